Source: an optimization exercise on an open RTL-to-GDS flow (aim: small area). Production flows keep margins and buffers that such runs may drop. RTL that was checked went through simulation tests only; none was proved equivalent to the original. Runs are listed by start time; runs that overlapped did not see each other's results, and the first one shown may already differ from the original design. The series may have gaps, and a smaller design here may also do less where the tests do not look. The RTL of runs 1 and 3 was laid out without a check of its function. Power is estimated from default activity; no workload was simulated.

## config.mk

```make
export PLATFORM = sky130hd
export DESIGN_NAME = swx_top
export DESIGN_NICKNAME = swx_top
export VERILOG_FILES = /design/flow/design.v
export SDC_FILE = /design/flow/constraint.sdc
export NUM_CORES = 4
export LEC_CHECK = 0
export CAP_MARGIN = 20
export CORE_MARGIN = 2
export CORE_UTILIZATION = 40
export SLEW_MARGIN = 20
```

## constraint.sdc

```tcl
create_clock -name core_clock -period 10.0 [get_ports {clk}]
set_input_delay 2.0000 -clock core_clock [delete_from_list [all_inputs] [get_ports {clk}]]
set_output_delay 2.0000 -clock core_clock [all_outputs]
set_load 0.01 [all_outputs]
```

## design.v

```verilog
module swx_top (
    input  wire        clk,
    input  wire        rst,
    input  wire        req_valid,
    input  wire [7:0]  req_data,
    output wire        req_ready,
    output wire        res_valid,
    output wire        res_ok,
    output wire [39:0] res_data,
    output wire        fault,
    output wire [2:0]  fault_code,
    output wire [7:0]  fault_info,
    output wire        bus_valid,
    output wire [7:0]  bus_data,
    output wire        bus_last,
    input  wire        bus_ready,
    input  wire [7:0]  bus_rdata,
    output reg         ce,
    output wire [2:0]  pstate,
    output wire        wait_valid,
    output wire [2:0]  wait_id,
    output wire [31:0] wait_us,
    input  wire        wait_ready,
    output wire        rxb_we,
    output wire [5:0]  rxb_addr,
    output wire [7:0]  rxb_wdata
);
    localparam [4:0] OP_READ_REG    = 5'h01;
    localparam [4:0] OP_WRITE_REG   = 5'h02;
    localparam [4:0] OP_READ_ADDR   = 5'h03;
    localparam [4:0] OP_WRITE_ADDR  = 5'h04;
    localparam [4:0] OP_ADDR_ENCODE = 5'h05;
    localparam [4:0] OP_ADDR_DECODE = 5'h06;
    localparam [4:0] OP_ADDR_PARSE  = 5'h07;
    localparam [4:0] OP_POWER_UP    = 5'h08;
    localparam [4:0] OP_POWER_DOWN  = 5'h09;
    localparam [4:0] OP_START_RADIO = 5'h0A;
    localparam [4:0] OP_STOP_RADIO  = 5'h0B;
    localparam [4:0] OP_START_RX    = 5'h0C;
    localparam [4:0] OP_STOP_RX     = 5'h0D;
    localparam [4:0] OP_RX_READY    = 5'h0E;
    localparam [4:0] OP_RX_DYN      = 5'h0F;
    localparam [4:0] OP_RX_FIXED    = 5'h10;
    localparam [4:0] OP_TX          = 5'h11;
    localparam [4:0] OP_FLUSH_TX    = 5'h12;
    localparam [4:0] OP_FLUSH_RX    = 5'h13;
    localparam [4:0] OP_INIT        = 5'h14;
    localparam [4:0] OP_RX_LOOP     = 5'h15;
    localparam [4:0] OP_SHUTDOWN    = 5'h16;
    localparam [4:0] OP_WAIT        = 5'h17;
    localparam [5:0] S_IDLE = 6'd0;
    localparam [5:0] S_DONE = 6'd1;
    localparam [5:0] S_RR1  = 6'd2;     
    localparam [5:0] S_RFF  = 6'd3;     
    localparam [5:0] S_WR1  = 6'd4;     
    localparam [5:0] S_WR2  = 6'd5;     
    localparam [5:0] S_RA1  = 6'd6;     
    localparam [5:0] S_RA2  = 6'd7;     
    localparam [5:0] S_RR2  = 6'd8;     
    localparam [5:0] S_WA1  = 6'd9;     
    localparam [5:0] S_WA2  = 6'd10;    
    localparam [5:0] S_EN1  = 6'd11;    
    localparam [5:0] S_LD   = 6'd12;    
    localparam [5:0] S_PA1  = 6'd13;    
    localparam [5:0] S_PA2  = 6'd14;    
    localparam [5:0] S_PCHK = 6'd15;    
    localparam [5:0] S_RD0A = 6'd16;    
    localparam [5:0] S_RD0B = 6'd17;
    localparam [5:0] S_WR0A = 6'd18;    
    localparam [5:0] S_WR0B = 6'd19;
    localparam [5:0] S_ST0  = 6'd20;    
    localparam [5:0] S_ST1  = 6'd21;
    localparam [5:0] S_DN0  = 6'd22;    
    localparam [5:0] S_DN1  = 6'd23;
    localparam [5:0] S_DP0  = 6'd24;    
    localparam [5:0] S_DP1  = 6'd25;
    localparam [5:0] S_DT   = 6'd26;    
    localparam [5:0] S_CL0  = 6'd27;    
    localparam [5:0] S_CL1  = 6'd28;
    localparam [5:0] S_E1   = 6'd29;    
    localparam [5:0] S_E2   = 6'd30;    
    localparam [5:0] S_TX1  = 6'd31;    
    localparam [5:0] S_TXA0 = 6'd32;    
    localparam [5:0] S_TXD  = 6'd33;    
    localparam [5:0] S_INIT = 6'd34;    
    localparam [5:0] S_LCHK = 6'd35;    
    localparam [5:0] S_W0   = 6'd48;
    localparam [5:0] S_W1   = 6'd49;
    localparam [5:0] S_W2   = 6'd50;
    localparam [5:0] S_W3   = 6'd51;
    localparam [5:0] S_W4   = 6'd52;
    localparam [5:0] S_W5   = 6'd53;
    localparam [5:0] S_W6   = 6'd54;
    localparam [5:0] S_F1   = 6'd57;
    localparam [5:0] S_F2   = 6'd58;
    localparam [5:0] S_F3   = 6'd59;
    localparam [5:0] S_F4   = 6'd60;
    localparam [5:0] S_F6   = 6'd62;
    reg [5:0]  st;
    reg [4:0]  op;
    reg [7:0]  b;         
    reg [5:0]  p;         
    reg [39:0] r;         
    reg        okf;       
    reg        nz;        
    reg        open;
    reg [1:0]  cs;        
    assign res_valid  = (st == S_DONE);
    assign res_ok     = okf;
    assign res_data   = r;
    assign fault      = (st[5:3] == 3'b111);
    assign fault_code = st[2:0];
    assign fault_info = b;
    assign wait_valid = (st[5:3] == 3'b110);
    assign wait_id    = st[2:0];
    assign wait_us    = r[31:0];
    assign pstate     = (cs == 2'd0) ? 3'd0 :
                        (cs == 2'd1) ? 3'd1 :
                        !ce          ? 3'd2 :
                        cs[0]        ? 3'd3 : 3'd4;
    assign rxb_addr   = p;
    assign rxb_wdata  = (st == S_DT) ? 8'h00 : bus_rdata;
    wire [4:0] rq_m   = req_data[4:0];
    wire rq_long  = (rq_m == 5'h0A) || (rq_m == 5'h0B) || (rq_m == 5'h10);
    wire rq_short = (rq_m[4:2] == 3'b011);
    wire b_long   = (b[4:0] == 5'h0A) || (b[4:0] == 5'h0B) || (b[4:0] == 5'h10);
    wire s_ready  = (bus_rdata[3:1] != 3'b111);
    wire is_dyn   = (op == OP_RX_DYN);
    wire is_loop  = (op == OP_RX_LOOP);
    wire is_tx    = (op == OP_TX);
    reg  [4:0] hv;
    always @* begin
        if (req_data >= 8'h30 && req_data <= 8'h39)      hv = {1'b0, req_data[3:0]};
        else if ((req_data >= 8'h61 && req_data <= 8'h66) ||
                 (req_data >= 8'h41 && req_data <= 8'h46)) hv = {1'b0, req_data[3:0] + 4'd9};
        else                                               hv = 5'h10;
    end
    reg [7:0] init_byte;
    reg       init_pass;
    reg       init_last;
    always @* begin
        init_pass = 1'b0;
        init_last = 1'b0;
        init_byte = 8'h00;
        case (p[4:0])
            5'd0:  init_byte = 8'h30;
            5'd1, 5'd2, 5'd3, 5'd4: init_pass = 1'b1;
            5'd5:  begin init_pass = 1'b1; init_last = 1'b1; end
            5'd6:  init_byte = 8'h2B;
            5'd7, 5'd8, 5'd9, 5'd10: init_pass = 1'b1;
            5'd11: begin init_pass = 1'b1; init_last = 1'b1; end
            5'd12: init_byte = 8'h26;
            5'd13: begin init_byte = 8'h0F; init_last = 1'b1; end
            5'd14: init_byte = 8'h3C;
            5'd15: begin init_byte = 8'h3F; init_last = 1'b1; end
            5'd16: init_byte = 8'h3D;
            5'd17: begin init_byte = 8'h04; init_last = 1'b1; end
            5'd18: init_byte = 8'h25;
            5'd19: begin init_pass = 1'b1; init_last = 1'b1; end
            5'd20: init_byte = 8'h20;
            5'd21: begin init_byte = 8'h0C; init_last = 1'b1; end
            5'd22: init_byte = 8'h24;
            default: begin init_pass = 1'b1; init_last = 1'b1; end
        endcase
    end
    reg        bv;           
    reg        pt;           
    reg        tk;           
    reg [7:0]  bd;
    reg        bl;
    always @* begin
        bv = 1'b0; pt = 1'b0; tk = 1'b0; bd = 8'hFF; bl = 1'b0;
        case (st)
            S_IDLE, S_EN1, S_PA1, S_PA2, S_TX1: tk = 1'b1;
            S_RR1:  begin pt = 1'b1; bd = {3'b000, rq_m}; end
            S_RFF:  begin bv = 1'b1; bl = 1'b1; end
            S_WR1:  begin pt = 1'b1; bd = {3'b001, rq_m}; end
            S_WR2:  begin pt = 1'b1; bd = req_data; bl = 1'b1; end
            S_RA1:  begin
                        if ((rq_long || rq_short) && open) pt = 1'b1; else tk = 1'b1;
                        bd = rq_long ? {3'b000, rq_m} : 8'h0B;
                    end
            S_RA2:  begin bv = 1'b1; bl = (p[2:0] == 3'd4); end
            S_RR2:  begin bv = 1'b1; bd = {3'b000, b[4:0]}; end
            S_WA1:  begin
                        if ((rq_long || rq_short) && open) pt = 1'b1; else tk = 1'b1;
                        bd = {3'b001, rq_m};
                    end
            S_WA2:  begin
                        if (b_long || p[2:0] == 3'd0) pt = 1'b1; else tk = 1'b1;
                        bd = req_data; bl = !b_long || (p[2:0] == 3'd4);
                    end
            S_LD:   tk = !((op == OP_ADDR_DECODE) && (p[2:0] >= b[2:0])) &&
                         !(is_loop && !p[1]);
            S_RD0A: begin bv = 1'b1; bd = 8'h00; end
            S_RD0B: begin bv = 1'b1; bl = 1'b1; end
            S_WR0A: begin bv = 1'b1; bd = 8'h20; end
            S_WR0B: begin
                        bv = 1'b1; bl = 1'b1;
                        if (op == OP_START_RADIO || op == OP_INIT) bd = b | 8'h02;
                        else if (op == OP_STOP_RADIO || op == OP_SHUTDOWN)    bd = b & 8'hFD;
                        else if (op == OP_START_RX || (is_loop && !okf))      bd = b | 8'h01;
                        else                                                  bd = b & 8'hFE;
                    end
            S_ST0:  begin bv = 1'b1; bd = 8'h07; end
            S_ST1:  begin bv = 1'b1; bl = 1'b1; end
            S_DN0:  begin bv = 1'b1; bd = 8'h60; end
            S_DN1:  begin bv = 1'b1; bl = 1'b1; end
            S_DP0:  begin bv = 1'b1; bd = 8'h61; bl = (b[5:0] == 6'd0); end
            S_DP1:  begin bv = 1'b1; bl = (p + 6'd1 == b[5:0]); end
            S_CL0:  begin bv = 1'b1; bd = 8'h27; end
            S_CL1:  begin
                        bv = 1'b1; bl = 1'b1;
                        bd = !is_tx ? 8'h40 : okf ? 8'h20 : 8'h10;
                    end
            S_E1:   begin bv = 1'b1; bd = 8'hE1; bl = 1'b1; end
            S_E2:   begin bv = 1'b1; bd = 8'hE2; bl = 1'b1; end
            S_TXA0: begin bv = 1'b1; bd = 8'hA0; bl = (b[5:0] == 6'd0); end
            S_TXD:  begin pt = 1'b1; bd = req_data; bl = (p + 6'd1 == b[5:0]); end
            S_INIT: begin
                        if (init_pass) begin pt = 1'b1; bd = req_data; end
                        else begin bv = 1'b1; bd = init_byte; end
                        bl = init_last;
                    end
            default: ;
        endcase
    end
    assign bus_valid = bv || (pt && req_valid);
    assign bus_data  = bd;
    assign bus_last  = bl;
    assign req_ready = tk || (pt && bus_ready);
    wire req_fire  = req_valid && req_ready;
    wire bus_fire  = bus_valid && bus_ready;
    wire wait_fire = wait_valid && wait_ready;
    assign rxb_we = (st == S_DT) || ((st == S_DP1) && bus_fire);
    wire [15:0] lcnt = r[31:16];
    integer k;
    always @(posedge clk) begin
        if (rst) begin
            st   <= S_IDLE;
            open <= 1'b1;
            cs   <= 2'd0;
            ce   <= 1'b0;
        end else begin
            case (st)
                S_IDLE: if (req_fire) begin
                    b  <= req_data;
                    op <= req_data[4:0];
                    p  <= 6'd0;
                    if (req_data == 8'h00 || req_data > 8'h17)
                        st <= S_F1;
                    else if (!open && !(req_data[4:0] == OP_ADDR_ENCODE ||
                                        req_data[4:0] == OP_ADDR_DECODE ||
                                        req_data[4:0] == OP_ADDR_PARSE ||
                                        req_data[4:0] == OP_WAIT ||
                                        req_data[4:0] == OP_READ_ADDR ||
                                        req_data[4:0] == OP_WRITE_ADDR ||
                                        req_data[4:0] == OP_TX))
                        st <= S_F6;
                    else case (req_data[4:0])
                        OP_READ_REG:    st <= S_RR1;
                        OP_WRITE_REG:   st <= S_WR1;
                        OP_READ_ADDR:   st <= S_RA1;
                        OP_WRITE_ADDR:  st <= S_WA1;
                        OP_ADDR_ENCODE, OP_ADDR_DECODE: st <= S_EN1;
                        OP_ADDR_PARSE:  st <= S_PA1;
                        OP_POWER_UP, OP_START_RX: begin st <= S_W0; ce <= 1'b1; end
                        OP_POWER_DOWN, OP_STOP_RX: begin st <= S_W1; ce <= 1'b0; end
                        OP_START_RADIO, OP_STOP_RADIO, OP_SHUTDOWN: st <= S_RD0A;
                        OP_RX_READY, OP_RX_DYN, OP_RX_FIXED: st <= S_ST0;
                        OP_TX:          st <= S_TX1;
                        OP_FLUSH_TX:    st <= S_E1;
                        OP_FLUSH_RX:    st <= S_E2;
                        OP_INIT:        st <= S_INIT;
                        default:        begin st <= S_LD; okf <= 1'b0; end   
                    endcase
                end
                S_DONE: st <= S_IDLE;
                S_RR1: if (bus_fire) st <= S_RFF;
                S_RFF: if (bus_fire) begin r[7:0] <= bus_rdata; st <= S_DONE; end
                S_WR1: if (bus_fire) begin b <= req_data; st <= S_WR2; end
                S_WR2: if (bus_fire) begin
                    if (b[4:0] == 5'd0) cs <= req_data[1] ? {1'b1, req_data[0]} : 2'd1;
                    st <= S_DONE;
                end
                S_RA1, S_WA1: if (req_fire) begin
                    p <= 6'd0;
                    if (!(rq_long || rq_short)) begin b <= req_data; st <= S_F3; end
                    else if (!open) st <= S_F6;
                    else begin b <= req_data; st <= (st == S_RA1) ? S_RA2 : S_WA2; end
                end
                S_RA2: if (bus_fire) begin
                    case (p[2:0])
                        3'd0: r[7:0]   <= bus_rdata;
                        3'd1: r[15:8]  <= bus_rdata;
                        3'd2: r[23:16] <= bus_rdata;
                        3'd3: r[31:24] <= bus_rdata;
                        default: r[39:32] <= bus_rdata;
                    endcase
                    p <= p + 6'd1;
                    if (bus_last) st <= b_long ? S_DONE : S_RR2;
                end
                S_RR2: if (bus_fire) st <= S_RFF;
                S_WA2: if (req_fire) begin
                    p <= p + 6'd1;
                    if (p[2:0] == 3'd4) st <= S_DONE;
                end
                S_EN1: if (req_fire) begin
                    b <= req_data;
                    if (req_data == 8'd0 || req_data > 8'd5) st <= S_F2;
                    else st <= S_LD;
                end
                S_LD: if (req_fire || !tk) begin
                    case (p[2:0])
                        3'd0: r[7:0]   <= tk ? req_data : 8'h00;
                        3'd1: r[15:8]  <= tk ? req_data : 8'h00;
                        3'd2: r[23:16] <= tk ? req_data : 8'h00;
                        3'd3: r[31:24] <= tk ? req_data : 8'h00;
                        default: r[39:32] <= tk ? req_data : 8'h00;
                    endcase
                    if (op == OP_ADDR_ENCODE && p[2:0] >= b[2:0])
                        case (p[2:0])
                            3'd0: r[7:0]   <= 8'h00;
                            3'd1: r[15:8]  <= 8'h00;
                            3'd2: r[23:16] <= 8'h00;
                            3'd3: r[31:24] <= 8'h00;
                            default: r[39:32] <= 8'h00;
                        endcase
                    p <= p + 6'd1;
                    if (op == OP_ADDR_ENCODE || op == OP_ADDR_DECODE) begin
                        if (p[2:0] == 3'd4) st <= S_DONE;
                    end else if (p[2:0] == 3'd3) begin
                        st <= is_loop ? S_W0 : S_W6;
                        if (is_loop) ce <= 1'b1;
                    end
                end
                S_PA1: if (req_fire) begin
                    b   <= req_data;
                    okf <= (req_data >= 8'd10);
                    nz  <= 1'b0;
                    p   <= 6'd0;
                    st  <= (req_data == 8'd0) ? S_PCHK : S_PA2;
                end
                S_PA2: if (req_fire) begin
                    if (p < 6'd10) begin
                        for (k = 0; k < 10; k = k + 1)
                            if (p == 9 - k) r[4*k +: 4] <= hv[3:0];
                        if (hv[4]) okf <= 1'b0;
                        if (hv[3:0] != 4'd0) nz <= 1'b1;
                        p <= p + 6'd1;
                    end
                    b <= b - 8'd1;
                    if (b == 8'd1) st <= S_PCHK;
                end
                S_PCHK: begin
                    if (!(okf && nz)) begin r <= 40'd0; okf <= 1'b0; end
                    st <= S_DONE;
                end
                S_RD0A: if (bus_fire) st <= S_RD0B;
                S_RD0B: if (bus_fire) begin b <= bus_rdata; st <= S_WR0A; end
                S_WR0A: if (bus_fire) st <= S_WR0B;
                S_WR0B: if (bus_fire) begin
                    cs <= bd[1] ? {1'b1, bd[0]} : 2'd1;
                    if (op[4:2] == 3'b011 || is_loop) st <= S_W3;    
                    else st <= S_W2;
                end
                S_ST0: if (bus_fire) st <= S_ST1;
                S_ST1: if (bus_fire) begin
                    if (is_tx) begin
                        if (bus_rdata[5])      begin okf <= 1'b1; st <= S_CL0; end
                        else if (bus_rdata[4]) begin okf <= 1'b0; st <= S_CL0; end
                        else st <= S_W4;
                    end else begin
                        okf <= s_ready;
                        b   <= 8'd8;
                        if (op == OP_RX_FIXED) st <= s_ready ? S_DP0 : S_DONE;
                        else if (op == OP_RX_READY) st <= S_DONE;
                        else if (s_ready) st <= S_DN0;
                        else begin
                            if (is_dyn) r[7:0] <= 8'h00;
                            st <= is_loop ? S_W5 : S_DONE;
                        end
                    end
                end
                S_DN0: if (bus_fire) st <= S_DN1;
                S_DN1: if (bus_fire) begin
                    b <= bus_rdata;
                    p <= 6'd0;
                    if (bus_rdata > 8'd32) begin
                        if (is_dyn) r[7:0] <= 8'h00;
                        st <= S_E2;
                    end else begin
                        if (is_dyn) r[7:0] <= bus_rdata;
                        if (is_loop && bus_rdata != 8'd0) r[15:0] <= r[15:0] + 16'd1;
                        st <= S_DP0;
                    end
                end
                S_DP0: if (bus_fire) begin
                    p  <= 6'd0;
                    st <= (b[5:0] == 6'd0) ? S_DT : S_DP1;
                end
                S_DP1: if (bus_fire) begin
                    p <= p + 6'd1;
                    if (bus_last) st <= (op == OP_RX_FIXED) ? S_CL0 : S_DT;
                end
                S_DT: st <= S_CL0;
                S_CL0: if (bus_fire) st <= S_CL1;
                S_CL1: if (bus_fire) begin
                    if (is_tx) st <= okf ? S_W1 : S_E1;
                    else if (is_loop) st <= S_W5;
                    else st <= S_DONE;
                    if (is_tx && okf) ce <= 1'b0;
                end
                S_E1: if (bus_fire) begin
                    if (!is_tx) st <= S_DONE;
                    else if (okf) st <= S_TXA0;
                    else if (b == 8'd100) st <= S_DONE;
                    else begin st <= S_W1; ce <= 1'b0; end
                end
                S_E2: if (bus_fire) st <= is_loop ? S_W5 : S_DONE;
                S_TX1: if (req_fire) begin
                    if (req_data > 8'd32) begin b <= req_data; st <= S_F4; end
                    else if (!open) st <= S_F6;
                    else begin b <= req_data; okf <= 1'b1; st <= S_E1; end
                end
                S_TXA0: if (bus_fire) begin
                    p <= 6'd0;
                    if (b[5:0] == 6'd0) begin st <= S_W0; ce <= 1'b1; end
                    else st <= S_TXD;
                end
                S_TXD: if (bus_fire) begin
                    p <= p + 6'd1;
                    if (bus_last) begin st <= S_W0; ce <= 1'b1; end
                end
                S_INIT: if (bus_fire) begin
                    p <= p + 6'd1;
                    if (p[4:0] == 5'd21) cs <= 2'd1;
                    if (p[4:0] == 5'd23) st <= S_RD0A;
                end
                S_LCHK: begin
                    if (lcnt == 16'd0) begin okf <= 1'b1; st <= S_W1; ce <= 1'b0; end
                    else st <= S_ST0;
                end
                S_W0: if (wait_fire) begin
                    b <= 8'd0;
                    if (op == OP_POWER_UP) st <= S_DONE;
                    else if (is_tx) st <= S_ST0;
                    else st <= S_RD0A;
                end
                S_W1: if (wait_fire) begin
                    if (op == OP_POWER_DOWN) st <= S_DONE;
                    else if (is_tx) st <= (b == 8'd100) ? S_E1 : S_DONE;
                    else st <= S_RD0A;
                end
                S_W2: if (wait_fire) begin
                    if (op == OP_SHUTDOWN) open <= 1'b0;
                    st <= (op == OP_INIT) ? S_E2 : S_DONE;
                end
                S_W3: if (wait_fire) begin
                    st <= (is_loop && !okf) ? S_LCHK : S_DONE;
                end
                S_W4: if (wait_fire) begin
                    b <= b + 8'd1;
                    if (b == 8'd99) begin okf <= 1'b0; st <= S_W1; ce <= 1'b0; end
                    else st <= S_ST0;
                end
                S_W5: if (wait_fire) begin
                    r[31:16] <= r[31:16] - 16'd1;
                    st <= S_LCHK;
                end
                S_W6: if (wait_fire) st <= S_DONE;
                default: ;    
            endcase
        end
    end
endmodule
```

## run.sh

```bash
#!/bin/bash
# synth_recipe.tcl (not shown) runs the flow's synth.tcl, then flattens the netlist and writes it again
# the make line also repeats each setting of config.mk as NAME=value (left out here)
make -C /OpenROAD-flow-scripts/flow DESIGN_CONFIG=/design/flow/config.mk WORK_HOME=/design/flow/orfs CLKGATE_MAP_FILE= SYNTH_SCRIPT=/design/flow/synth_recipe.tcl finish
```

==> results of run 1 <==
worst min-delay path: cells and delay by family, from the launching register on:
kind / cells / cell delay (ns)
flip-flops: 1 / 0.33
buffers and inverters: 1 / 0.07
AO/OA/AOI/OAI: 1 / 0.07
layer usage:
layer  up-vias  routed length [um]
met2       932               21500
li1       5356                   -
met1      5772               20600
met5         -                   0
met4         0                2430
met3       169                6310
path summary, 6_finish.rpt:
kind              depth (start not counted)   endpoint  slack (ns)        start
setup reg to reg                         15  init_last        4.80        st[5]
setup / recovery                         13     rxb_we        2.23  req_data[0]
hold reg to reg                           2         ce        0.52           ce
hold / removal                            2         ce        0.52           ce
power by group:
group | switching (mW) | internal [mW]
clock | 0.171 | 0.172
sequential | 0.106 | 0.417
combinational | 1.02 | 0.557
state kept, by name (all words and copies together) (netlist names):
signal and cells:
init_pass 1, b 8, init_last 1, st 6, op 5, r 40
open 1, cs 2, init_byte 6, p 6, nz 1, ce 1
okf 1
final cells by class:
class / instances / area, um^2 / share of cell area
multi-input combinational: 1160 / 6980 / 0.599
inverter: 33 / 124 / 0.0106
clock inverter: 7 / 56.3 / 0.00483
timing repair buffer: 175 / 1660 / 0.143
tap: 324 / 405 / 0.0348
sequential: 79 / 2190 / 0.188
antenna: 2 / 5.00 / 0.000429
clock buffer: 9 / 225 / 0.0193
placed cells by master (no fill, tap or decap), drive strengths merged, types with 7 or more instances in the layout:
master	count
a22oi	17
o21ai	112
clkbuf	10
o2111ai	12
or3	8
dfxtp	18
o211ai	10
nand2	162
clkdlybuf4s50	140
o31ai	12
nor2	159
a221oi	16
nor4	13
a211oi	30
o221ai	12
and2	17
inv	34
nand3b	10
a31oi	16
ha	27
xnor2	23
a21oi	121
a21o	7
xor2	11
and3	20
nor2b	28
o22ai	17
nand2b	26
or2	11
nor3	44
nand4	23
edfxtp	61
a221o	13
nand3	62
buf	34
logic make-up after synthesis:
| kind of cell | after synthesis |
|---|---|
| buffers and inverters | 174 |
| AOI/OAI and AO/OA | 468 |
| and+or+nand+nor | 622 |
| muxes | 9 |
| DFF | 79 |
| adders and majority gates | 27 |
| xor gates and xnor gates | 34 |
metrics by stage:
stage | cells | hold slack (ns) | power [mW]
CTS | 1786 | 0.517 | 2.38
floorplan | 1413 | 0.470 | 1.47
global route | 1787 | 0.552 | 2.55
global placement | 1770 | 0.502 | 2.04
finish | 1789 | 0.521 | 2.44
detailed placement | 1770 | 0.500 | 2.03
==> qor.yml, run 1 <==
outcome: "timing/DRC/antenna clean"
final_max_slew_viol_count: 0
grt_pass1_vias: 11033
crit_path_max_incr_delay_ns: 0.73
globalplace.congestion: 1.03
worst-slew-pin-transition_ns: 1.18
pin_count: 141
overflow: 0
vias: 12229
wl_per_cell_um: 28.4
peakVddDrop_mv: 0.168
max_slew_margin: 0.210
port_buffers: 140
crit_chain: "clkdlybuf4s50_1, inv_1, ha_1, nand2b_1, o22ai_1, buf_4, a31oi_1, a21oi_1, o21ai_1, buf_4, o21ai_0, nor4b_1, clkdlybuf4s50_1"
pre_cts_slack_ns: 2.35
drtIter0Drc: 1747
hold_violations: 0
viasPerCell: 6.84
crit_arrival_ns: 5.77
area_delta_synth_final_pct: 16.4
routed_wl_mm: 50.9
final_util: 0.476
grtUsageMet3: 0.0889
numCtsBuffers: 9
drive_gt1_frac: 0.0643
ys_ff_latch: 79
synthMuxAreaShare: 0.00937
cpLargestDelayFamily: "buffers and inverters"
synth_fp_nets: 1461
ys.flop_type: "edfxtp_1"
post_cts_resized: 0
setup_ws_ns: 2.23
final_antenna_net_count: 0
synth_fa_ha_area_frac: 0.0337
synth_top_area_frac: 0.183
cts_hold_buf: 0
yosys_warnings: 1
synth_cells: 1413
core_area_um2: 24500
synth_comb_area_leader: "simple AND/OR/NAND/NOR gates"
synth_area_leaders: "edfxtp_1 18%, nand2_1 6.1%, a21oi_1 6.0%"
track_usage: 0.377
stdcell_area_um2: 11700
powerDensity_nw_per_um2: 209
synth_compound_area_frac: 0.310
grtUsageMet1: 0.524
synthSimpleGateAreaFrac: 0.314
synth_common_cells: "162 x nand2_1, 157 x nor2_1, 120 x a21oi_1"
critical_path.max_fanout: 11
worstSetupPathType: "input pin to output port"
slowest_stage: "clkdlybuf4s50_1"
firstDrtPassIters: 8
synth_xor_area_frac: 0.0297
synthArstFlopShare: 0
cts_buffer_depth: 2
path_clk_slew_ns: 0.07
num-fill-cells: 2490
placementRows: 57
placed_area_um2: 11400
cp-start-kind: "input pin"
ys_seq_area_frac: 0.219
rsz0062_at_grt: "false"
grt_pass1_wl_mm: 74.2
end_kind: "output port"
cts_setup_buffers: 0
crit_buf_inv: 5
crit_required_ns: 8.00
drc: 0
synth-edff-count: 61
yosysUniqueCellTypes: 97
die-area_um2: 26300
nets: 1506
synth_area_leader_cell: "edfxtp_1"
grt-busiest-layer: "met2"
final-setup-viol-count: 0
grt_antenna_before_repair: 3
synth_area_per_cell_um2: 7.09
grt_max_degree: 66
start_util: 0.409
root_buffer: "clkbuf_16"
cts_sinks: 79
die_h_um: 162
ctsHtreeMaxLevel: 3
syn-cell-area_um2: 10000
finalCritPeriodShare: 0.777
synth_most_common_cell: "nand2_1"
tns_ns: 0
max_freq_ghz: 0.129
timing.final.crit_period_ns: 7.77
hold_path.class: "flip-flop to flip-flop"
die_w_um: 162
cts_tree: "built"
hpwl_mm: 37.8
p_leak_nw: 4.06
clk_latency_ns: 0.37
met2_usage: 0.559
cap_violations: 0
fin_worst_skew_ns: 0.0141
==> run 2, diff against run 1 <==
==> design.v (replaced) <==
module swx_top (
    input  wire        clk,
    input  wire        rst,
    input  wire        req_valid,
    input  wire [7:0]  req_data,
    output wire        req_ready,
    output wire        res_valid,
    output wire        res_ok,
    output wire [39:0] res_data,
    output wire        fault,
    output wire [2:0]  fault_code,
    output wire [7:0]  fault_info,
    output wire        bus_valid,
    output wire [7:0]  bus_data,
    output wire        bus_last,
    input  wire        bus_ready,
    input  wire [7:0]  bus_rdata,
    output reg         ce,
    output wire [2:0]  pstate,
    output wire        wait_valid,
    output wire [2:0]  wait_id,
    output wire [31:0] wait_us,
    input  wire        wait_ready,
    output wire        rxb_we,
    output wire [5:0]  rxb_addr,
    output wire [7:0]  rxb_wdata
);
    localparam [4:0] OP_READ_REG    = 5'h01;
    localparam [4:0] OP_WRITE_REG   = 5'h02;
    localparam [4:0] OP_READ_ADDR   = 5'h03;
    localparam [4:0] OP_WRITE_ADDR  = 5'h04;
    localparam [4:0] OP_ADDR_ENCODE = 5'h05;
    localparam [4:0] OP_ADDR_DECODE = 5'h06;
    localparam [4:0] OP_ADDR_PARSE  = 5'h07;
    localparam [4:0] OP_POWER_UP    = 5'h08;
    localparam [4:0] OP_POWER_DOWN  = 5'h09;
    localparam [4:0] OP_START_RADIO = 5'h0A;
    localparam [4:0] OP_STOP_RADIO  = 5'h0B;
    localparam [4:0] OP_START_RX    = 5'h0C;
    localparam [4:0] OP_STOP_RX     = 5'h0D;
    localparam [4:0] OP_RX_READY    = 5'h0E;
    localparam [4:0] OP_RX_DYN      = 5'h0F;
    localparam [4:0] OP_RX_FIXED    = 5'h10;
    localparam [4:0] OP_TX          = 5'h11;
    localparam [4:0] OP_FLUSH_TX    = 5'h12;
    localparam [4:0] OP_FLUSH_RX    = 5'h13;
    localparam [4:0] OP_INIT        = 5'h14;
    localparam [4:0] OP_RX_LOOP     = 5'h15;
    localparam [4:0] OP_SHUTDOWN    = 5'h16;
    localparam [4:0] OP_WAIT        = 5'h17;
    localparam [5:0] S_IDLE = 6'd0;
    localparam [5:0] S_DONE = 6'd1;
    localparam [5:0] S_RR1  = 6'd2;     
    localparam [5:0] S_RFF  = 6'd3;     
    localparam [5:0] S_WR1  = 6'd4;     
    localparam [5:0] S_WR2  = 6'd5;     
    localparam [5:0] S_RA1  = 6'd6;     
    localparam [5:0] S_RA2  = 6'd7;     
    localparam [5:0] S_RR2  = 6'd8;     
    localparam [5:0] S_WA1  = 6'd9;     
    localparam [5:0] S_WA2  = 6'd10;    
    localparam [5:0] S_EN1  = 6'd11;    
    localparam [5:0] S_LD   = 6'd12;    
    localparam [5:0] S_PA1  = 6'd13;    
    localparam [5:0] S_PA2  = 6'd14;    
    localparam [5:0] S_PCHK = 6'd15;    
    localparam [5:0] S_RD0A = 6'd16;    
    localparam [5:0] S_RD0B = 6'd17;
    localparam [5:0] S_WR0A = 6'd18;    
    localparam [5:0] S_WR0B = 6'd19;
    localparam [5:0] S_ST0  = 6'd20;    
    localparam [5:0] S_ST1  = 6'd21;
    localparam [5:0] S_DN0  = 6'd22;    
    localparam [5:0] S_DN1  = 6'd23;
    localparam [5:0] S_DP0  = 6'd24;    
    localparam [5:0] S_DP1  = 6'd25;
    localparam [5:0] S_DT   = 6'd26;    
    localparam [5:0] S_CL0  = 6'd27;    
    localparam [5:0] S_CL1  = 6'd28;
    localparam [5:0] S_E1   = 6'd29;    
    localparam [5:0] S_E2   = 6'd30;    
    localparam [5:0] S_TX1  = 6'd31;    
    localparam [5:0] S_TXA0 = 6'd32;    
    localparam [5:0] S_TXD  = 6'd33;    
    localparam [5:0] S_INIT = 6'd34;    
    localparam [5:0] S_LCHK = 6'd35;    
    localparam [5:0] S_W0   = 6'd48;
    localparam [5:0] S_W1   = 6'd49;
    localparam [5:0] S_W2   = 6'd50;
    localparam [5:0] S_W3   = 6'd51;
    localparam [5:0] S_W4   = 6'd52;
    localparam [5:0] S_W5   = 6'd53;
    localparam [5:0] S_W6   = 6'd54;
    localparam [5:0] S_F1   = 6'd57;
    localparam [5:0] S_F2   = 6'd58;
    localparam [5:0] S_F3   = 6'd59;
    localparam [5:0] S_F4   = 6'd60;
    localparam [5:0] S_F6   = 6'd62;
    reg [5:0]  st;
    reg [4:0]  op;
    reg [7:0]  b;         
    reg [5:0]  p;         
    reg [39:0] r;         
    reg        okf;       
    reg        nz;        
    reg        open;
    reg [1:0]  cs;        
    assign res_valid  = (st == S_DONE);
    assign res_ok     = okf;
    assign res_data   = r;
    assign fault      = (st[5:3] == 3'b111);
    assign fault_code = st[2:0];
    assign fault_info = b;
    assign wait_valid = (st[5:3] == 3'b110);
    assign wait_id    = st[2:0];
    assign wait_us    = r[31:0];
    assign pstate     = (cs == 2'd0) ? 3'd0 :
                        (cs == 2'd1) ? 3'd1 :
                        !ce          ? 3'd2 :
                        cs[0]        ? 3'd3 : 3'd4;
    assign rxb_addr   = p;
    assign rxb_wdata  = (st == S_DT) ? 8'h00 : bus_rdata;
    wire [4:0] rq_m   = req_data[4:0];
    wire rq_long  = (rq_m == 5'h0A) || (rq_m == 5'h0B) || (rq_m == 5'h10);
    wire rq_short = (rq_m[4:2] == 3'b011);
    wire b_long   = (b[4:0] == 5'h0A) || (b[4:0] == 5'h0B) || (b[4:0] == 5'h10);
    wire s_ready  = (bus_rdata[3:1] != 3'b111);
    wire is_dyn   = (op == OP_RX_DYN);
    wire is_loop  = (op == OP_RX_LOOP);
    wire is_tx    = (op == OP_TX);
    reg  [4:0] hv;
    always @* begin
        if (req_data >= 8'h30 && req_data <= 8'h39)      hv = {1'b0, req_data[3:0]};
        else if ((req_data >= 8'h61 && req_data <= 8'h66) ||
                 (req_data >= 8'h41 && req_data <= 8'h46)) hv = {1'b0, req_data[3:0] + 4'd9};
        else                                               hv = 5'h10;
    end
    reg [7:0] init_byte;
    reg       init_pass;
    reg       init_last;
    always @* begin
        init_pass = 1'b0;
        init_last = 1'b0;
        init_byte = 8'h00;
        case (p[4:0])
            5'd0:  init_byte = 8'h30;
            5'd1, 5'd2, 5'd3, 5'd4: init_pass = 1'b1;
            5'd5:  begin init_pass = 1'b1; init_last = 1'b1; end
            5'd6:  init_byte = 8'h2B;
            5'd7, 5'd8, 5'd9, 5'd10: init_pass = 1'b1;
            5'd11: begin init_pass = 1'b1; init_last = 1'b1; end
            5'd12: init_byte = 8'h26;
            5'd13: begin init_byte = 8'h0F; init_last = 1'b1; end
            5'd14: init_byte = 8'h3C;
            5'd15: begin init_byte = 8'h3F; init_last = 1'b1; end
            5'd16: init_byte = 8'h3D;
            5'd17: begin init_byte = 8'h04; init_last = 1'b1; end
            5'd18: init_byte = 8'h25;
            5'd19: begin init_pass = 1'b1; init_last = 1'b1; end
            5'd20: init_byte = 8'h20;
            5'd21: begin init_byte = 8'h0C; init_last = 1'b1; end
            5'd22: init_byte = 8'h24;
            default: begin init_pass = 1'b1; init_last = 1'b1; end
        endcase
    end
    reg        bv;           
    reg        pt;           
    reg        tk;           
    reg [7:0]  bd;
    reg        bl;
    always @* begin
        bv = 1'b0; pt = 1'b0; tk = 1'b0; bd = 8'hFF; bl = 1'b0;
        case (st)
            S_IDLE, S_EN1, S_PA1, S_PA2, S_TX1: tk = 1'b1;
            S_RR1:  begin pt = 1'b1; bd = {3'b000, rq_m}; end
            S_RFF:  begin bv = 1'b1; bl = 1'b1; end
            S_WR1:  begin pt = 1'b1; bd = {3'b001, rq_m}; end
            S_WR2:  begin pt = 1'b1; bd = req_data; bl = 1'b1; end
            S_RA1:  begin
                        if ((rq_long || rq_short) && open) pt = 1'b1; else tk = 1'b1;
                        bd = rq_long ? {3'b000, rq_m} : 8'h0B;
                    end
            S_RA2:  begin bv = 1'b1; bl = (p[2:0] == 3'd4); end
            S_RR2:  begin bv = 1'b1; bd = {3'b000, b[4:0]}; end
            S_WA1:  begin
                        if ((rq_long || rq_short) && open) pt = 1'b1; else tk = 1'b1;
                        bd = {3'b001, rq_m};
                    end
            S_WA2:  begin
                        if (b_long || p[2:0] == 3'd0) pt = 1'b1; else tk = 1'b1;
                        bd = req_data; bl = !b_long || (p[2:0] == 3'd4);
                    end
            S_LD:   tk = !((op == OP_ADDR_DECODE) && (p[2:0] >= b[2:0])) &&
                         !(is_loop && !p[1]);
            S_RD0A: begin bv = 1'b1; bd = 8'h00; end
            S_RD0B: begin bv = 1'b1; bl = 1'b1; end
            S_WR0A: begin bv = 1'b1; bd = 8'h20; end
            S_WR0B: begin
                        bv = 1'b1; bl = 1'b1;
                        if (op == OP_START_RADIO || op == OP_INIT) bd = b | 8'h02;
                        else if (op == OP_STOP_RADIO || op == OP_SHUTDOWN)    bd = b & 8'hFD;
                        else if (op == OP_START_RX || (is_loop && !okf))      bd = b | 8'h01;
                        else                                                  bd = b & 8'hFE;
                    end
            S_ST0:  begin bv = 1'b1; bd = 8'h07; end
            S_ST1:  begin bv = 1'b1; bl = 1'b1; end
            S_DN0:  begin bv = 1'b1; bd = 8'h60; end
            S_DN1:  begin bv = 1'b1; bl = 1'b1; end
            S_DP0:  begin bv = 1'b1; bd = 8'h61; bl = (b[5:0] == 6'd0); end
            S_DP1:  begin bv = 1'b1; bl = (p + 6'd1 == b[5:0]); end
            S_CL0:  begin bv = 1'b1; bd = 8'h27; end
            S_CL1:  begin
                        bv = 1'b1; bl = 1'b1;
                        bd = !is_tx ? 8'h40 : okf ? 8'h20 : 8'h10;
                    end
            S_E1:   begin bv = 1'b1; bd = 8'hE1; bl = 1'b1; end
            S_E2:   begin bv = 1'b1; bd = 8'hE2; bl = 1'b1; end
            S_TXA0: begin bv = 1'b1; bd = 8'hA0; bl = (b[5:0] == 6'd0); end
            S_TXD:  begin pt = 1'b1; bd = req_data; bl = (p + 6'd1 == b[5:0]); end
            S_INIT: begin
                        if (init_pass) begin pt = 1'b1; bd = req_data; end
                        else begin bv = 1'b1; bd = init_byte; end
                        bl = init_last;
                    end
            default: ;
        endcase
    end
    assign bus_valid = bv || (pt && req_valid);
    assign bus_data  = bd;
    assign bus_last  = bl;
    assign req_ready = tk || (pt && bus_ready);
    wire req_fire  = req_valid && req_ready;
    wire bus_fire  = bus_valid && bus_ready;
    assign rxb_we = (st == S_DT) || ((st == S_DP1) && bus_fire);
    wire adv = (bv || pt) ? bus_fire :
               tk         ? req_valid :
               wait_valid ? wait_ready : 1'b1;
    wire rq_bad_op = (req_data == 8'h00) || (req_data > 8'h17);
    wire rq_nobus  = (rq_m == OP_ADDR_ENCODE) || (rq_m == OP_ADDR_DECODE) ||
                     (rq_m == OP_ADDR_PARSE)  || (rq_m == OP_WAIT) ||
                     (rq_m == OP_READ_ADDR)   || (rq_m == OP_WRITE_ADDR) || (rq_m == OP_TX);
    wire p_lt10    = (p < 6'd10);
    wire is_codec  = (op == OP_ADDR_ENCODE) || (op == OP_ADDR_DECODE);
    wire rd_big    = (bus_rdata > 8'd32);
    reg [5:0] nx;
    always @* begin
        nx = st;
        case (st)
            S_IDLE:
                if (rq_bad_op) nx = S_F1;
                else if (!open && !rq_nobus) nx = S_F6;
                else case (rq_m)
                    OP_READ_REG:    nx = S_RR1;
                    OP_WRITE_REG:   nx = S_WR1;
                    OP_READ_ADDR:   nx = S_RA1;
                    OP_WRITE_ADDR:  nx = S_WA1;
                    OP_ADDR_ENCODE, OP_ADDR_DECODE: nx = S_EN1;
                    OP_ADDR_PARSE:  nx = S_PA1;
                    OP_POWER_UP, OP_START_RX:   nx = S_W0;
                    OP_POWER_DOWN, OP_STOP_RX:  nx = S_W1;
                    OP_START_RADIO, OP_STOP_RADIO, OP_SHUTDOWN: nx = S_RD0A;
                    OP_RX_READY, OP_RX_DYN, OP_RX_FIXED: nx = S_ST0;
                    OP_TX:          nx = S_TX1;
                    OP_FLUSH_TX:    nx = S_E1;
                    OP_FLUSH_RX:    nx = S_E2;
                    OP_INIT:        nx = S_INIT;
                    default:        nx = S_LD;
                endcase
            S_DONE: nx = S_IDLE;
            S_RR1:  nx = S_RFF;
            S_RFF:  nx = S_DONE;
            S_WR1:  nx = S_WR2;
            S_WR2:  nx = S_DONE;
            S_RA1, S_WA1:
                if (!(rq_long || rq_short)) nx = S_F3;
                else if (!open) nx = S_F6;
                else nx = (st == S_RA1) ? S_RA2 : S_WA2;
            S_RA2:  if (bus_last) nx = b_long ? S_DONE : S_RR2;
            S_RR2:  nx = S_RFF;
            S_WA2:  if (p[2:0] == 3'd4) nx = S_DONE;
            S_EN1:  nx = (req_data == 8'd0 || req_data > 8'd5) ? S_F2 : S_LD;
            S_LD:
                if (is_codec) begin
                    if (p[2:0] == 3'd4) nx = S_DONE;
                end else if (p[1:0] == 2'd3) nx = is_loop ? S_W0 : S_W6;
            S_PA1:  nx = (req_data == 8'd0) ? S_PCHK : S_PA2;
            S_PA2:  if (b == 8'd1) nx = S_PCHK;
            S_PCHK: nx = S_DONE;
            S_RD0A: nx = S_RD0B;
            S_RD0B: nx = S_WR0A;
            S_WR0A: nx = S_WR0B;
            S_WR0B: nx = (op[4:2] == 3'b011 || is_loop) ? S_W3 : S_W2;
            S_ST0:  nx = S_ST1;
            S_ST1:
                if (is_tx) nx = (bus_rdata[5] || bus_rdata[4]) ? S_CL0 : S_W4;
                else if (!s_ready) nx = is_loop ? S_W5 : S_DONE;
                else if (op == OP_RX_FIXED) nx = S_DP0;
                else if (op == OP_RX_READY) nx = S_DONE;
                else nx = S_DN0;
            S_DN0:  nx = S_DN1;
            S_DN1:  nx = rd_big ? S_E2 : S_DP0;
            S_DP0:  nx = (b[5:0] == 6'd0) ? S_DT : S_DP1;
            S_DP1:  if (bus_last) nx = (op == OP_RX_FIXED) ? S_CL0 : S_DT;
            S_DT:   nx = S_CL0;
            S_CL0:  nx = S_CL1;
            S_CL1:
                if (is_tx) nx = okf ? S_W1 : S_E1;
                else if (is_loop) nx = S_W5;
                else nx = S_DONE;
            S_E1:
                if (!is_tx || (!okf && b == 8'd0)) nx = S_DONE;
                else if (okf) nx = S_TXA0;
                else nx = S_W1;
            S_E2:   nx = is_loop ? S_W5 : S_DONE;
            S_TX1:
                if (req_data > 8'd32) nx = S_F4;
                else if (!open) nx = S_F6;
                else nx = S_E1;
            S_TXA0: nx = (b[5:0] == 6'd0) ? S_W0 : S_TXD;
            S_TXD:  if (bus_last) nx = S_W0;
            S_INIT: if (p[4:0] == 5'd23) nx = S_RD0A;
            S_LCHK: nx = (r[31:16] == 16'hFFFF) ? S_W1 : S_ST0;
            S_W0:
                if (op == OP_POWER_UP) nx = S_DONE;
                else if (is_tx) nx = S_ST0;
                else nx = S_RD0A;
            S_W1:
                if (op == OP_POWER_DOWN) nx = S_DONE;
                else if (is_tx) nx = (b == 8'd0) ? S_E1 : S_DONE;
                else nx = S_RD0A;
            S_W2:   nx = (op == OP_INIT) ? S_E2 : S_DONE;
            S_W3:   nx = (is_loop && !okf) ? S_LCHK : S_DONE;
            S_W4:   nx = (b == 8'd1) ? S_W1 : S_ST0;
            S_W5:   nx = S_LCHK;
            S_W6:   nx = S_DONE;
            default: ;
        endcase
    end
    wire [5:0] nst = adv ? nx : st;
    wire sIDLE = (st == S_IDLE);
    wire sPA2  = (st == S_PA2);
    wire sLD   = (st == S_LD);
    reg       b_en;
    reg [7:0] b_d;
    always @* begin
        b_en = 1'b0;
        b_d  = req_data;
        case (st)
            S_IDLE, S_WR1, S_EN1, S_PA1: b_en = 1'b1;
            S_RA1, S_WA1: b_en = !((rq_long || rq_short) && !open);
            S_TX1:  b_en = !(req_data <= 8'd32 && !open);
            S_RD0B, S_DN1: begin b_en = 1'b1; b_d = bus_rdata; end
            S_PA2, S_W4: begin b_en = 1'b1; b_d = b - 8'd1; end
            S_ST1:  begin b_en = !is_tx; b_d = 8'd8; end
            S_W0:   begin b_en = 1'b1; b_d = 8'd100; end
            default: ;
        endcase
    end
    wire p_clr = sIDLE || (st == S_DN1);
    wire p_inc = (st == S_RA2) || (st == S_WA2) || sLD || (sPA2 && p_lt10) ||
                 (st == S_DP1) || (st == S_TXD) || (st == S_INIT);
    wire       r0_zero = (r[7:0] == 8'd0);
    wire       r2_zero = (r[23:16] == 8'd0);
    wire [1:0] csel = {(st == S_ST0) || (st == S_W5), (st == S_DP0) || (st == S_W5)};
    wire [7:0] cbyte = (csel == 2'd0) ? r[7:0] : (csel == 2'd1) ? r[15:8] :
                       (csel == 2'd2) ? r[23:16] : r[31:24];
    wire [7:0] cinc  = cbyte + 8'd1;
    reg [4:0]  r_ben;      
    reg [9:0]  r_nen;      
    reg [2:0]  d_sel;      
    integer k;
    always @* begin
        r_ben  = 5'd0;
        r_nen  = 10'd0;
        d_sel  = 3'd2;
        case (st)
            S_RFF:  r_ben = 5'b00001;
            S_RA2:  for (k = 0; k < 5; k = k + 1) r_ben[k] = (p[2:0] == k);
            S_LD:   begin
                        for (k = 0; k < 5; k = k + 1) r_ben[k] = (p[2:0] == k);
                        d_sel = (!tk || (op == OP_ADDR_ENCODE && p[2:0] >= b[2:0])) ? 3'd0 :
                                is_loop ? 3'd4 : 3'd1;
                    end
            S_PA2:  begin
                        for (k = 0; k < 10; k = k + 1) r_nen[k] = (p == 9 - k);
                        d_sel = 3'd3;
                    end
            S_PCHK: begin r_ben = {5{!(okf && nz)}}; d_sel = 3'd0; end
            S_ST1:  begin r_ben = {4'd0, is_dyn}; d_sel = 3'd0; end
            S_DN1:  begin
                        r_ben  = {4'd0, is_dyn || (is_loop && !rd_big && bus_rdata != 8'd0)};
                        d_sel  = is_loop ? 3'd5 : rd_big ? 3'd0 : 3'd2;
                    end
            S_DP0:  begin r_ben = {3'd0, is_loop && b[5:0] != 6'd0 && r0_zero, 1'b0}; d_sel = 3'd5; end
            S_ST0:  begin r_ben = {2'd0, is_loop, 2'd0}; d_sel = 3'd5; end
            S_W5:   begin r_ben = {1'b0, r2_zero, 3'd0}; d_sel = 3'd5; end
            default: ;
        endcase
    end
    wire [7:0] d8 = (d_sel == 3'd0) ? 8'h00 :
                    (d_sel == 3'd1) ? req_data :
                    (d_sel == 3'd2) ? bus_rdata :
                    (d_sel == 3'd3) ? {hv[3:0], hv[3:0]} :
                    (d_sel == 3'd4) ? ~req_data : cinc;
    wire [9:0] nen = r_nen | {r_ben[4], r_ben[4], r_ben[3], r_ben[3], r_ben[2], r_ben[2],
                              r_ben[1], r_ben[1], r_ben[0], r_ben[0]};
    always @(posedge clk) begin
        if (rst) begin
            st   <= S_IDLE;
            open <= 1'b1;
            cs   <= 2'd0;
            ce   <= 1'b0;
        end else begin
            st <= nst;
            if (nst == S_W0) ce <= 1'b1;
            else if (nst == S_W1) ce <= 1'b0;
            if (bus_fire && ((st == S_WR0B) || (st == S_WR2 && b[4:0] == 5'd0)))
                cs <= bd[1] ? {1'b1, bd[0]} : 2'd1;
            if (adv && st == S_W2 && op == OP_SHUTDOWN) open <= 1'b0;
        end
    end
    always @(posedge clk) begin
        if (adv) begin
            if (sIDLE) op <= rq_m;
            if (b_en) b <= b_d;
            if (p_clr) p <= 6'd0;
            else if (p_inc) p <= p + 6'd1;
            for (k = 0; k < 10; k = k + 1)
                if (nen[k]) r[4*k +: 4] <= (k % 2 == 1) ? d8[7:4] : d8[3:0];
            case (st)
                S_IDLE: if (rq_m == OP_RX_LOOP) okf <= 1'b0;
                S_PA1:  begin okf <= (req_data >= 8'd10); nz <= 1'b0; end
                S_PA2:  if (p_lt10) begin
                            if (hv[4]) okf <= 1'b0;
                            if (hv[3:0] != 4'd0) nz <= 1'b1;
                        end
                S_PCHK: okf <= okf && nz;
                S_ST1:  if (!is_tx) okf <= s_ready;
                        else if (bus_rdata[5]) okf <= 1'b1;
                        else if (bus_rdata[4]) okf <= 1'b0;
                S_TX1:  okf <= 1'b1;
                S_W4:   if (b == 8'd1) okf <= 1'b0;
                S_LCHK: if (r[31:16] == 16'hFFFF) okf <= 1'b1;
                default: ;
            endcase
        end
    end
endmodule
--- a/config.mk
+++ b/config.mk
@@ -6,6 +6,7 @@
 export NUM_CORES = 4
 export LEC_CHECK = 0
+export ABC_AREA = 1
 export CAP_MARGIN = 20
 export CORE_MARGIN = 2
-export CORE_UTILIZATION = 40
+export CORE_UTILIZATION = 60
 export SLEW_MARGIN = 20
==> run 2 against run 1 <==
Largest cell class unchanged; sequential share of layout area rose by 4.2 points; clock skew fell by 0.0081 ns; largest power group unchanged; core utilization rose by 25 points; clock-buffer cell count did not move; clock power rose by 1%; still clean.
==> qor.yml, run 2 <==
synth_common_cells: "346 x nand2_1, 172 x nor2_1, 150 x inv_1"  # was 162 x nand2_1, 157 x nor2_1, 120 x a21oi_1
drive_gt1_frac: 0.0469  # was 0.0643
wl_per_cell_um: 21.2  # was 28.4 um
final_antenna_net_count: 0  # unchanged
viasPerCell: 6.43  # was 6.84
diodes: 0  # was 2
top_register: "r"  # unchanged
crit_required_ns: 8.00  # about the same
nets: 1406  # was 1506
syn-cell-area_um2: 7950  # was 10000 um^2
synth_area_leaders: "edfxtp_1 23%, nand2_1 16%, nand3_1 8.4%"  # was edfxtp_1 18%, nand2_1 6.1%, a21oi_1 6.0%
hpwl_mm: 25.7  # was 37.8 mm
final_max_slew_viol_count: 0  # unchanged
reg.largest.list: "r x40, b x8"  # unchanged
final_common_cell: "nand2_1"  # unchanged
fin_worst_skew_ns: 0.00602  # was 0.0141 ns
p_leak_nw: 4.57  # was 4.06 nW
globalplace.congestion: 1.13  # was 1.03
max_freq_ghz: 0.142  # was 0.129 GHz
drc: 0  # unchanged
layout_common_cells: "346 x nand2_1, 172 x nor2_1, 150 x inv_1, 140 x clkdlybuf4s50_1, 134 x nand3_1"  # was 162 x nand2_1, 157 x nor2_1, 140 x clkdlybuf4s50_1, 120 x a21oi_1, 103 x o21ai_0
rsz0062_at_grt: "false"  # unchanged
slowest_stage: "clkdlybuf4s50_1"  # unchanged
largest_reg_flops: 40  # unchanged
ctsHtreeMaxLevel: 3  # unchanged
numCtsBuffers: 9  # unchanged
synth_most_common_cell: "nand2_1"  # unchanged
critical_path.max_fanout: 11  # unchanged
root_buffer: "clkbuf_16"  # unchanged
synth_area_leader_cell: "edfxtp_1"  # unchanged
drtIter0Drc: 1803  # was 1747
port_buffers: 140  # unchanged
clk_latency_ns: 0.36  # was 0.37 ns
powerDensity_nw_per_um2: 272  # was 209 nW/um^2
synth_cells: 1268  # was 1413
worst-slew-pin-transition_ns: 1.13  # was 1.18 ns
start_util: 0.607  # was 0.409
cts_hold_buf: 0  # unchanged
cp_common_cell: "nand3_1"
ys_seq_area_frac: 0.276  # was 0.219
track_usage: 0.449  # was 0.377
firstDrtPassIters: 8  # unchanged
ys_ff_latch: 79  # unchanged
vias: 9912  # was 12229
synthArstFlopShare: 0  # unchanged
grt_max_degree: 23  # was 66
cts_tree: "built"  # unchanged
die-area_um2: 14200  # was 26300 um^2
grt_antenna_before_repair: 0  # was 3
synth_top_area_frac: 0.230  # was 0.183
synth_fp_nets: 1314  # was 1461
hold_violations: 0  # unchanged
outcome: "timing/DRC/antenna clean"  # unchanged
routed_wl_mm: 32.7  # was 50.9 mm
holdWs_ns: 0.465  # was 0.521 ns
ys.flop_type: "edfxtp_1"  # unchanged
finalCritPeriodShare: 0.703  # was 0.777
area_delta_synth_final_pct: 19.6  # was 16.4%
worstSetupPathType: "input pin to output port"  # unchanged
crit_path_max_incr_delay_ns: 0.59  # was 0.73 ns
final-setup-viol-count: 0  # unchanged
tns_ns: 0  # unchanged
crit_buf_inv: 4  # was 5
pin_count: 141  # unchanged
peakVddDrop_mv: 0.275  # was 0.168 mV
cp-start-kind: "input pin"  # unchanged
cap_violations: 0  # unchanged
synth-edff-count: 61  # unchanged
hold_path.class: "flip-flop to flip-flop"  # unchanged
cts_setup_buffers: 0  # unchanged
cts_buffer_depth: 2  # unchanged
timing.final.crit_period_ns: 7.03  # was 7.77 ns
max_slew_margin: 0.237  # was 0.210
cts_sinks: 79  # unchanged
yosysUniqueCellTypes: 53  # was 97
crit_arrival_ns: 5.03  # was 5.77 ns
end_kind: "output port"  # unchanged
yosys_warnings: 1  # unchanged
die_w_um: 119  # was 162 um
path_clk_slew_ns: 0.06  # was 0.07 ns
post_cts_resized: 0  # unchanged
placementRows: 42  # was 57
core_area_um2: 13100  # was 24500 um^2
die_h_um: 119  # was 162 um
crit_chain: "clkdlybuf4s50_1, clkinv_1, ha_1, inv_1, nand2_1, nand3_1, nand3_1, nand3_1, nand3_2, nand2_1, nand2_2, nand2_4, o21ai_0, clkdlybuf4s50_1"  # was clkdlybuf4s50_1, inv_1, ha_1, nand2b_1, o22ai_1, buf_4, a31oi_1, a21oi_1, o21ai_1, buf_4, o21ai_0, nor4b_1, clkdlybuf4s50_1
synth_area_per_cell_um2: 6.27  # was 7.09 um^2
grt_pass1_vias: 8780  # was 11033
overflow: 0  # unchanged
grt_pass1_wl_mm: 48.7  # was 74.2 mm
cpLargestDelayFamily: "buffers and inverters"  # unchanged
run 2: changes by cell type in the layout (fill, tap and decap cells not counted), sizes merged, moves of 22 or more:
| cell | delta |
|---|---|
| nand2 | +193 |
| inv | +132 |
| nand3 | +78 |
| a21oi | -72 |
| o21ai | -43 |
| buf | -31 |
| a211oi | -29 |
| nor2b | -28 |
| nand2b | -25 |
| nor2 | +23 |
| xnor2 | -22 |
run 2: metal layers:
layer | vias to the layer above | part of all wire | GRT usage
met5 | - | 0 | 0
met4 | 0 | 0.071 | 0.265
met3 | 184 | 0.16 | 0.146
met2 | 930 | 0.41 | 0.647
met1 | 4399 | 0.36 | 0.588
li1 | 4399 | - | -
run 2: logic make-up after synthesis:
logic type                 after synthesis  synth area share
buffers and inverters                  228             0.128
adders and majority gates               25            0.0394
AOI/OAI and AO/OA                      192             0.150
DFF                                     79             0.276
xor gates and xnor gates                 3           0.00331
and+or+nand+nor                        741             0.404
run 2: worst min-delay path: stages (launching register included):
cell     delay (ns)
dfxtp_1        0.31
nand2_1        0.06
a21oi_1        0.05
run 2: per-stage QoR:
step	utilization	power, mW	worst slack (ns)	cell area (um^2)	cells
floorplan	-	1.57	4.57	7950	1268
global placement	0.703	2.12	3.15	9200	1525
detailed placement	0.703	2.16	3.06	9200	1525
CTS	0.726	2.50	3.06	9500	1541
global route	0.726	2.71	2.77	9500	1541
finish	0.726	2.59	2.97	9500	1541
run 2: report_power, final:
group | internal [mW] | switching, mW | total [mW]
Combinational | 0.526 | 1.10 | 1.63
Clock | 0.196 | 0.150 | 0.347
Sequential | 0.474 | 0.136 | 0.610
run 2: cell type report:
cell class / instances / area [um^2]
clock buffers: 9 / 225
clock inverters: 7 / 78.8
fillers: 1096 / 3580
inverters: 166 / 623
multi-input cells: 961 / 4740
flip-flops and latches: 79 / 2190
well taps: 176 / 220
repair buffers: 143 / 1420
run 2: worst paths after layout:
check	slack, ns	cells past startpoint	start	endpoint
worst max register to register	5.66	15	st[4]	r[30]
worst min register to register	0.46	2	cs[1]	cs[1]
worst min-delay path	0.46	2	cs[1]	cs[1]
worst max-delay path	2.97	14	req_data[0]	rxb_we
==> run 3, diff against run 2 <==
--- a/design.v
+++ b/design.v
@@ -136,32 +136,4 @@
         else                                               hv = 5'h10;
     end
-    reg [7:0] init_byte;
-    reg       init_pass;
-    reg       init_last;
-    always @* begin
-        init_pass = 1'b0;
-        init_last = 1'b0;
-        init_byte = 8'h00;
-        case (p[4:0])
-            5'd0:  init_byte = 8'h30;
-            5'd1, 5'd2, 5'd3, 5'd4: init_pass = 1'b1;
-            5'd5:  begin init_pass = 1'b1; init_last = 1'b1; end
-            5'd6:  init_byte = 8'h2B;
-            5'd7, 5'd8, 5'd9, 5'd10: init_pass = 1'b1;
-            5'd11: begin init_pass = 1'b1; init_last = 1'b1; end
-            5'd12: init_byte = 8'h26;
-            5'd13: begin init_byte = 8'h0F; init_last = 1'b1; end
-            5'd14: init_byte = 8'h3C;
-            5'd15: begin init_byte = 8'h3F; init_last = 1'b1; end
-            5'd16: init_byte = 8'h3D;
-            5'd17: begin init_byte = 8'h04; init_last = 1'b1; end
-            5'd18: init_byte = 8'h25;
-            5'd19: begin init_pass = 1'b1; init_last = 1'b1; end
-            5'd20: init_byte = 8'h20;
-            5'd21: begin init_byte = 8'h0C; init_last = 1'b1; end
-            5'd22: init_byte = 8'h24;
-            default: begin init_pass = 1'b1; init_last = 1'b1; end
-        endcase
-    end
     reg        bv;           
     reg        pt;           
@@ -219,7 +191,23 @@
             S_TXD:  begin pt = 1'b1; bd = req_data; bl = (p + 6'd1 == b[5:0]); end
             S_INIT: begin
-                        if (init_pass) begin pt = 1'b1; bd = req_data; end
-                        else begin bv = 1'b1; bd = init_byte; end
-                        bl = init_last;
+                        bv = 1'b1;
+                        case (p[4:0])
+                            5'd0:  bd = 8'h30;
+                            5'd6:  bd = 8'h2B;
+                            5'd12: bd = 8'h26;
+                            5'd13: begin bd = 8'h0F; bl = 1'b1; end
+                            5'd14: bd = 8'h3C;
+                            5'd15: begin bd = 8'h3F; bl = 1'b1; end
+                            5'd16: bd = 8'h3D;
+                            5'd17: begin bd = 8'h04; bl = 1'b1; end
+                            5'd18: bd = 8'h25;
+                            5'd20: bd = 8'h20;
+                            5'd21: begin bd = 8'h0C; bl = 1'b1; end
+                            5'd22: bd = 8'h24;
+                            default: begin
+                                bv = 1'b0; pt = 1'b1; bd = req_data;
+                                bl = (p[4:0] == 5'd5) || (p[4:0] == 5'd11) || (p[4:0] == 5'd19) || (p[4:0] == 5'd23);
+                            end
+                        endcase
                     end
             default: ;
==> flow/run.sh (new file) <==
#!/bin/bash
# Standard layout, except that the port buffers are the smallest buffer cell.
set -euo pipefail
bash standard.sh "BUFFER_PORTS_ARGS=-buffer_cell sky130_fd_sc_hd__buf_1" finish > standard.log 2>&1
==> standard.sh (new file) <==
#!/bin/bash
# synth_recipe.tcl (not shown) runs the flow's synth.tcl, then flattens the netlist and writes it again
# the make line also repeats each setting of config.mk as NAME=value (left out here)
make -C /OpenROAD-flow-scripts/flow DESIGN_CONFIG=/design/flow/config.mk WORK_HOME=/design/flow/orfs CLKGATE_MAP_FILE= SYNTH_SCRIPT=/design/flow/synth_recipe.tcl "${@:-finish}"
removed: run.sh
==> run 3 against run 2 <==
Still clean on timing, DRC and antenna; clock power down 12%; flip-flop and latch count fell by 8; die area is 3.5% lower; cell area down 13%; core utilization fell by 6.4 points; hold slack better by 0.020 ns; critical endpoint unchanged; largest cell class unchanged; highest routed layer unchanged.
==> qor.yml, run 3 <==
outcome: "timing/DRC/antenna clean"  # unchanged
placementRows: 41  # was 42
cap_violations: 0  # unchanged
final_antenna_net_count: 0  # unchanged
pre_cts_slack_ns: 3.66  # was 3.06 ns
hpwl_mm: 24.2  # was 25.7 mm
track_usage: 0.440  # was 0.449
ys_ff_latch: 71  # was 79
crit_buf_inv: 3  # was 4
ctsHtreeMaxLevel: 3  # unchanged
p_leak_nw: 4.08  # was 4.57 nW
firstDrtPassIters: 9  # was 8
hold_path.class: "flip-flop to flip-flop"  # unchanged
die-area_um2: 13700  # was 14200 um^2
worst-slew-pin-transition_ns: 1.13  # about the same
core_area_um2: 12500  # was 13100 um^2
hold_violations: 0  # unchanged
globalplace.congestion: 1.20  # was 1.13
synth_area_leaders: "edfxtp_1 24%, nand2_1 17%, nand3_1 8.0%"  # was edfxtp_1 23%, nand2_1 16%, nand3_1 8.4%
cts_hold_buf: 0  # unchanged
cp-start-kind: "input pin"  # unchanged
worstSetupPathType: "input pin to output port"  # unchanged
hp-start: "cs[1]"  # unchanged
syn-cell-area_um2: 7660  # was 7950 um^2
yosysUniqueCellTypes: 51  # was 53
synth_common_cells: "348 x nand2_1, 159 x nor2_1, 147 x inv_1"  # was 346 x nand2_1, 172 x nor2_1, 150 x inv_1
ys.flop_type: "edfxtp_1"  # unchanged
rr_worst_depth: 15  # unchanged
yosys_warnings: 1  # unchanged
cts_setup_buffers: 0  # unchanged
final-setup-viol-count: 0  # unchanged
holdWs_ns: 0.485  # was 0.465 ns
layout_common_cells: "348 x nand2_1, 159 x nor2_1, 147 x inv_1, 140 x buf_1, 123 x nand3_1"  # was 346 x nand2_1, 172 x nor2_1, 150 x inv_1, 140 x clkdlybuf4s50_1, 134 x nand3_1
hold_depth: 2  # unchanged
synth_cells: 1233  # was 1268
cts_buffer_depth: 2  # unchanged
top_register: "r"  # unchanged
port_buffers: 140  # unchanged
largest_reg_flops: 40  # unchanged
clk_latency_ns: 0.36  # about the same
synth_most_common_cell: "nand2_1"  # unchanged
timing.final.crit_period_ns: 6.50  # was 7.03 ns
grt_pass1_wl_mm: 44.6  # was 48.7 mm
nets: 1366  # was 1406
final_max_slew_viol_count: 0  # unchanged
grt_antenna_before_repair: 0  # unchanged
ys_seq_area_frac: 0.265  # was 0.276
synth_area_leader_cell: "edfxtp_1"  # unchanged
fin_worst_skew_ns: 0.0171  # was 0.00602 ns
synthArstFlopShare: 0  # unchanged
start_util: 0.612  # was 0.607
synth-edff-count: 61  # unchanged
synth_area_per_cell_um2: 6.21  # was 6.27 um^2
routed_wl_mm: 30.3  # was 32.7 mm
numCtsBuffers: 9  # unchanged
holdPathEnd: "cs[1]"  # unchanged
worstReg2RegStart: "p[1]"  # was st[4]
post_cts_resized: 0  # unchanged
pin_count: 141  # unchanged
critical_path.max_fanout: 9  # was 11
drive_gt1_frac: 0.0533  # was 0.0469
cts_sinks: 71  # was 79
cpLargestDelayFamily: "simple AND/OR/NAND/NOR gates"  # was buffers and inverters
reg.largest.list: "r x40, b x8"  # unchanged
crit_path_max_incr_delay_ns: 0.41  # was 0.59 ns
tns_ns: 0  # unchanged
drtIter0Drc: 1585  # was 1803
rsz0062_at_grt: "false"  # unchanged
crit_arrival_ns: 4.50  # was 5.03 ns
crit_required_ns: 8.00  # about the same
area_delta_synth_final_pct: 8.30  # was 19.6%
viasPerCell: 6.32  # was 6.43
setup_ws_ns: 3.50  # was 2.97 ns
vias: 9499  # was 9912
root_buffer: "clkbuf_16"  # unchanged
powerDensity_nw_per_um2: 262  # was 272 nW/um^2
slowest_stage: "clkinv_1"  # was clkdlybuf4s50_1
max_slew_margin: 0.237  # about the same
synth_fp_nets: 1273  # was 1314
peakVddDrop_mv: 0.177  # was 0.275 mV
r2r-end: "b[0]"  # was r[30]
drc: 0  # unchanged
reg2reg_slack_ns: 5.86  # was 5.66 ns
synth_top_area_frac: 0.239  # was 0.230
final_common_cell: "nand2_1"  # unchanged
overflow: 0  # unchanged
die_w_um: 117  # was 119 um
crit_chain: "buf_1, clkinv_1, ha_1, nand3_1, nand3_1, nand2_1, nor2_1, nor2_1, nand2_1, nand2_1, nand2_2, nand2_4, o21ai_0, buf_1"  # was clkdlybuf4s50_1, clkinv_1, ha_1, inv_1, nand2_1, nand3_1, nand3_1, nand3_1, nand3_2, nand2_1, nand2_2, nand2_4, o21ai_0, clkdlybuf4s50_1
placed_area_um2: 8010  # was 9200 um^2
finalCritPeriodShare: 0.650  # was 0.703
cp_common_cell: "nand2_1"  # was nand3_1
grt_max_degree: 19  # was 23
grt_pass1_vias: 8156  # was 8780
wl_per_cell_um: 20.2  # was 21.2 um
end_kind: "output port"  # unchanged
path_clk_slew_ns: 0.07  # was 0.06 ns
stdcell_area_um2: 8290  # was 9500 um^2
die_h_um: 117  # was 119 um
max_freq_ghz: 0.154  # was 0.142 GHz
cts_tree: "built"  # unchanged
[run 3: cell types whose count changed after synthesis, sizes merged, moves of 3 or more]
cell / before / now
nand3: 140 / 129
dfxtp: 18 / 10
ha: 25 / 19
inv: 163 / 158
nand4: 20 / 25
nor2: 182 / 177
nor4: 7 / 12
nand3b: 1 / 5
clkbuf: 11 / 8
o21ai: 69 / 66
o221ai: 7 / 4
xor2: 2 / 5
[run 3: worst register-to-register path, cell delays in order (launching register included)]
cell and delay (ns):
edfxtp_1 0.51, inv_1 0.18, ha_1 0.26, nand2_1 0.19, inv_1 0.18, nand2_1 0.14, o21ai_0 0.10, nor2_1 0.15
nand4_1 0.26, nand2_1 0.21, nand2_1 0.09, nand2_2 0.10, nand2_4 0.07, nand2_4 0.12, inv_1 0.27, a41oi_1 0.94
[run 3: report_power, final]
part	total (mW)	switching, mW	internal, mW
Clock	0.306	0.137	0.169
Sequential	0.543	0.120	0.423
Combinational	1.32	0.965	0.353
Total	2.17	1.22	0.945
[run 3: cells by family (layout without fill, tap and decap cells)]
| logic type | after synthesis | count (layout) | synth area share |
|---|---|---|---|
| compound gates | 181 | 181 | 0.143 |
| xor+xnor | 5 | 5 | 0.00572 |
| fa+ha+maj | 19 | 19 | 0.0311 |
| buf+inv | 221 | 319 | 0.131 |
| flops | 71 | 71 | 0.265 |
| other cells | 0 | 1 | 0 |
| simple gates | 736 | 736 | 0.424 |
[run 3: worst max-delay path by stage]
stage / start / to / slack (ns) / cells after the start
4_1_cts: req_data[0] / rxb_we / 3.65 / 14
6_report: req_data[0] / rxb_we / 3.50 / 14
3_5_place_dp: req_data[0] / rxb_we / 3.66 / 14
2_1_floorplan: req_data[1] / rxb_we / 4.56 / 12
3_3_place_gp: req_data[0] / rxb_we / 3.77 / 16
5_1_grt: req_data[0] / rxb_we / 3.32 / 16
[run 3: layout make-up]
class                   instances  area, um^2
clock buffers                  10         229
multi-input cells             941        4630
inverters                     162         608
well taps                     172         215
clock inverters                 6        43.8
flip-flops and latches         71        2030
fillers                      1238        4230
repair buffers                141         533
diodes                          1        2.50
[run 3: stage by stage]
stage	std cells	total power, mW	util
after detailed placement	1487	1.80	0.640
after CTS	1503	2.10	0.662
final	1504	2.17	0.662
after global placement	1487	1.79	0.640
after floorplan	1233	1.40	-
after global routing	1503	2.29	0.662
[run 3: routing by layer]
metal  GRT usage  part of all wire  vias to the layer above
met5           0                 0                        -
li1            -                 -                     4292
met1       0.554              0.36                     4144
met4       0.300             0.085                        0
met3       0.123              0.14                      208
met2       0.654              0.41                      855
==> run 4, diff against run 3 <==
--- a/design.v
+++ b/design.v
@@ -106,4 +106,5 @@
     reg        open;
     reg [1:0]  cs;        
+    reg        hf;        
     assign res_valid  = (st == S_DONE);
     assign res_ok     = okf;
@@ -122,6 +123,8 @@
     assign rxb_wdata  = (st == S_DT) ? 8'h00 : bus_rdata;
     wire [4:0] rq_m   = req_data[4:0];
-    wire rq_long  = (rq_m == 5'h0A) || (rq_m == 5'h0B) || (rq_m == 5'h10);
-    wire rq_short = (rq_m[4:2] == 3'b011);
+    wire [7:0] hb     = r[39:32];    
+    wire [4:0] hb_m   = hb[4:0];
+    wire hb_long  = (hb_m == 5'h0A) || (hb_m == 5'h0B) || (hb_m == 5'h10);
+    wire hb_short = (hb_m[4:2] == 3'b011);
     wire b_long   = (b[4:0] == 5'h0A) || (b[4:0] == 5'h0B) || (b[4:0] == 5'h10);
     wire s_ready  = (bus_rdata[3:1] != 3'b111);
@@ -145,21 +148,21 @@
         case (st)
             S_IDLE, S_EN1, S_PA1, S_PA2, S_TX1: tk = 1'b1;
-            S_RR1:  begin pt = 1'b1; bd = {3'b000, rq_m}; end
+            S_RR1:  begin pt = 1'b1; bd = {3'b000, hb_m}; end
             S_RFF:  begin bv = 1'b1; bl = 1'b1; end
-            S_WR1:  begin pt = 1'b1; bd = {3'b001, rq_m}; end
-            S_WR2:  begin pt = 1'b1; bd = req_data; bl = 1'b1; end
+            S_WR1:  begin pt = 1'b1; bd = {3'b001, hb_m}; end
+            S_WR2:  begin pt = 1'b1; bd = hb; bl = 1'b1; end
             S_RA1:  begin
-                        if ((rq_long || rq_short) && open) pt = 1'b1; else tk = 1'b1;
-                        bd = rq_long ? {3'b000, rq_m} : 8'h0B;
+                        if (!hf || ((hb_long || hb_short) && open)) pt = 1'b1;
+                        bd = hb_long ? {3'b000, hb_m} : 8'h0B;
                     end
             S_RA2:  begin bv = 1'b1; bl = (p[2:0] == 3'd4); end
             S_RR2:  begin bv = 1'b1; bd = {3'b000, b[4:0]}; end
             S_WA1:  begin
-                        if ((rq_long || rq_short) && open) pt = 1'b1; else tk = 1'b1;
-                        bd = {3'b001, rq_m};
+                        if (!hf || ((hb_long || hb_short) && open)) pt = 1'b1;
+                        bd = {3'b001, hb_m};
                     end
             S_WA2:  begin
                         if (b_long || p[2:0] == 3'd0) pt = 1'b1; else tk = 1'b1;
-                        bd = req_data; bl = !b_long || (p[2:0] == 3'd4);
+                        bd = hb; bl = !b_long || (p[2:0] == 3'd4);
                     end
             S_LD:   tk = !((op == OP_ADDR_DECODE) && (p[2:0] >= b[2:0])) &&
@@ -189,5 +192,5 @@
             S_E2:   begin bv = 1'b1; bd = 8'hE2; bl = 1'b1; end
             S_TXA0: begin bv = 1'b1; bd = 8'hA0; bl = (b[5:0] == 6'd0); end
-            S_TXD:  begin pt = 1'b1; bd = req_data; bl = (p + 6'd1 == b[5:0]); end
+            S_TXD:  begin pt = 1'b1; bd = hb; bl = (p + 6'd1 == b[5:0]); end
             S_INIT: begin
                         bv = 1'b1;
@@ -206,5 +209,5 @@
                             5'd22: bd = 8'h24;
                             default: begin
-                                bv = 1'b0; pt = 1'b1; bd = req_data;
+                                bv = 1'b0; pt = 1'b1; bd = hb;
                                 bl = (p[4:0] == 5'd5) || (p[4:0] == 5'd11) || (p[4:0] == 5'd19) || (p[4:0] == 5'd23);
                             end
@@ -214,13 +217,14 @@
         endcase
     end
-    assign bus_valid = bv || (pt && req_valid);
+    assign bus_valid = bv || (pt && hf);
     assign bus_data  = bd;
     assign bus_last  = bl;
-    assign req_ready = tk || (pt && bus_ready);
+    assign req_ready = tk || (pt && !hf);
     wire req_fire  = req_valid && req_ready;
     wire bus_fire  = bus_valid && bus_ready;
     assign rxb_we = (st == S_DT) || ((st == S_DP1) && bus_fire);
-    wire adv = (bv || pt) ? bus_fire :
+    wire adv = (bv || (pt && hf)) ? bus_fire :
                tk         ? req_valid :
+               pt         ? 1'b0 :
                wait_valid ? wait_ready : 1'b1;
     wire rq_bad_op = (req_data == 8'h00) || (req_data > 8'h17);
@@ -261,5 +265,5 @@
             S_WR2:  nx = S_DONE;
             S_RA1, S_WA1:
-                if (!(rq_long || rq_short)) nx = S_F3;
+                if (!(hb_long || hb_short)) nx = S_F3;
                 else if (!open) nx = S_F6;
                 else nx = (st == S_RA1) ? S_RA2 : S_WA2;
@@ -335,6 +339,7 @@
         b_d  = req_data;
         case (st)
-            S_IDLE, S_WR1, S_EN1, S_PA1: b_en = 1'b1;
-            S_RA1, S_WA1: b_en = !((rq_long || rq_short) && !open);
+            S_IDLE, S_EN1, S_PA1: b_en = 1'b1;
+            S_WR1:  begin b_en = 1'b1; b_d = hb; end
+            S_RA1, S_WA1: begin b_en = !((hb_long || hb_short) && !open); b_d = hb; end
             S_TX1:  b_en = !(req_data <= 8'd32 && !open);
             S_RD0B, S_DN1: begin b_en = 1'b1; b_d = bus_rdata; end
@@ -385,4 +390,5 @@
             default: ;
         endcase
+        if (pt && !hf) begin r_ben = 5'b10000; d_sel = 3'd1; end
     end
     wire [7:0] d8 = (d_sel == 3'd0) ? 8'h00 :
@@ -396,4 +402,5 @@
         if (rst) begin
             st   <= S_IDLE;
+            hf   <= 1'b0;
             open <= 1'b1;
             cs   <= 2'd0;
@@ -401,4 +408,6 @@
         end else begin
             st <= nst;
+            if (pt && !hf && req_valid) hf <= 1'b1;
+            else if (adv) hf <= 1'b0;
             if (nst == S_W0) ce <= 1'b1;
             else if (nst == S_W1) ce <= 1'b0;
@@ -409,4 +418,6 @@
     end
     always @(posedge clk) begin
+        for (k = 0; k < 10; k = k + 1)
+            if (nen[k] && (adv || (pt && !hf))) r[4*k +: 4] <= (k % 2 == 1) ? d8[7:4] : d8[3:0];
         if (adv) begin
             if (sIDLE) op <= rq_m;
@@ -414,6 +425,4 @@
             if (p_clr) p <= 6'd0;
             else if (p_inc) p <= p + 6'd1;
-            for (k = 0; k < 10; k = k + 1)
-                if (nen[k]) r[4*k +: 4] <= (k % 2 == 1) ? d8[7:4] : d8[3:0];
             case (st)
                 S_IDLE: if (rq_m == OP_RX_LOOP) okf <= 1'b0;
==> flow/run.sh (replaced) <==
#!/bin/bash
# Standard layout with two changes:
#  - synthesis is synth_recipe.tcl unchanged except that abc runs an area-oriented
#    script (flow/abc_area.script) instead of ORFS's delay-driven one; registers,
#    their names and cell types are untouched (abc sees only combinational logic);
#  - the port buffers that global placement inserts are the smallest buffer cell.
# Each step's output goes to its own log file in this folder.
set -euo pipefail
here=$PWD
{
  echo "proc abc {args} {"
  echo "  set i [lsearch -exact \$args -script]"
  echo "  if {\$i >= 0} { set args [lreplace \$args \$i [expr {\$i + 1}] -script $here/flow/abc_area.script] }"
  echo "  yosys abc {*}\$args"
  echo "}"
  cat synth_recipe.tcl
} > area_synth.tcl
bash standard.sh "SYNTH_SCRIPT=$here/area_synth.tcl" synth > synth.log 2>&1
bash standard.sh "SYNTH_SCRIPT=$here/area_synth.tcl" \
  "BUFFER_PORTS_ARGS=-buffer_cell sky130_fd_sc_hd__buf_1" finish > layout.log 2>&1
==> flow/abc_area.script (new file) <==
strash
&get -n
&deepsyn -T 40
&put
dch -f
amap
topo
==> run 4 against run 3 <==
Sequential share of layout area is 4.5 points higher; maximum frequency grew 5.2%; highest routed layer unchanged; core utilization is 2.0 points higher; first-iteration DRC count up 0.44%; flip-flop and latch count up 1; still clean; largest power group unchanged; hold slack gained 0.020 ns; area after synthesis shrank 16%.
==> qor.yml, run 4 <==
outcome: "timing/DRC/antenna clean"  # unchanged
crit_path_max_incr_delay_ns: 0.73  # was 0.41 ns
powerDensity_nw_per_um2: 321  # was 262 nW/um^2
max_slew_margin: 0.238  # was 0.237
drc: 0  # unchanged
crit_chain: "clkinv_1, nor2_1, clkinv_1, a21oi_1, nor2_1, nand4_1, a31oi_1, nor2_1, nor4_1, o21ai_0, buf_1"  # was buf_1, clkinv_1, ha_1, nand3_1, nand3_1, nand2_1, nor2_1, nor2_1, nand2_1, nand2_1, nand2_2, nand2_4, o21ai_0, buf_1
layout_common_cells: "211 x nor2_1, 140 x buf_1, 123 x clkinv_1, 82 x o21ai_0, 68 x nand2_1"  # was 348 x nand2_1, 159 x nor2_1, 147 x inv_1, 140 x buf_1, 123 x nand3_1
synthMuxAreaShare: 0  # unchanged
cts_sinks: 72  # was 71
grt_pass1_wl_mm: 42.6  # was 44.6 mm
cp-start-kind: "flip-flop"  # was input pin
track_usage: 0.502  # was 0.440
top_register: "r"  # unchanged
numCtsBuffers: 9  # unchanged
crit_required_ns: 8.00  # about the same
worstSetupPathType: "flip-flop to output port"  # was input pin to output port
hold_depth: 2  # unchanged
port_buffers: 140  # unchanged
cap_violations: 0  # unchanged
largest_reg_flops: 40  # unchanged
synth-edff-count: 61  # unchanged
rsz0062_at_grt: "false"  # unchanged
cp_common_cell: "nor2_1"  # was nand2_1
drive_gt1_frac: 0.0175  # was 0.0533
overflow: 0  # unchanged
final_max_slew_viol_count: 0  # unchanged
synth_fa_ha_area_frac: 0.0368  # was 0.0311
reg.largest.list: "r x40, b x8"  # unchanged
die-area_um2: 11600  # was 13700 um^2
synth_area_leader_cell: "edfxtp_1"  # unchanged
hold_violations: 0  # unchanged
ctsHtreeMaxLevel: 3  # unchanged
routed_wl_mm: 28.7  # was 30.3 mm
grt_max_degree: 17  # was 19
root_buffer: "clkbuf_8"  # was clkbuf_16
peakVddDrop_mv: 0.271  # was 0.177 mV
holdWs_ns: 0.505  # was 0.485 ns
grt_antenna_before_repair: 2  # was 0
ys.flop_type: "edfxtp_1"  # unchanged
setup_ws_ns: 3.82  # was 3.50 ns
clk_latency_ns: 0.40  # was 0.36 ns
crit_arrival_ns: 4.18  # was 4.50 ns
start_util: 0.622  # was 0.612
vias: 8328  # was 9499
holdPathEnd: "ce"  # was cs[1]
post_cts_resized: 0  # unchanged
viasPerCell: 7.12  # was 6.32
placementRows: 37  # was 41
hp-start: "ce"  # was cs[1]
synth_comb_area_leader: "simple AND/OR/NAND/NOR gates"  # unchanged
final_common_cell: "nor2_1"  # was nand2_1
dp_cells: 1151  # was 1487
core_area_um2: 10400  # was 12500 um^2
pre_cts_slack_ns: 4.41  # was 3.66 ns
synthSimpleGateAreaFrac: 0.277  # was 0.424
drtIter0Drc: 1592  # was 1585
synth_area_per_cell_um2: 7.08  # was 6.21 um^2
synth_top_area_frac: 0.284  # was 0.239
max_freq_ghz: 0.162  # was 0.154 GHz
area_delta_synth_final_pct: 9.64  # was 8.30%
synth_xor_area_frac: 0  # was 0.00572
grt_pass1_vias: 7183  # was 8156
ys_ff_latch: 72  # was 71
cp-startpoint: "st[1]"  # was req_data[0]
end_kind: "output port"  # unchanged
synth_cells: 911  # was 1233
final_antenna_net_count: 0  # unchanged
synth_fp_nets: 951  # was 1273
cts_setup_buffers: 0  # unchanged
yosys_warnings: 1  # unchanged
critical_path.max_fanout: 15  # was 9
cts_hold_buf: 0  # unchanged
syn-cell-area_um2: 6450  # was 7660 um^2
worstReg2RegStart: "st[1]"  # was p[1]
nets: 1066  # was 1366
pin_count: 141  # unchanged
hpwl_mm: 22.6  # was 24.2 mm
firstDrtPassIters: 13  # was 9
cts_buffer_depth: 2  # unchanged
ys_seq_area_frac: 0.318  # was 0.265
synth_area_leaders: "edfxtp_1 28%, nor2_1 12%, clkinv_1 7.2%"  # was edfxtp_1 24%, nand2_1 17%, nand3_1 8.0%
synth_most_common_cell: "nor2_1"  # was nand2_1
tns_ns: 0  # unchanged
reg2reg_slack_ns: 4.07  # was 5.86 ns
die_w_um: 108  # was 117 um
wl_per_cell_um: 24.6  # was 20.2 um
fin_worst_skew_ns: 0.0181  # was 0.0171 ns
globalplace.congestion: 1.25  # was 1.20
p_leak_nw: 2.24  # was 4.08 nW
synth_common_cells: "211 x nor2_1, 123 x clkinv_1, 82 x o21ai_0"  # was 348 x nand2_1, 159 x nor2_1, 147 x inv_1
timing.final.crit_period_ns: 6.18  # was 6.50 ns
worst-slew-pin-transition_ns: 1.14  # was 1.13 ns
path_clk_slew_ns: 0.10  # was 0.07 ns
die_h_um: 108  # was 117 um
r2r-end: "ce"  # was b[0]
final_cells: 1170  # was 1504
finalCritPeriodShare: 0.618  # was 0.650
synthArstFlopShare: 0  # unchanged
slowest_stage: "dfxtp_1"  # was clkinv_1
yosysUniqueCellTypes: 44  # was 51
cts_tree: "built"  # unchanged
hold_path.class: "flip-flop to flip-flop"  # unchanged
final-setup-viol-count: 0  # unchanged
synth_compound_area_frac: 0.252  # was 0.143
rr_worst_depth: 17  # was 15
[run 4: cell types whose count changed in the layout (fill, tap and decap cells not counted), moves of 14 or more]
cell,delta
nor2_1,+52
o22ai_1,+15
a21oi_1,-20
inv_1,-147
nand3_1,-100
o21ai_0,+25
nand4_1,-14
clkinv_1,+119
nand2_1,-280
nor3_1,+26
[run 4: final cells by class]
cell class,count,area [um^2]
diodes,3,7.51
flip-flops and latches,72,2050
well taps,136,170
repair buffers,142,541
multi-input cells,678,3650
inverters,123,462
clock inverters,7,63.8
clock buffers,9,124
fillers,942,3300
[run 4: kinds of logic after synthesis]
logic type                 Yosys count
buffers and inverters              161
and+or+nand+nor                    409
adders and majority gates           19
AOI/OAI and AO/OA                  250
DFF                                 72
[run 4: how the worst max path moves through the flow]
stage | end
after detailed placement | ce
final | bus_data[0]
after CTS | bus_data[1]
after global placement | ce
after global routing | bus_data[1]
after floorplan | bus_data[1]
[run 4: routing by layer]
metal,routed length (um),vias up,track usage
li1,-,3518,-
met1,10200,3714,0.647
met2,11300,878,0.698
met3,5200,218,0.229
met4,2070,0,0.262
met5,0,-,0
[run 4: through the flow]
stage | total power, mW | area, um^2 | utilization
after CTS | 2.13 | 7070 | 0.681
after detailed placement | 1.90 | 6880 | 0.663
after floorplan | 1.42 | 6450 | -
after global placement | 1.89 | 6880 | 0.663
after global routing | 2.34 | 7070 | 0.682
final | 2.27 | 7070 | 0.682
[run 4: where the power goes]
group / switching, mW / internal [mW] / total (mW)
Clock: 0.139 / 0.0950 / 0.234
Combinational: 0.996 / 0.369 / 1.37
Sequential: 0.185 / 0.484 / 0.669
[run 4: worst max-delay path, delay by kind of cell, from the launching register on]
kind                   cells  cell delay, ns
AO/OA/AOI/OAI              3            0.64
flip-flops                 1            0.73
AND/OR/NAND/NOR            5            1.32
buffers and inverters      3            1.06
==> run 5, diff against run 4 <==
--- a/config.mk
+++ b/config.mk
@@ -10,3 +10,4 @@
 export CORE_MARGIN = 2
 export CORE_UTILIZATION = 60
+export CTS_BUF_LIST = sky130_fd_sc_hd__clkbuf_8
 export SLEW_MARGIN = 20
==> run 5 against run 4 <==
Total power did not move; first-iteration DRC count is the same; clock power about the same; non-clock buffer count stayed put; maximum frequency stayed put; combinational power about the same; via count unchanged; critical path type unchanged; largest power group unchanged.
==> qor.yml, run 5 <==
tns_ns: 0  # unchanged
hp-start: "ce"  # unchanged
num-fill-cells: 942  # unchanged
final_common_cell: "nor2_1"  # unchanged
path_clk_slew_ns: 0.10  # about the same
cap_violations: 0  # unchanged
cts_setup_buffers: 0  # unchanged
die_h_um: 108  # unchanged
vias: 8328  # unchanged
hold_path.class: "flip-flop to flip-flop"  # unchanged
worstReg2RegStart: "st[1]"  # unchanged
synthArstFlopShare: 0  # unchanged
synthMuxAreaShare: 0  # unchanged
pin_count: 141  # unchanged
grt_pass1_wl_mm: 42.6  # unchanged
setup_ws_ns: 3.82  # unchanged
hold_violations: 0  # unchanged
max_slew_margin: 0.238  # unchanged
top_register: "r"  # unchanged
p_leak_nw: 2.24  # unchanged
post_cts_resized: 0  # unchanged
critical_path.max_fanout: 15  # unchanged
dr_wl_met3_mm: 5.20  # unchanged
cts_tree: "built"  # unchanged
worst-slew-pin-transition_ns: 1.14  # unchanged
slowest_stage: "dfxtp_1"  # unchanged
area_delta_synth_final_pct: 9.64  # unchanged
pre_cts_slack_ns: 4.41  # unchanged
clkPwrFrac: 0.103  # about the same
hold_depth: 2  # unchanged
peakVddDrop_mv: 0.271  # unchanged
crit_chain: "clkinv_1, nor2_1, clkinv_1, a21oi_1, nor2_1, nand4_1, a31oi_1, nor2_1, nor4_1, o21ai_0, buf_1"  # unchanged
final-setup-viol-count: 0  # unchanged
finalCritPeriodShare: 0.618  # unchanged
overflow: 0  # unchanged
sw_frac_of_total: 0.582  # unchanged
drtIter0Drc: 1592  # unchanged
drc: 0  # unchanged
synth_fp_nets: 951  # unchanged
holdWs_ns: 0.505  # unchanged
placementRows: 37  # unchanged
seq_area_um2: 2050  # unchanged
grt_max_degree: 17  # unchanged
synth_common_cells: "211 x nor2_1, 123 x clkinv_1, 82 x o21ai_0"  # unchanged
ys_ff_latch: 72  # unchanged
reg2reg_slack_ns: 4.07  # about the same
drive_gt1_frac: 0.0175  # unchanged
synth_xor_area_frac: 0  # unchanged
cts_buffer_depth: 2  # unchanged
synth_area_leader_cell: "edfxtp_1"  # unchanged
dr_wl_met2_mm: 11.3  # unchanged
final_max_slew_viol_count: 0  # unchanged
p_int_uw: 948  # unchanged
r2r-end: "ce"  # unchanged
synth_comb_area_leader: "simple AND/OR/NAND/NOR gates"  # unchanged
die_w_um: 108  # unchanged
synth_cells: 911  # unchanged
final_antenna_net_count: 0  # unchanged
ctsHtreeMaxLevel: 3  # unchanged
synth_compound_area_frac: 0.252  # unchanged
rr_worst_depth: 17  # unchanged
crit_required_ns: 8.00  # about the same
rsz0062_at_grt: "false"  # unchanged
max_freq_ghz: 0.162  # unchanged
ys_seq_area_frac: 0.318  # unchanged
crit_path_max_incr_delay_ns: 0.73  # about the same
yosys_warnings: 1  # unchanged
track_usage: 0.502  # unchanged
viasPerCell: 7.12  # unchanged
worstSetupPathType: "flip-flop to output port"  # unchanged
synth_top_area_frac: 0.284  # unchanged
routed_wl_mm: 28.7  # unchanged
core_area_um2: 10400  # unchanged
syn-cell-area_um2: 6450  # unchanged
yosysUniqueCellTypes: 44  # unchanged
synth-edff-count: 61  # unchanged
met1_length_mm: 10.2  # unchanged
p_sw_mw: 1.32  # unchanged
largest_reg_flops: 40  # unchanged
p_seq_frac: 0.295  # about the same
layout_common_cells: "211 x nor2_1, 140 x buf_1, 123 x clkinv_1, 82 x o21ai_0, 68 x nand2_1"  # unchanged
crit_arrival_ns: 4.18  # about the same
cts_sinks: 72  # unchanged
total_power_mw: 2.27  # unchanged
fin_worst_skew_ns: 0.0181  # unchanged
numCtsBuffers: 9  # unchanged
grt_antenna_before_repair: 2  # unchanged
start_util: 0.622  # unchanged
synthSimpleGateAreaFrac: 0.277  # unchanged
nets: 1066  # unchanged
grt_pass1_vias: 7183  # unchanged
globalplace.congestion: 1.25  # unchanged
synth_area_per_cell_um2: 7.08  # unchanged
cts_hold_buf: 0  # unchanged
cp_common_cell: "nor2_1"  # unchanged
port_buffers: 140  # unchanged
holdPathEnd: "ce"  # unchanged
die-area_um2: 11600  # unchanged
synth_area_leaders: "edfxtp_1 28%, nor2_1 12%, clkinv_1 7.2%"  # unchanged
clk_latency_ns: 0.40  # about the same
root_buffer: "clkbuf_8"  # unchanged
timing.final.crit_period_ns: 6.18  # unchanged
highest_layer: "met4"  # unchanged
wl_per_cell_um: 24.6  # unchanged
cp-start-kind: "flip-flop"  # unchanged
hpwl_mm: 22.6  # unchanged
ys.flop_type: "edfxtp_1"  # unchanged
synth_most_common_cell: "nor2_1"  # unchanged
combPwrFrac: 0.602  # about the same
outcome: "timing/DRC/antenna clean"  # unchanged
synth_fa_ha_area_frac: 0.0368  # unchanged
firstDrtPassIters: 13  # unchanged
reg.largest.list: "r x40, b x8"  # unchanged
powerDensity_nw_per_um2: 321  # unchanged
final_util: 0.682  # unchanged
multi_input_area_um2: 3650  # unchanged
end_kind: "output port"  # unchanged
[run 5: critical path: cells and delay by family (launching register included)]
family / cells / cell delay, ns
AO/OA/AOI/OAI: 3 / 0.64
flip-flops: 1 / 0.73
AND/OR/NAND/NOR: 5 / 1.32
buffers and inverters: 3 / 1.06
[run 5: power groups by stage]
| stage | clock network (mW) | registers (mW) | logic [mW] |
|---|---|---|---|
| floorplan | 0 | 0.599 | 0.818 |
| detailed placement | 0 | 0.648 | 1.25 |
| finish | 0.234 | 0.669 | 1.37 |
| global route | 0.243 | 0.662 | 1.44 |
| global placement | 0 | 0.646 | 1.25 |
| CTS | 0.231 | 0.642 | 1.26 |
[run 5: layout make-up]
type                            instances  share of cell area
Tap cell                              136              0.0241
Clock buffer                            9              0.0175
Sequential cell                        72               0.290
Inverter                              123              0.0653
Multi-Input combinational cell        678               0.517
Antenna cell                            3             0.00106
Clock inverter                          7             0.00902
Timing Repair Buffer                  142              0.0764
[run 5: worst max-delay path by stage]
stage | depth (start not counted) | endpoint | from
3_3_place_gp | 17 | ce | req_data[0]
4_1_cts | 14 | bus_data[1] | p[2]
6_report | 11 | bus_data[0] | st[1]
2_1_floorplan | 13 | bus_data[1] | p[2]
5_1_grt | 14 | bus_data[1] | p[2]
3_5_place_dp | 18 | ce | req_data[0]
[run 5: kinds of logic after synthesis]
logic type,count (synthesis)
AND/OR/NAND/NOR,409
flip-flops,72
buffers and inverters,161
adder cells (fa/ha/maj),19
AO/OA/AOI/OAI,250
[run 5: per-layer routing]
layer | global-route usage | up-vias
met3 | 0.229 | 218
li1 | - | 3518
met1 | 0.647 | 3714
met2 | 0.698 | 878
met4 | 0.262 | 0
met5 | 0 | -
[run 5: metrics by stage]
step,instances,instance area (um^2)
after global routing,1168,7070
after detailed placement,1151,6880
final,1170,7070
after global placement,1151,6880
after floorplan,911,6450
after CTS,1167,7070
==> run 6, diff against run 5 <==
--- a/design.v
+++ b/design.v
@@ -113,5 +113,5 @@
     assign fault_code = st[2:0];
     assign fault_info = b;
-    assign wait_valid = (st[5:3] == 3'b110);
+    assign wait_valid = (st[5:3] == 3'b110) && !(st == S_W0 && !ce) && !(st == S_W1 && ce);
     assign wait_id    = st[2:0];
     assign wait_us    = r[31:0];
@@ -157,5 +157,5 @@
                     end
             S_RA2:  begin bv = 1'b1; bl = (p[2:0] == 3'd4); end
-            S_RR2:  begin bv = 1'b1; bd = {3'b000, b[4:0]}; end
+            S_RR2:  begin bv = 1'b1; bd = b; end
             S_WA1:  begin
                         if (!hf || ((hb_long || hb_short) && open)) pt = 1'b1;
@@ -227,5 +227,5 @@
                tk         ? req_valid :
                pt         ? 1'b0 :
-               wait_valid ? wait_ready : 1'b1;
+               (st[5:3] == 3'b110) ? (wait_valid && wait_ready) : 1'b1;
     wire rq_bad_op = (req_data == 8'h00) || (req_data > 8'h17);
     wire rq_nobus  = (rq_m == OP_ADDR_ENCODE) || (rq_m == OP_ADDR_DECODE) ||
@@ -340,6 +340,6 @@
         case (st)
             S_IDLE, S_EN1, S_PA1: b_en = 1'b1;
-            S_WR1:  begin b_en = 1'b1; b_d = hb; end
-            S_RA1, S_WA1: begin b_en = !((hb_long || hb_short) && !open); b_d = hb; end
+            S_WR1:  begin b_en = 1'b1; b_d = {3'b000, hb_m}; end
+            S_RA1, S_WA1: begin b_en = !((hb_long || hb_short) && !open); b_d = (hb_long || hb_short) ? {3'b000, hb_m} : hb; end
             S_TX1:  b_en = !(req_data <= 8'd32 && !open);
             S_RD0B, S_DN1: begin b_en = 1'b1; b_d = bus_rdata; end
@@ -410,7 +410,7 @@
             if (pt && !hf && req_valid) hf <= 1'b1;
             else if (adv) hf <= 1'b0;
-            if (nst == S_W0) ce <= 1'b1;
-            else if (nst == S_W1) ce <= 1'b0;
-            if (bus_fire && ((st == S_WR0B) || (st == S_WR2 && b[4:0] == 5'd0)))
+            if (st == S_W0) ce <= 1'b1;
+            else if (st == S_W1) ce <= 1'b0;
+            if (bus_fire && ((st == S_WR0B) || (st == S_WR2 && b == 8'd0)))
                 cs <= bd[1] ? {1'b1, bd[0]} : 2'd1;
             if (adv && st == S_W2 && op == OP_SHUTDOWN) open <= 1'b0;
@@ -418,8 +418,8 @@
     end
     always @(posedge clk) begin
+        if (sIDLE) op <= rq_m;
         for (k = 0; k < 10; k = k + 1)
             if (nen[k] && (adv || (pt && !hf))) r[4*k +: 4] <= (k % 2 == 1) ? d8[7:4] : d8[3:0];
         if (adv) begin
-            if (sIDLE) op <= rq_m;
             if (b_en) b <= b_d;
             if (p_clr) p <= 6'd0;
==> flow/abc_area.script (replaced) <==
strash
&get -n
&deepsyn -T 80
&put
dch -f
amap
topo
--- a/config.mk
+++ b/config.mk
@@ -10,4 +10,3 @@
 export CORE_MARGIN = 2
 export CORE_UTILIZATION = 60
-export CTS_BUF_LIST = sky130_fd_sc_hd__clkbuf_8
 export SLEW_MARGIN = 20
==> run 6 against run 5 <==
Still clean; global-route usage rose by 0.079 points; cell count decreased by 3.0%; flip-flop and latch count is the same; non-clock buffer count stayed put; cell area down 1.1%; critical endpoint is now rxb_we.
==> qor.yml, run 6 <==
outcome: "timing/DRC/antenna clean"  # unchanged
total_power_mw: 2.09  # was 2.27 mW
synth_fp_nets: 919  # was 951
die_h_um: 107  # was 108 um
die-area_um2: 11500  # was 11600 um^2
powerDensity_nw_per_um2: 299  # was 321 nW/um^2
ctsHtreeMaxLevel: 3  # unchanged
wl_per_cell_um: 25.6  # was 24.6 um
numCtsBuffers: 9  # unchanged
ys.flop_type: "edfxtp_1"  # unchanged
overflow: 0  # unchanged
grt_pass1_wl_mm: 43.0  # was 42.6 mm
cts_sinks: 72  # unchanged
post_cts_resized: 0  # unchanged
max_slew_margin: 0.143  # was 0.238
placementRows: 37  # unchanged
finalCritPeriodShare: 0.632  # was 0.618
worstSetupPathType: "flip-flop to output port"  # unchanged
critical_path.max_fanout: 9  # was 15
worstReg2RegStart: "st[4]"  # was st[1]
pin_count: 141  # unchanged
cts_buffer_depth: 2  # unchanged
synth_cells: 879  # was 911
tns_ns: 0  # unchanged
globalplace.congestion: 1.27  # was 1.25
top_register: "r"  # unchanged
syn-cell-area_um2: 6390  # was 6450 um^2
dp_cells: 1119  # was 1151
reg.largest.list: "r x40, b x8"  # unchanged
stdcell_area_um2: 6990  # was 7070 um^2
port_buffers: 140  # unchanged
cts_tree: "built"  # unchanged
synth_common_cells: "170 x nor2_1, 138 x clkinv_1, 77 x o21ai_0"  # was 211 x nor2_1, 123 x clkinv_1, 82 x o21ai_0
crit_chain: "clkinv_1, nor2_1, clkinv_1, nor2_1, clkinv_1, nor3_1, a311oi_1, o21ai_0, nand2_1, o32ai_1, buf_1"  # was clkinv_1, nor2_1, clkinv_1, a21oi_1, nor2_1, nand4_1, a31oi_1, nor2_1, nor4_1, o21ai_0, buf_1
die_w_um: 107  # was 108 um
crit_arrival_ns: 4.32  # was 4.18 ns
layout_common_cells: "170 x nor2_1, 140 x buf_1, 138 x clkinv_1, 76 x o21ai_0, 61 x edfxtp_1"  # was 211 x nor2_1, 140 x buf_1, 123 x clkinv_1, 82 x o21ai_0, 68 x nand2_1
drtIter0Drc: 1792  # was 1592
peakVddDrop_mv: 0.266  # was 0.271 mV
placed_area_um2: 6820  # was 6880 um^2
hold_path.class: "flip-flop to flip-flop"  # unchanged
rsz0062_at_grt: "false"  # unchanged
final_cells: 1135  # was 1170
synth_area_leader_cell: "edfxtp_1"  # unchanged
synth_area_leaders: "edfxtp_1 29%, nor2_1 10%, clkinv_1 8.1%"  # was edfxtp_1 28%, nor2_1 12%, clkinv_1 7.2%
hp-start: "ce"  # unchanged
final_antenna_net_count: 0  # unchanged
ys_ff_latch: 72  # unchanged
grt_pass1_vias: 7590  # was 7183
drive_gt1_frac: 0.0180  # was 0.0175
cp_common_cell: "clkinv_1"  # was nor2_1
final_common_cell: "nor2_1"  # unchanged
drc: 0  # unchanged
ys_seq_area_frac: 0.321  # was 0.318
worst-slew-pin-transition_ns: 1.28  # was 1.14 ns
yosysUniqueCellTypes: 48  # was 44
diodes: 0  # was 3
final_util: 0.677  # was 0.682
synth-edff-count: 61  # unchanged
cts_hold_buf: 0  # unchanged
clk_latency_ns: 0.39  # was 0.40 ns
grt_antenna_before_repair: 1  # was 2
grt_max_degree: 18  # was 17
core_area_um2: 10300  # was 10400 um^2
p_leak_nw: 2.16  # was 2.24 nW
hold_violations: 0  # unchanged
root_buffer: "clkbuf_8"  # unchanged
final-setup-viol-count: 0  # unchanged
synth_area_per_cell_um2: 7.27  # was 7.08 um^2
max_freq_ghz: 0.158  # was 0.162 GHz
cp-startpoint: "st[1]"  # unchanged
viasPerCell: 7.40  # was 7.12
synthArstFlopShare: 0  # unchanged
synth_most_common_cell: "nor2_1"  # unchanged
vias: 8401  # was 8328
hpwl_mm: 22.8  # was 22.6 mm
end_kind: "output port"  # unchanged
final_max_slew_viol_count: 0  # unchanged
crit_path_max_incr_delay_ns: 0.55  # was 0.73 ns
start_util: 0.619  # was 0.622
routed_wl_mm: 29.0  # was 28.7 mm
slowest_stage: "nor3_1"  # was dfxtp_1
synth_top_area_frac: 0.287  # was 0.284
crit_required_ns: 8.00  # about the same
largest_reg_flops: 40  # unchanged
fin_worst_skew_ns: 0.0179  # was 0.0181 ns
cp-start-kind: "flip-flop"  # unchanged
firstDrtPassIters: 17  # was 13
track_usage: 0.503  # was 0.502
path_clk_slew_ns: 0.07  # was 0.10 ns
cap_violations: 0  # unchanged
nets: 1034  # was 1066
timing.final.crit_period_ns: 6.32  # was 6.18 ns
area_delta_synth_final_pct: 9.44  # was 9.64%
cts_setup_buffers: 0  # unchanged
yosys_warnings: 1  # unchanged
-- run 6: worst paths after layout --
check | endpoint | slack (ns) | cells past startpoint
worst max register to register | r[14] | 3.72 | 15
worst min-delay path | ce | 0.58 | 2
worst min register to register | ce | 0.58 | 2
worst max-delay path | rxb_we | 3.68 | 11
-- run 6: metrics by stage --
stage / worst slack, ns / hold WS (ns)
after global routing: 3.52 / 0.633
final: 3.68 / 0.582
after floorplan: 5.25 / 0.509
after global placement: 4.44 / 0.555
after detailed placement: 4.39 / 0.571
after CTS: 3.98 / 0.582
-- run 6: cells by family after synthesis --
logic type / Yosys count / synth area share
buf+inv: 176 / 0.126
simple gates: 357 / 0.248
flops: 72 / 0.321
compound gates: 255 / 0.268
fa+ha+maj: 19 / 0.0372
-- run 6: layout make-up --
cell class | instances | area [um^2]
timing repair buffer | 142 | 541
clock inverter | 6 | 43.8
clock buffer | 10 | 128
tap | 136 | 170
fill | 909 | 3330
inverter | 138 | 518
multi-input combinational | 631 | 3540
sequential | 72 | 2050
-- run 6: routing by layer --
layer  up-vias  global-route usage  share of wire
li1       3439                   -              -
met1      3648               0.630           0.34
met2       990               0.696           0.38
met3       320               0.232           0.18
met4         4               0.297          0.090
met5         -              0.0762         0.0040
-- run 6: worst max-delay path: cells and delay by family, from the launching register on --
kind,cells,cell delay (ns)
simple gates,4,1.56
buf+inv,4,1.10
compound gates,3,0.75
flops,1,0.52
-- run 6: report_power, final --
group	internal (mW)	leakage, nW	switching, mW
Combinational	0.325	1.43	0.937
Clock	0.0909	0.0866	0.131
Sequential	0.482	0.647	0.128
==> run 7, diff against run 6 <==
==> flow/run.sh (replaced) <==
#!/bin/bash
# Standard layout with three changes:
#  - synthesis is synth_recipe.tcl unchanged except that abc runs an area-oriented
#    script (flow/abc_area.script) instead of ORFS's delay-driven one; registers,
#    their names and cell types are untouched (abc sees only combinational logic);
#  - the port buffers that global placement inserts are the smallest buffer cell;
#  - clock tree synthesis inserts no dummy loads.
# Each step's output goes to its own log file in this folder.
set -euo pipefail
here=$PWD
{
  echo "proc abc {args} {"
  echo "  set i [lsearch -exact \$args -script]"
  echo "  if {\$i >= 0} { set args [lreplace \$args \$i [expr {\$i + 1}] -script $here/flow/abc_area.script] }"
  echo "  yosys abc {*}\$args"
  echo "}"
  cat synth_recipe.tcl
} > area_synth.tcl
bash standard.sh "SYNTH_SCRIPT=$here/area_synth.tcl" synth > synth.log 2>&1
bash standard.sh "SYNTH_SCRIPT=$here/area_synth.tcl" \
  "BUFFER_PORTS_ARGS=-buffer_cell sky130_fd_sc_hd__buf_1" \
  "CTS_ARGS=-sink_clustering_enable -repair_clock_nets -buf_list sky130_fd_sc_hd__clkbuf_8 -dont_use_dummy_load" \
  finish > layout.log 2>&1
==> run 7 against run 6 <==
First-iteration DRC count increased by 18%; total power decreased by 1.5%; worst setup slack got worse by 0.061 ns; combinational power about the same; synthesized cell count unchanged; hold slack got worse by 0.0040 ns; clock power decreased by 15%; critical path type unchanged; critical endpoint unchanged; highest routed layer unchanged.
==> qor.yml, run 7 <==
outcome: "timing/DRC/antenna clean"  # unchanged
hold_violations: 0  # unchanged
peakVddDrop_mv: 0.267  # was 0.266 mV
synth_most_common_cell: "nor2_1"  # unchanged
final_cells: 1128  # was 1135
cts_hold_buf: 0  # unchanged
cts_buffer_depth: 2  # unchanged
hpwl_mm: 22.8  # unchanged
grt_antenna_before_repair: 1  # unchanged
die-area_um2: 11500  # unchanged
drc: 0  # unchanged
p_sw_mw: 1.17  # was 1.20 mW
cap_violations: 0  # unchanged
hold_depth: 2  # unchanged
synth-edff-count: 61  # unchanged
root_buffer: "clkbuf_8"  # unchanged
r2r-end: "r[14]"  # unchanged
pin_count: 141  # unchanged
globalplace.congestion: 1.27  # unchanged
max_freq_ghz: 0.157  # was 0.158 GHz
hp-start: "ce"  # unchanged
critical_path.max_fanout: 9  # unchanged
post_cts_resized: 0  # unchanged
p_leak_nw: 2.14  # was 2.16 nW
vias: 8398  # was 8401
fin_worst_skew_ns: 0.0297  # was 0.0179 ns
finalCritPeriodShare: 0.638  # was 0.632
rsz0062_at_grt: "false"  # unchanged
final_util: 0.673  # was 0.677
worst-slew-pin-transition_ns: 1.18  # was 1.28 ns
cts_tree: "built"  # unchanged
nets: 1034  # unchanged
track_usage: 0.502  # was 0.503
synth_common_cells: "170 x nor2_1, 138 x clkinv_1, 77 x o21ai_0"  # unchanged
yosysUniqueCellTypes: 48  # unchanged
ys_ff_latch: 72  # unchanged
rr_worst_depth: 15  # unchanged
tns_ns: 0  # unchanged
viasPerCell: 7.45  # was 7.40
combPwrFrac: 0.612  # was 0.603
die_h_um: 107  # unchanged
core_area_um2: 10300  # unchanged
die_w_um: 107  # unchanged
reg.largest.list: "r x40, b x8"  # unchanged
ctsHtreeMaxLevel: 3  # unchanged
synth_area_per_cell_um2: 7.27  # unchanged
grt_max_degree: 18  # unchanged
clk_latency_ns: 0.39  # about the same
numCtsBuffers: 9  # unchanged
drive_gt1_frac: 0.0121  # was 0.0180
placementRows: 37  # unchanged
ys_seq_area_frac: 0.321  # unchanged
synth_area_leaders: "edfxtp_1 29%, nor2_1 10%, clkinv_1 8.1%"  # unchanged
final_max_slew_viol_count: 0  # unchanged
worstSetupPathType: "flip-flop to output port"  # unchanged
worstReg2RegStart: "st[4]"  # unchanged
powerDensity_nw_per_um2: 297  # was 299 nW/um^2
synth_top_area_frac: 0.287  # unchanged
max_slew_margin: 0.195  # was 0.143
routed_wl_mm: 29.0  # about the same
end_kind: "output port"  # unchanged
diodes: 0  # unchanged
largest_reg_flops: 40  # unchanged
sw_frac_of_total: 0.569  # was 0.571
port_buffers: 140  # unchanged
final_common_cell: "nor2_1"  # unchanged
yosys_warnings: 1  # unchanged
firstDrtPassIters: 34  # was 17
start_util: 0.619  # unchanged
timing.final.crit_period_ns: 6.38  # was 6.32 ns
cts_setup_buffers: 0  # unchanged
syn-cell-area_um2: 6390  # unchanged
wl_per_cell_um: 25.7  # was 25.6 um
layout_common_cells: "170 x nor2_1, 140 x buf_1, 138 x clkinv_1, 76 x o21ai_0, 61 x edfxtp_1"  # unchanged
crit_required_ns: 8.00  # about the same
hold_path.class: "flip-flop to flip-flop"  # unchanged
drtIter0Drc: 2107  # was 1792
grt_pass1_wl_mm: 43.0  # about the same
final-setup-viol-count: 0  # unchanged
grt_pass1_vias: 7561  # was 7590
synth_cells: 879  # unchanged
dp_cells: 1119  # unchanged
cp-start-kind: "flip-flop"  # unchanged
reg2reg_slack_ns: 3.95  # was 3.72 ns
synth_area_leader_cell: "edfxtp_1"  # unchanged
p_int_uw: 887  # was 898 uW
p_seq_frac: 0.297  # was 0.291
final_antenna_net_count: 0  # unchanged
cts_sinks: 72  # unchanged
holdPathEnd: "ce"  # unchanged
overflow: 0  # unchanged
clkPwrFrac: 0.092  # was 0.106
ys.flop_type: "edfxtp_1"  # unchanged
synth_fp_nets: 919  # unchanged
synthArstFlopShare: 0  # unchanged
crit_arrival_ns: 4.38  # was 4.32 ns
area_delta_synth_final_pct: 8.69  # was 9.44%
top_register: "r"  # unchanged
path_clk_slew_ns: 0.05  # was 0.07 ns
run 7: final cells by class:
class                      instances  area, um^2
sequential                        72        2050
multi-input combinational        631        3540
tap                              136         170
fill                             913        3380
clock buffer                       9         124
inverter                         138         518
timing repair buffer             142         541
run 7: per-stage QoR:
| stage | hold WS (ns) | total power, mW | setup slack (ns) | instance area [um^2] |
|---|---|---|---|---|
| after floorplan | 0.509 | 1.31 | 5.25 | 6390 |
| after global placement | 0.555 | 1.76 | 4.44 | 6820 |
| after detailed placement | 0.571 | 1.76 | 4.39 | 6820 |
| after CTS | 0.580 | 1.95 | 4.00 | 6940 |
| after global routing | 0.631 | 2.13 | 3.56 | 6950 |
| final | 0.578 | 2.06 | 3.62 | 6950 |
run 7: metal layers:
metal | vias up | share of wire | GRT usage
met5 | - | 0.0057 | 0.0762
met4 | 8 | 0.088 | 0.313
met3 | 298 | 0.18 | 0.218
met2 | 992 | 0.38 | 0.689
met1 | 3677 | 0.34 | 0.637
li1 | 3423 | - | -
run 7: worst max-delay path by stage:
stage / start / endpoint / cells past startpoint
floorplan: st[2] / bus_data[7] / 7
global placement: bus_rdata[2] / r[20] / 9
detailed placement: st[1] / rxb_we / 11
CTS: st[2] / bus_data[7] / 8
global route: st[2] / bus_data[4] / 8
finish: st[1] / rxb_we / 11
run 7: power by group through the flow:
stage	Combinational (mW)	Clock, mW	Sequential [mW]
2_1_floorplan	0.723	0	0.582
4_1_cts	1.16	0.184	0.598
3_3_place_gp	1.16	0	0.602
5_1_grt	1.32	0.195	0.614
3_5_place_dp	1.16	0	0.605
6_report	1.26	0.189	0.611
run 7: critical path, cell delays in order, from the launching register on:
cell and delay (ns):
dfxtp_1 0.52, clkinv_1 0.31, nor2_1 0.44, clkinv_1 0.41, nor2_1 0.43, clkinv_1 0.21
nor3_1 0.56, a311oi_1 0.17, o21ai_0 0.30, nand2_1 0.18, o32ai_1 0.27, buf_1 0.20
run 7: cells by family after synthesis:
family                   count (synthesis)  synth area share
buffers and inverters                  176             0.126
AO/OA/AOI/OAI                          255             0.268
adder cells (fa/ha/maj)                 19            0.0372
flip-flops                              72             0.321
AND/OR/NAND/NOR                        357             0.248

## what the ideal ports hide
In the flow no input, the clock included, has a driving cell. The finished layouts below were timed again as built, in two steps. Step 1, drivers: a clkbuf_16 drives clk and a buf_2 each remaining input, both assumed. Step 2 times the ports against the registers' clock, not the clock port: input delays grow and output delays shrink by t, the midpoint of the rising clock arrivals with the driver on. a / b / c = ideal ports / drivers / drivers and shift; a / b = the first two.
run	t (ns)	slack for setup (ns)	clock arrival spread, ns	worst data-port slew with drivers (ns)
run 1	0.408	2.226 / 2.203 / 2.203	0.014 / 0.014	0.04
run 2	0.401	2.973 / 2.952 / 2.952	0.007 / 0.007	0.04
run 3	0.397	3.502 / 3.476 / 3.476	0.017 / 0.017	0.03
run 4	0.429	3.825 / 3.788 / 4.075	0.018 / 0.018	0.03
run 5	0.429	3.825 / 3.788 / 4.075	0.018 / 0.018	0.03
run 6	0.426	3.684 / 3.644 / 3.724	0.018 / 0.018	0.04
run 7	0.412	3.623 / 3.584 / 3.954	0.030 / 0.030	0.04
After both steps every run listed still meets setup and hold. The setup slack of run 3, which loses most, moves by -0.026 ns with the drivers and by -0.026 ns with both steps.
